Source: an optimization exercise on an open RTL-to-GDS flow (aim: small area). Production flows keep margins and buffers that such runs may drop. The RTL was checked by simulation tests, not by an equivalence proof against the original design. Order is by start time. A run may have started before the one above it ended, and the first run may already hold edits. Some runs may be left out. An edit can pass the tests and still lose a function that they never use. Power figures rest on the tool's default switching activity, not on a simulated workload.

File: design/flow/config.mk
export PLATFORM = sky130hd
export DESIGN_NAME = frame_parser
export DESIGN_NICKNAME = frame_parser
export VERILOG_FILES = /design/flow/design.v
export SDC_FILE = /design/flow/constraint.sdc
export NUM_CORES = 4
export LEC_CHECK = 0
export CAP_MARGIN = 20
export CORE_MARGIN = 2
export CORE_UTILIZATION = 40
export PLACE_DENSITY = 0.6
export SLEW_MARGIN = 20
File: design/flow/constraint.sdc
create_clock -name core_clock -period 10.0 [get_ports {clk}]
set_input_delay 2.0000 -clock core_clock [delete_from_list [all_inputs] [get_ports {clk}]]
set_output_delay 2.0000 -clock core_clock [all_outputs]
set_load 0.01 [all_outputs]
File: design/flow/design.v
module frame_parser (
    input  wire        clk,
    input  wire        rst,               
    input  wire        cmd_valid,
    input  wire [7:0]  cmd_op,            
    input  wire [31:0] cmd_now,           
    input  wire [7:0]  cmd_byte,          
    output reg         rsp_valid,
    output reg  [7:0]  rsp_status,        
    output reg         rsp_begin,         
    output reg         rsp_data_valid,    
    output reg  [7:0]  rsp_data,          
    output reg  [23:0] rsp_type,          
    output reg  [15:0] rsp_plen,          
    output reg  [15:0] rsp_crc,           
    output reg  [31:0] rsp_time,          
    output reg  [31:0] rsp_attempted,     
    output reg  [31:0] rsp_valid_frames,  
    output reg  [31:0] rsp_cs_errors,     
    output reg  [31:0] rsp_malformed,     
    output reg  [31:0] rsp_timeouts       
);
    localparam [7:0]  START_MARKER   = 8'h02;
    localparam [7:0]  END_MARKER     = 8'h03;
    localparam [7:0]  ESC_MARKER     = 8'h1B;
    localparam [7:0]  ESC_XOR        = 8'h20;
    localparam [15:0] CRC_POLY       = 16'h1021;
    localparam [15:0] CRC_INIT       = 16'hFFFF;
    localparam        PAYLOAD_BUDGET = 999;
    localparam [31:0] TIMEOUT_MS     = 32'd5000;
    localparam [7:0] OP_FEED  = 8'h06;
    localparam [7:0] OP_TICK  = 8'h07;
    localparam [7:0] OP_STATS = 8'h08;
    localparam [7:0] OP_RESET = 8'h09;
    localparam [7:0] ST_OK      = 8'h00;
    localparam [7:0] ST_FRAME   = 8'h01;
    localparam [7:0] ST_ILLEGAL = 8'hFF;
    localparam [2:0] S_IDLE = 3'd0;
    localparam [2:0] S_LEN  = 3'd1;
    localparam [2:0] S_TYPE = 3'd2;
    localparam [2:0] S_PAY  = 3'd3;
    localparam [2:0] S_CS   = 3'd4;
    reg [2:0]  state;
    reg [1:0]  cnt;           
    reg [3:0]  dig0, dig1, dig2;
    reg [23:0] typ;
    reg [9:0]  raw_len;       
    reg [9:0]  pay_len;       
    reg        esc;
    reg [31:0] start;
    reg [15:0] crc;
    reg [7:0]  cs0, cs1, cs2;
    reg [31:0] attempted, valid_frames, cs_errors, malformed, timeouts;
    function [15:0] crc_byte(input [15:0] r_in, input [7:0] b);
        reg [15:0] r;
        integer i;
        begin
            r = r_in ^ {b, 8'h00};
            for (i = 0; i < 8; i = i + 1)
                r = r[15] ? ((r << 1) ^ CRC_POLY) : (r << 1);
            crc_byte = r;
        end
    endfunction
    function [7:0] hex_digit(input [3:0] x);
        hex_digit = (x <= 4'd9) ? (8'h30 + {4'd0, x}) : (8'h41 + {4'd0, x} - 8'd10);
    endfunction
    wire is_feed  = cmd_op == OP_FEED;
    wire is_tick  = cmd_op == OP_TICK;
    wire is_stats = cmd_op == OP_STATS;
    wire is_reset = cmd_op == OP_RESET;
    wire is_legal = is_feed | is_tick | is_stats | is_reset;
    wire [31:0] elapsed   = cmd_now - start;
    wire        timed_out = (is_feed | is_tick) && state != S_IDLE && elapsed > TIMEOUT_MS;
    wire [2:0]  cur_state = timed_out ? S_IDLE : state;
    wire        is_digit   = cmd_byte >= 8'h30 && cmd_byte <= 8'h39;
    wire        is_colon   = cmd_byte == 8'h3A;
    wire [15:0] crc_next   = crc_byte(crc, cmd_byte);
    wire [9:0]  declared   = dig0 * 7'd100 + dig1 * 4'd10 + dig2;
    wire [31:0] expect_cs  = {hex_digit(crc[15:12]), hex_digit(crc[11:8]),
                              hex_digit(crc[7:4]),   hex_digit(crc[3:0])};
    wire        over_budget = 4 + raw_len + 1 > PAYLOAD_BUDGET;
    reg [2:0]  n_state;
    reg [1:0]  n_cnt;
    reg        n_esc;
    reg        ev_begin, ev_malformed, ev_mismatch, ev_frame;
    reg        data_out;
    reg [7:0]  data_byte;
    always @(*) begin
        n_state      = cur_state;
        n_cnt        = cnt;
        n_esc        = esc;
        ev_begin     = 1'b0;
        ev_malformed = 1'b0;
        ev_mismatch  = 1'b0;
        ev_frame     = 1'b0;
        data_out     = 1'b0;
        data_byte    = cmd_byte;
        case (cur_state)
            S_IDLE: begin
                if (cmd_byte == START_MARKER) begin
                    n_state  = S_LEN;
                    n_cnt    = 2'd0;
                    ev_begin = 1'b1;
                end
            end
            S_LEN: begin
                if (cnt != 2'd3) begin
                    if (is_digit) n_cnt = cnt + 2'd1;
                    else          ev_malformed = 1'b1;
                end else begin
                    if (is_colon) begin
                        n_state = S_TYPE;
                        n_cnt   = 2'd0;
                    end else begin
                        ev_malformed = 1'b1;
                    end
                end
            end
            S_TYPE: begin
                if (cnt != 2'd3) begin
                    n_cnt = cnt + 2'd1;
                end else begin
                    if (is_colon) begin
                        n_state = S_PAY;
                        n_esc   = 1'b0;
                    end else begin
                        ev_malformed = 1'b1;
                    end
                end
            end
            S_PAY: begin
                if (esc) begin
                    n_esc     = 1'b0;
                    data_out  = 1'b1;
                    data_byte = cmd_byte ^ ESC_XOR;
                    if (over_budget) ev_malformed = 1'b1;
                end else if (cmd_byte == END_MARKER) begin
                    if (4 + raw_len != declared) ev_malformed = 1'b1;
                    else begin
                        n_state = S_CS;
                        n_cnt   = 2'd0;
                    end
                end else if (cmd_byte == ESC_MARKER) begin
                    n_esc = 1'b1;
                    if (over_budget) ev_malformed = 1'b1;
                end else begin
                    data_out = 1'b1;
                    if (over_budget) ev_malformed = 1'b1;
                end
            end
            S_CS: begin
                if (cnt != 2'd3) begin
                    n_cnt = cnt + 2'd1;
                end else begin
                    if ({cs0, cs1, cs2, cmd_byte} == expect_cs) ev_frame = 1'b1;
                    else                                        ev_mismatch = 1'b1;
                    n_state = S_IDLE;
                end
            end
            default: n_state = S_IDLE;
        endcase
        if (ev_malformed) begin
            n_state  = S_IDLE;
            data_out = 1'b0;
        end
    end
    always @(posedge clk) begin
        if (rst) begin
            state        <= S_IDLE;
            cnt          <= 2'd0;
            esc          <= 1'b0;
            attempted    <= 32'd0;
            valid_frames <= 32'd0;
            cs_errors    <= 32'd0;
            malformed    <= 32'd0;
            timeouts     <= 32'd0;
            rsp_valid    <= 1'b0;
        end else begin
            rsp_valid <= cmd_valid;
            if (cmd_valid) begin
                rsp_status     <= is_legal ? ST_OK : ST_ILLEGAL;
                rsp_begin      <= 1'b0;
                rsp_data_valid <= 1'b0;
                rsp_data       <= data_byte;
                rsp_type       <= typ;
                rsp_plen       <= {6'd0, pay_len};
                rsp_crc        <= crc;
                rsp_time       <= cmd_now;
                rsp_attempted    <= attempted;
                rsp_valid_frames <= valid_frames;
                rsp_cs_errors    <= cs_errors;
                rsp_malformed    <= malformed;
                rsp_timeouts     <= timeouts;
                if (is_reset) begin
                    state        <= S_IDLE;
                    cnt          <= 2'd0;
                    esc          <= 1'b0;
                    attempted    <= 32'd0;
                    valid_frames <= 32'd0;
                    cs_errors    <= 32'd0;
                    malformed    <= 32'd0;
                    timeouts     <= 32'd0;
                end
                if (timed_out) begin
                    timeouts <= timeouts + 32'd1;
                    state    <= S_IDLE;
                end
                if (is_feed) begin
                    state          <= n_state;
                    cnt            <= n_cnt;
                    esc            <= n_esc;
                    rsp_begin      <= ev_begin;
                    rsp_data_valid <= data_out;
                    if (ev_frame) rsp_status <= ST_FRAME;
                    if (ev_begin)     attempted    <= attempted + 32'd1;
                    if (ev_malformed) malformed    <= malformed + 32'd1;
                    if (ev_mismatch)  cs_errors    <= cs_errors + 32'd1;
                    if (ev_frame)     valid_frames <= valid_frames + 32'd1;
                    case (cur_state)
                        S_IDLE: if (ev_begin) begin
                            start   <= cmd_now;
                            crc     <= CRC_INIT;
                            raw_len <= 10'd0;
                            pay_len <= 10'd0;
                        end
                        S_LEN: begin
                            crc <= crc_next;
                            case (cnt)
                                2'd0: dig0 <= cmd_byte[3:0];
                                2'd1: dig1 <= cmd_byte[3:0];
                                2'd2: dig2 <= cmd_byte[3:0];
                                default: ;
                            endcase
                        end
                        S_TYPE: begin
                            crc <= crc_next;
                            if (cnt != 2'd3) typ <= {typ[15:0], cmd_byte};
                        end
                        S_PAY: if (esc || cmd_byte != END_MARKER) begin
                            crc     <= crc_next;
                            raw_len <= raw_len + 10'd1;
                            if (data_out) pay_len <= pay_len + 10'd1;
                        end
                        S_CS: begin
                            case (cnt)
                                2'd0: cs0 <= cmd_byte;
                                2'd1: cs1 <= cmd_byte;
                                2'd2: cs2 <= cmd_byte;
                                default: ;
                            endcase
                        end
                        default: ;
                    endcase
                end
            end
        end
    end
endmodule
File: design/flow/run.sh
#!/bin/bash
# synth_recipe.tcl (not shown) runs the flow's synth.tcl, then flattens the netlist and writes it again
# the make line also repeats each setting of config.mk as NAME=value (left out here)
make -C /OpenROAD-flow-scripts/flow DESIGN_CONFIG=/design/flow/config.mk WORK_HOME=/design/flow/orfs CLKGATE_MAP_FILE= SYNTH_SCRIPT=/design/flow/synth_recipe.tcl finish
==> metrics.cfg, run 1 <==
[global_route]
gr-usage-met2_pct = 33.98
grt_pass1_vias = 19370
antenna_found_initial = 3
top_usage_layer = met2
gr-total-overflow = 0
grt_pass1_wl_um = 109900
use_met3_pct = 4.244
grt.met1_usage_pct = 26.47
grtUsageTotal_pct = 20.44
grt_max_degree = 206

[job]
cap_viol_max_count = 0

[drt]
antenna_left = 0
wl_um = 71320
vias_per_cell = 5.645
drt_iter0_drc = 1488
drcViolationCount = 0
dr.pass1.iters = 6
num_vias = 20420
wl_per_cell_um = 19.72

[sta]
max_freq_mhz = 148.5
worst_pin_slew_ps = 1071
min_period_over_period_pct = 67.36
relSlewSlack_pct = 27.92
skew_ps = 24.39
setup_tns_ps = 0
min_period_ps = 6736
grt_setup_unrepaired = no
report.final.slew_viol_count = 0
finalHoldViolCount = 0
finalSetupViolCount = 0

[status]
status = timing/DRC/antenna clean

[cts]
clkTransAtPathRegs_ps = 60
cts_tree = done
clockBufferDepth = 3
holdBufCountCts = 0
cts_buffers = 59
cts-htree-levels = 2
clk_latency_ps = 630
post-cts-setup-buffers = 0
cts_sinks = 549
cts_resized = 0
clockRootBuffer = clkbuf_16

[die]
core_area_um2 = 65510
row_count = 94
boundaryPins = 318
die_h_um = 260.9
die_w_um = 260.9
start_util_pct = 40.31
die-area_um2 = 68080

[pwr]
vdd_ir_drop_max_v = 0.0001152
power.leakage_nw = 11.28
powerDensity_nw_per_um2 = 152.7
total_power_mw = 4.931

[layout]
area_delta_synth_final_pct = 22.29
fin_util_pct = 49.29
drive_above_1_share_pct = 6.432
nets = 2834
fillers = 5810

[logic_synthesis]
ys_ff_latch = 549
yosysTopAreaCell = edfxtp_1
synth_top_flop_cell = edfxtp_1
seq_area_frac_synth_pct = 56.11
avgSynthCellArea_um2 = 10.85
syn_area_um2 = 26400
synthTopCellsByCount = edfxtp_1 (382), nand2_1 (261), dfxtp_1 (167), nor2_1 (143), a21oi_1 (130)
synth_most_common_cell = edfxtp_1
syn_inst = 2434
synthTopCellsByArea = edfxtp_1 (43%), dfxtp_1 (13%), nand2_1 (3.7%), ha_1 (3.6%), a21oi_1 (2.5%)
async_reset_ff_share_pct = 0
ys_types = 96
synthDominantCellAreaShare_pct = 43.44
synth_edf_count = 382
yosys_warnings = 1

[critical_path]
cp_max_fo = 33
path_class = in -> reg
cp_slowest_cell = a21oi_1
crit_path_cell_trace = clkdlybuf4s50_1 > inv_1 > ha_1 > inv_1 > fa_1 > a211oi_2 > o21ai_2 > a22oi_4 > a21oi_1 > or3_1 > a2111o_1 > nor4_1 > nand3_2 > buf_4 > nand2_1 > nand2_1 > a21oi_1
path_delay_family = compound AO/OA/AOI/OAI gates
cp_data_required_time_ps = 10240
end_kind = register
critical_path_buf_inv_count = 4
startpoint_type = input pin
crit_arrival_ps = 6970
critPathMaxStageDelay_ps = 790

[place]
port_buffers = 311
dp_hpwl_um = 48900
gp_congestion = 0.8659

[hold_path]
hold_path_class = reg -> reg

==> metal layers <==
| layer | routed length (um) | share of wire, % |
|---|---|---|
| met1 | 30630 | 43 |
| met2 | 34160 | 48 |
| met3 | 4157 | 5.8 |
| met4 | 2348 | 3.3 |
| met5 | 26 | 0.036 |
==> state kept, by name, indices dropped and copies added, names as in the netlist, 10 cells and up <==
signal	cells
rsp_cs_errors	32
raw_len	10
crc	16
rsp_timeouts	32
rsp_crc	16
rsp_plen	10
malformed	32
rsp_attempted	32
typ	24
timeouts	32
rsp_malformed	32
rsp_valid_frames	32
pay_len	10
rsp_time	32
valid_frames	32
rsp_type	24
attempted	32
cs_errors	32
start	32
==> cell usage in the layout (no fill, tap or decap), types with 15 or more instances in the layout <==
master	synthesis	routed
edfxtp_1	382	382
clkdlybuf4s50_1	0	311
nand2_1	261	260
dfxtp_1	167	167
nor2_1	143	139
a21oi_1	130	130
inv_1	111	111
nand3_1	97	96
o21ai_0	76	76
ha_1	76	76
clkbuf_16	0	61
nand4_1	57	57
xnor2_1	55	55
nor3_1	55	53
and3_1	52	52
or3_1	47	47
o211ai_1	42	42
xor2_1	37	37
or4_1	37	37
a31oi_1	30	30
nor4_1	30	29
o31ai_1	25	25
buf_4	15	25
a21o_1	23	23
nand2b_1	19	19
o22a_1	18	18
a211o_1	17	17
mux2i_1	17	17
o21ai_1	16	16
a211oi_1	16	15
==> cell families after synthesis <==
kind of cell | after synthesis | share of synthesized area [%]
other | 1 | 0.01420
DFF | 549 | 56.11
and+or+nand+nor | 883 | 17.02
adders and majority gates | 82 | 4.056
xor gates and xnor gates | 93 | 3.142
AOI/OAI and AO/OA | 556 | 14.95
muxes | 22 | 0.8577
buffers and inverters | 248 | 3.862
==> power by group <==
group / total (mW) / switching [mW] / internal, mW
clock: 2.20 / 0.909 / 1.29
combinational: 0.264 / 0.150 / 0.114
sequential: 2.47 / 0.0118 / 2.45
==> final timing paths <==
path | from | to | slack [ps] | cells past startpoint
max | cmd_now[0] | raw_len[3] | 3260 | 17
min | typ[20] | rsp_type[20] | 420 | 0
max reg2reg | dig1[1] | pay_len[6] | 4350 | 16
min reg2reg | typ[20] | rsp_type[20] | 420 | 0
==> metrics by stage <==
| step | hold slack (ps) | worst slack [ps] | area, um^2 | cells |
|---|---|---|---|---|
| 2_1_floorplan | 400.3 | 62.92 | 26430 | 2439 |
| 3_3_place_gp | 402.9 | 2626 | 30290 | 3503 |
| 3_5_place_dp | 404.5 | 2485 | 30290 | 3503 |
| 4_1_cts | 418.8 | 3160 | 32260 | 3615 |
| 5_1_grt | 429.4 | 2947 | 32290 | 3616 |
| 6_report | 416.5 | 3264 | 32290 | 3617 |
==> cell type report <==
type	instances	area, um^2	area share (%)
Sequential cell	549	14810	45.88
Multi-Input combinational cell	1642	10660	33.01
Timing Repair Buffer	338	3348	10.37
Clock buffer	79	1664	5.154
Tap cell	864	1081	3.348
Inverter	111	416.7	1.290
Clock inverter	33	304.0	0.9416
Antenna cell	1	2.502	0.007750
==> run 2: changes to the inputs <==
==> design/flow/design.v (replaced) <==
module frame_parser (
    input  wire        clk,
    input  wire        rst,               
    input  wire        cmd_valid,
    input  wire [7:0]  cmd_op,            
    input  wire [31:0] cmd_now,           
    input  wire [7:0]  cmd_byte,          
    output wire        rsp_valid,
    output wire [7:0]  rsp_status,        
    output wire        rsp_begin,         
    output wire        rsp_data_valid,    
    output wire [7:0]  rsp_data,          
    output wire [23:0] rsp_type,          
    output wire [15:0] rsp_plen,          
    output wire [15:0] rsp_crc,           
    output wire [31:0] rsp_time,          
    output wire [31:0] rsp_attempted,     
    output wire [31:0] rsp_valid_frames,  
    output wire [31:0] rsp_cs_errors,     
    output wire [31:0] rsp_malformed,     
    output wire [31:0] rsp_timeouts       
);
    localparam [7:0]  START_MARKER = 8'h02;
    localparam [7:0]  END_MARKER   = 8'h03;
    localparam [7:0]  ESC_MARKER   = 8'h1B;
    localparam [15:0] CRC_POLY     = 16'h1021;
    localparam [31:0] TIMEOUT_MS   = 32'd5000;
    localparam [3:0] P_IDLE = 4'd15;
    reg [3:0]  pos;
    reg        esc;
    reg [11:0] dig;           
    reg [11:0] cnt;           
    reg [9:0]  pay_len;       
    reg [23:0] typ;
    reg [31:0] start;
    reg [15:0] crc;
    reg        cs_ok;         
    reg [31:0] attempted, valid_frames, cs_errors, malformed, timeouts;
    function [15:0] crc_byte(input [15:0] r_in, input [7:0] b);
        reg [15:0] r;
        integer i;
        begin
            r = r_in ^ {b, 8'h00};
            for (i = 0; i < 8; i = i + 1)
                r = r[15] ? ((r << 1) ^ CRC_POLY) : (r << 1);
            crc_byte = r;
        end
    endfunction
    function [7:0] hex_digit(input [3:0] x);
        hex_digit = (x <= 4'd9) ? (8'h30 + {4'd0, x}) : (8'h41 + {4'd0, x} - 8'd10);
    endfunction
    function [3:0] bcd_inc(input [3:0] d);
        bcd_inc = (d == 4'd9) ? 4'd0 : d + 4'd1;
    endfunction
    wire is_feed  = cmd_op == 8'h06;
    wire is_tick  = cmd_op == 8'h07;
    wire is_stats = cmd_op == 8'h08;
    wire is_reset = cmd_op == 8'h09;
    wire is_legal = is_feed | is_tick | is_stats | is_reset;
    wire feed = cmd_valid & is_feed;
    wire clr  = rst | (cmd_valid & is_reset);
    wire        idle      = pos == P_IDLE;
    wire [31:0] elapsed   = cmd_now - start;
    wire        timed_out = cmd_valid & (is_feed | is_tick) & ~idle & (elapsed > TIMEOUT_MS);
    wire [3:0]  cur       = timed_out ? P_IDLE : pos;
    wire c_idle = cur == P_IDLE;
    wire c_len  = cur[3:2] == 2'b00;
    wire c_type = cur[3:2] == 2'b01;
    wire c_pay  = cur == 4'd8;
    wire c_cs   = cur[3] & ~c_pay & ~c_idle;
    wire last   = cur[1:0] == 2'b11;       
    wire cs_first = cur == 4'd9;
    wire cs_last  = cur == 4'd12;
    wire b_start = cmd_byte == START_MARKER;
    wire b_end   = cmd_byte == END_MARKER;
    wire b_esc   = cmd_byte == ESC_MARKER;
    wire b_digit = cmd_byte >= 8'h30 && cmd_byte <= 8'h39;
    wire b_colon = cmd_byte == 8'h3A;
    reg [3:0] nib;
    always @(*) begin
        case (cur[1:0])
            2'b01:   nib = crc[15:12];
            2'b10:   nib = crc[11:8];
            2'b11:   nib = crc[7:4];
            default: nib = crc[3:0];
        endcase
    end
    wire cs_match = cmd_byte == hex_digit(nib);
    wire pay_end   = c_pay & ~esc & b_end;           
    wire pay_byte  = c_pay & ~pay_end;               
    wire over      = cnt == 12'h999;                 
    wire len_ok    = cnt == dig;
    wire ev_begin     = c_idle & b_start;
    wire ev_malformed = (c_len & ~last & ~b_digit) | ((c_len | c_type) & last & ~b_colon) |
                        (pay_byte & over) | (pay_end & ~len_ok);
    wire cs_good      = cs_match & (cs_first | cs_ok);
    wire ev_frame     = c_cs & cs_last & cs_good;
    wire ev_mismatch  = c_cs & cs_last & ~cs_good;
    wire data_out     = pay_byte & ~over & (esc | ~b_esc);
    wire advance = ev_begin | ((c_len | c_type) & ~ev_malformed) |
                   (pay_end & len_ok) | (c_cs & ~cs_last);
    wire hold    = (c_idle & ~b_start) | (pay_byte & ~over);
    assign rsp_valid        = cmd_valid;
    assign rsp_status       = is_legal ? {7'd0, is_feed & ev_frame} : 8'hFF;
    assign rsp_begin        = is_feed & ev_begin;
    assign rsp_data_valid   = is_feed & data_out;
    assign rsp_data         = {cmd_byte[7:6], cmd_byte[5] ^ esc, cmd_byte[4:0]};
    assign rsp_type         = typ;
    assign rsp_plen         = {6'd0, pay_len};
    assign rsp_crc          = crc;
    assign rsp_time         = cmd_now;
    assign rsp_attempted    = attempted;
    assign rsp_valid_frames = valid_frames;
    assign rsp_cs_errors    = cs_errors;
    assign rsp_malformed    = malformed;
    assign rsp_timeouts     = timeouts;
    always @(posedge clk) begin
        if (clr) begin
            pos <= P_IDLE;
        end else if (cmd_valid) begin
            if (is_feed)
                pos <= advance ? cur + 4'd1 : hold ? cur : P_IDLE;
            else if (timed_out)
                pos <= P_IDLE;
        end
    end
    always @(posedge clk) begin
        if (clr) begin
            attempted    <= 32'd0;
            valid_frames <= 32'd0;
            cs_errors    <= 32'd0;
            malformed    <= 32'd0;
            timeouts     <= 32'd0;
        end else if (cmd_valid) begin
            if (timed_out)              timeouts     <= timeouts + 32'd1;
            if (is_feed & ev_begin)     attempted    <= attempted + 32'd1;
            if (is_feed & ev_malformed) malformed    <= malformed + 32'd1;
            if (is_feed & ev_mismatch)  cs_errors    <= cs_errors + 32'd1;
            if (is_feed & ev_frame)     valid_frames <= valid_frames + 32'd1;
        end
    end
    always @(posedge clk) begin
        if (c_idle) start <= cmd_now;
        if (feed) begin
            esc <= pay_byte & ~esc & b_esc;
            if (c_idle)
                crc <= 16'hFFFF;
            else if (~c_cs & ~pay_end)
                crc <= crc_byte(crc, cmd_byte);
            if (c_len & ~last)
                dig <= {dig[7:0], cmd_byte[3:0]};
            if (c_type & ~last)
                typ <= {typ[15:0], cmd_byte};
            if (~c_pay)
                cnt <= 12'h004;
            else if (pay_byte)
                cnt <= {(cnt[7:0] == 8'h99) ? bcd_inc(cnt[11:8]) : cnt[11:8],
                        (cnt[3:0] == 4'h9)  ? bcd_inc(cnt[7:4])  : cnt[7:4],
                        bcd_inc(cnt[3:0])};
            if (c_idle)
                pay_len <= 10'd0;
            else if (data_out)
                pay_len <= pay_len + 10'd1;
            if (c_cs)
                cs_ok <= cs_good;
        end
    end
endmodule
==> run 2 against run 1 <==
  * Still clean on timing, DRC and antenna
  * Synthesized cell count down 30%
  * Sequential share of layout area decreased by 15 points
  * Global-route usage rose by 2.0 points
  * Cell count is 28% lower
==> metrics.cfg, run 2 <==
[place]
port_buffers = 311
postPlaceCellArea_um2 = 19400
gp_congestion = 0.8749
placed_cells = 2546
dp_hpwl_um = 33050

[global_route]
grt.met1_usage_pct = 30.18
grt_pass1_vias = 13340
grt_max_degree = 90
gr-usage-met2_pct = 35.26
grtUsageTotal_pct = 22.42
gr-total-overflow = 0
use_met3_pct = 6.562
grt_pass1_wl_um = 71440
top_usage_layer = met2
antenna_found_initial = 0

[logic_synthesis]
syn_inst = 1694
synth_edf_count = 108
syn_area_um2 = 15120
synth_top_flop_cell = dfxtp_1
yosysTopAreaCell = dfxtp_1
seq_area_frac_synth_pct = 43.17
synthTopCellsByArea = dfxtp_1 (22%), edfxtp_1 (21%), xor2_1 (4.9%), a21oi_1 (4.3%), nor2_1 (4.1%)
ys_types = 80
synthDominantCellAreaShare_pct = 21.72
avgSynthCellArea_um2 = 8.925
async_reset_ff_share_pct = 0
ys_ff_latch = 272
yosys_warnings = 1
synthTopCellsByCount = dfxtp_1 (164), nor2_1 (164), nand2_1 (153), a21oi_1 (130), edfxtp_1 (108)

[cts]
clk_latency_ps = 580
holdBufCountCts = 0
cts_tree = done
clockRootBuffer = clkbuf_16
clockBufferDepth = 3
cts-htree-levels = 1
cts_buffers = 31
clkTransAtPathRegs_ps = 60
cts_sinks = 272

[die]
boundaryPins = 318
row_count = 71
die_w_um = 198.4
die-area_um2 = 39370
start_util_pct = 40.42
core_area_um2 = 37400
die_h_um = 198.4

[layout]
layout_commonest_cell = clkdlybuf4s50_1
nets = 2180
fin_cells = 2614
area_delta_synth_final_pct = 39.10
fillers = 3340
fin_util_pct = 56.23
postLayoutCellArea_um2 = 21030
most-common-layout-cells = clkdlybuf4s50_1 (292), dfxtp_1 (164), buf_4 (163)
drive_above_1_share_pct = 14.98
diodes = 0

[sta]
max_freq_mhz = 101.0
finalSetupViolCount = 0
report.final.slew_viol_count = 0
min_period_ps = 9903
relSlewSlack_pct = 34.18
skew_ps = 11.02
min_period_over_period_pct = 99.03
finalHoldViolCount = 0
grt_setup_unrepaired = yes
worst_pin_slew_ps = 987.4

[critical_path]
r2r_slack_ps = 2460
crit_arrival_ps = 7900
ff2ff_path_depth = 38
path_class = in -> out
r2r-end = valid_frames[19]
end_kind = primary output
cp_max_fo = 3
cp_common_cell = buf_4
cp_data_required_time_ps = 8000
startpoint_type = input pin
critPathMaxStageDelay_ps = 520
cp_slowest_cell = or4_4
crit-reg2reg-launch = start[0]

[hold_path]
hold_depth = 0
min_to = typ[11]
hold_path_startpoint = typ[3]
hold_path_class = reg -> reg

[drt]
antenna_left = 0
num_vias = 14040
dr.pass1.iters = 5
drt_iter0_drc = 756
vias_per_cell = 5.372
wl_per_cell_um = 17.29
drcViolationCount = 0
wl_um = 45190

[job]
cap_viol_max_count = 0

[pwr]
vdd_ir_drop_max_v = 0.0001329
total_power_mw = 2.637
powerDensity_nw_per_um2 = 125.4
power.leakage_nw = 7.532

[status]
status = timing/DRC/antenna clean

==> run 2: cell types whose count changed after synthesis, sizes merged, moves of 28 or more <==
| cell | change |
|---|---|
| xor2 | +48 |
| o211ai | -32 |
| edfxtp | -274 |
| nand3 | -34 |
| nand2 | -108 |
| clkbuf | -37 |
| inv | -39 |
| ha | -28 |
| nor3 | -30 |
==> run 2: cells by family after synthesis <==
family,Yosys count,synth area share [%]
AOI/OAI and AO/OA,362,15.15
DFF,272,43.17
other,1,0.02480
xor gates and xnor gates,144,8.342
adders and majority gates,49,4.105
and+or+nand+nor,661,22.32
buffers and inverters,199,6.480
muxes,6,0.4055
==> run 2: worst max-delay path: cells and delay by family <==
| family | cells | cell delay (ps) |
|---|---|---|
| AND/OR/NAND/NOR | 11 | 1750 |
| buffers and inverters | 10 | 1460 |
| adder cells (fa/ha/maj) | 3 | 630 |
| AO/OA/AOI/OAI | 9 | 2040 |
==> run 2: cell type report <==
type / count / area [um^2] / share of cell area, %
Timing Repair Buffer: 475 / 4339 / 20.63
Sequential cell: 272 / 6526 / 31.03
Inverter: 72 / 270.3 / 1.285
Clock inverter: 7 / 81.33 / 0.3867
Clock buffer: 49 / 952.2 / 4.528
Tap cell: 511 / 639.4 / 3.040
Multi-Input combinational cell: 1228 / 8220 / 39.09
==> run 2: how the worst max path moves through the flow <==
stage | cells after the start | start | slack [ps] | end
CTS | 30 | cmd_now[11] | 2 | rsp_status[0]
floorplan | 32 | cmd_now[0] | 30 | rsp_status[0]
global route | 31 | cmd_now[1] | -230 | rsp_status[0]
finish | 33 | cmd_now[14] | 100 | rsp_status[0]
global placement | 33 | cmd_now[0] | -1000 | rsp_status[0]
detailed placement | 33 | cmd_now[0] | -1110 | rsp_status[0]
==> run 2: metrics by stage <==
step           TNS [ps]  setup slack (ps)  hold WS, ps
6_report              0             97.41        445.8
3_3_place_gp      -1000             -1000        430.2
2_1_floorplan         0             27.40        447.3
3_5_place_dp      -1111             -1111        432.7
4_1_cts               0             1.986        449.0
5_1_grt          -227.4            -227.4        468.9
==> run 2: power by group <==
| part | internal (mW) | switching (mW) | total [mW] |
|---|---|---|---|
| clock | 0.678 | 0.470 | 1.15 |
| combinational | 0.163 | 0.170 | 0.333 |
| sequential | 1.15 | 0.00226 | 1.16 |
| total | 1.99 | 0.642 | 2.64 |
==> run 2: repair_timing <==
action,in CTS,in global routing
pin swaps,42,14
setup endpoints to repair,1,1
gates resized for setup,93,29
setup buffers,9,3
cloned,0,0
hold endpoints to repair,0,0
==> run 2: layer usage <==
metal	routed length (um)	vias up
li1	-	6845
met1	20340	6754
met2	19950	373
met3	3860	71
met4	1041	0
met5	0	-
==> run 3: changes to the inputs <==
--- a/design/flow/design.v
+++ b/design/flow/design.v
@@ -52,6 +52,39 @@
     function [3:0] bcd_inc(input [3:0] d);
         bcd_inc = (d == 4'd9) ? 4'd0 : d + 4'd1;
     endfunction
+    function [31:0] inc32(input [31:0] q, input ci);
+        reg c;
+        integer i;
+        begin
+            c = ci;
+            for (i = 0; i < 32; i = i + 1) begin
+                inc32[i] = q[i] ^ c;
+                c = c & q[i];
+            end
+        end
+    endfunction
+    function [9:0] inc10(input [9:0] q, input ci);
+        reg c;
+        integer i;
+        begin
+            c = ci;
+            for (i = 0; i < 10; i = i + 1) begin
+                inc10[i] = q[i] ^ c;
+                c = c & q[i];
+            end
+        end
+    endfunction
+    function [31:0] sub32(input [31:0] a, input [31:0] b);
+        reg bw;
+        integer i;
+        begin
+            bw = 1'b0;
+            for (i = 0; i < 32; i = i + 1) begin
+                sub32[i] = a[i] ^ b[i] ^ bw;
+                bw = (~a[i] & b[i]) | (~(a[i] ^ b[i]) & bw);
+            end
+        end
+    endfunction
     wire is_feed  = cmd_op == 8'h06;
     wire is_tick  = cmd_op == 8'h07;
     wire is_stats = cmd_op == 8'h08;
@@ -60,8 +93,8 @@
     wire feed = cmd_valid & is_feed;
     wire clr  = rst | (cmd_valid & is_reset);
     wire        idle      = pos == P_IDLE;
-    wire [31:0] elapsed   = cmd_now - start;
-    wire        timed_out = cmd_valid & (is_feed | is_tick) & ~idle & (elapsed > TIMEOUT_MS);
+    wire [31:0] elapsed   = sub32(cmd_now, start);
+    wire        timed_out = cmd_valid & (is_feed | is_tick) & ~idle & ((|elapsed[31:13]) | (elapsed[12:0] > TIMEOUT_MS[12:0]));
     wire [3:0]  cur       = timed_out ? P_IDLE : pos;
     wire c_idle = cur == P_IDLE;
     wire c_len  = cur[3:2] == 2'b00;
@@ -131,12 +164,12 @@
             cs_errors    <= 32'd0;
             malformed    <= 32'd0;
             timeouts     <= 32'd0;
-        end else if (cmd_valid) begin
-            if (timed_out)              timeouts     <= timeouts + 32'd1;
-            if (is_feed & ev_begin)     attempted    <= attempted + 32'd1;
-            if (is_feed & ev_malformed) malformed    <= malformed + 32'd1;
-            if (is_feed & ev_mismatch)  cs_errors    <= cs_errors + 32'd1;
-            if (is_feed & ev_frame)     valid_frames <= valid_frames + 32'd1;
+        end else begin
+            timeouts     <= inc32(timeouts,     timed_out);
+            attempted    <= inc32(attempted,    feed & ev_begin);
+            malformed    <= inc32(malformed,    feed & ev_malformed);
+            cs_errors    <= inc32(cs_errors,    feed & ev_mismatch);
+            valid_frames <= inc32(valid_frames, feed & ev_frame);
         end
     end
     always @(posedge clk) begin
@@ -157,10 +190,7 @@
                 cnt <= {(cnt[7:0] == 8'h99) ? bcd_inc(cnt[11:8]) : cnt[11:8],
                         (cnt[3:0] == 4'h9)  ? bcd_inc(cnt[7:4])  : cnt[7:4],
                         bcd_inc(cnt[3:0])};
-            if (c_idle)
-                pay_len <= 10'd0;
-            else if (data_out)
-                pay_len <= pay_len + 10'd1;
+            pay_len <= c_idle ? 10'd0 : inc10(pay_len, data_out);
             if (c_cs)
                 cs_ok <= cs_good;
         end
==> run 3 against run 2 <==
  * The layout now fails its checks (setup timing)
  * Sequential share of layout area rose by 1.9 points
  * Die area fell by 15%
  * Clock power increased by 4%
  * Via count decreased by 39%
  * Largest power group is now clock
  * Sequential power is essentially flat
  * First-iteration DRC count down 51%
  * Critical path type is now in -> reg
  * Register-to-register slack worse by 10000 ps
  * Total power shrank 4.6%
==> metrics.cfg, run 3 <==
[sta]
setup_tns_ps = -1306500
grt_setup_unrepaired = yes
report.final.slew_viol_count = 0
skew_ps = 14.75
finalHoldViolCount = 0
min_period_ps = 18750
relSlewSlack_pct = 40.78
finalSetupViolCount = 304
worst_pin_slew_ps = 888.3
min_period_over_period_pct = 187.5
max_freq_mhz = 53.34
worst_slack_ps = -8748

[logic_synthesis]
ys_ff_latch = 272
syn_area_um2 = 12790
synth_edf_count = 108
yosys.area_share.simple_pct = 13.82
synth_adder_area_share_pct = 21.72
synthTopCellsByCount = ha_1 (174), and2_1 (168), dfxtp_1 (164), edfxtp_1 (108), inv_1 (53)
async_reset_ff_share_pct = 0
yosys_warnings = 1
syn_inst = 1036
synth_xor_area_share_pct = 3.356
synthMuxAreaShare_pct = 0.1664
yosysTopAreaCell = dfxtp_1
synth-compound-area-share_pct = 4.609
seq_area_frac_synth_pct = 51.04
ys_types = 62
synth_top_flop_cell = dfxtp_1
synthDominantCellAreaShare_pct = 25.68
synthTopCellsByArea = dfxtp_1 (26%), edfxtp_1 (25%), ha_1 (17%), and2_1 (8.2%), fa_1 (4.7%)
synth_most_common_cell = ha_1
synth_comb_area_leader = adder cells
avgSynthCellArea_um2 = 12.34

[die]
row_count = 65
core_area_um2 = 31560
die-area_um2 = 33410
boundaryPins = 318
start_util_pct = 40.52
die_w_um = 182.8
die_h_um = 182.8

[layout]
layout_commonest_cell = clkdlybuf4s50_1
nets = 1663
fillers = 2474
fin_util_pct = 62.73
diodes = 0
drive_above_1_share_pct = 29.10
most-common-layout-cells = clkdlybuf4s50_1 (305), dfxtp_1 (164), ha_4 (123)
fin_cells = 1835
area_delta_synth_final_pct = 54.81

[place]
gp_congestion = 0.8139
dp_hpwl_um = 22730
pre_cts_ws_ps = -10060
port_buffers = 311
placed_cells = 1767

[cts]
clk_latency_ps = 570
clockRootBuffer = clkbuf_16
cts_sinks = 272
cts_buffers = 31
clkTransAtPathRegs_ps = 60
cts_tree = done
cts-htree-levels = 1
clockBufferDepth = 3

[drt]
drcViolationCount = 0
vias_per_cell = 4.671
drt_iter0_drc = 368
dr.pass1.iters = 4
antenna_left = 0
wl_per_cell_um = 16.32
wl_um = 29940
num_vias = 8571

[critical_path]
startpoint_type = input pin
end_kind = register
crit_arrival_ps = 19200
cp_slowest_cell = fa_2
critPathMaxStageDelay_ps = 520
path_delay_family = adder cells
critical_path_buf_inv_count = 9
cp_data_required_time_ps = 10450
path_class = in -> reg
cp_common_cell = ha_4
cp_max_fo = 4

[global_route]
grtUsageTotal_pct = 17.68
grt_max_degree = 98
antenna_found_initial = 0
gr-total-overflow = 0
grt_pass1_vias = 8775
grt_pass1_wl_um = 47180

[status]
failed_checks = setup timing
status = failed layout checks

[pwr]
power.leakage_nw = 7.673
vdd_ir_drop_max_v = 0.0001548
powerDensity_nw_per_um2 = 127.2

[job]
cap_viol_max_count = 0

[hold_path]
hold_path_class = reg -> reg

run 3: layer usage:
layer  GRT usage [%]  vias up  share of wire (%)  wire length [um]
li1                -     4252                  -                 -
met1           21.50     4051                 42             12500
met2           31.54      223                 50             14900
met3           3.733       45                5.6              1668
met4           5.248        0                2.9               873
met5               0        -                  0                 0
run 3: repair_timing:
item                       in CTS  in global routing
pin swaps                      12                 12
gates resized for setup        90                 87
hold buffers                    0                  0
setup endpoints to repair     304                304
setup buffers                  10                  3
gates cloned                    0                  0
run 3: cell type report:
cell class	count	area [um^2]	area share (%)
tap	402	503.0	2.541
clock buffer	51	1020	5.152
multi-input combinational	642	7532	38.05
sequential	272	6526	32.97
inverter	53	211.5	1.068
timing repair buffer	408	3899	19.70
clock inverter	7	102.6	0.5183
run 3: cells by family (layout without fill, tap and decap cells):
family | after synthesis | after routing
other cells | 1 | 6
compound gates | 72 | 72
xor+xnor | 49 | 49
buf+inv | 127 | 519
flops | 272 | 272
simple gates | 309 | 309
fa+ha+maj | 204 | 204
mux | 2 | 2
run 3: power breakdown:
group / internal, mW / switching, mW
clock: 0.749 / 0.455
combinational: 0.0801 / 0.0745
sequential: 1.15 / 0.00382
run 3: worst paths after layout:
kind	from	to	slack, ps	cells after the start
worst max-delay path	cmd_now[0]	cs_errors[31]	-8750	85
worst min-delay path	typ[1]	typ[9]	450	0
worst max register to register	start[0]	cs_errors[31]	-7650	83
worst min register to register	typ[1]	typ[9]	450	0
run 3: stage by stage:
stage	power (mW)	hold slack, ps	cell area [um^2]
CTS	2.555	438.5	19460
global route	2.612	453.8	19790
floorplan	1.264	448.9	14060
detailed placement	1.335	432.8	17900
finish	2.517	449.2	19790
global placement	1.333	429.1	17900
==> run 4: changes to the inputs <==
--- a/design/flow/design.v
+++ b/design/flow/design.v
@@ -53,13 +53,17 @@
         bcd_inc = (d == 4'd9) ? 4'd0 : d + 4'd1;
     endfunction
     function [31:0] inc32(input [31:0] q, input ci);
-        reg c;
-        integer i;
+        reg cb, c;
+        integer b, i;
         begin
-            c = ci;
-            for (i = 0; i < 32; i = i + 1) begin
-                inc32[i] = q[i] ^ c;
-                c = c & q[i];
+            cb = ci;
+            for (b = 0; b < 4; b = b + 1) begin
+                c = cb;
+                for (i = 0; i < 8; i = i + 1) begin
+                    inc32[8*b+i] = q[8*b+i] ^ c;
+                    c = c & q[8*b+i];
+                end
+                cb = cb & (&q[8*b +: 8]);
             end
         end
     endfunction
@@ -68,20 +72,14 @@
         integer i;
         begin
             c = ci;
-            for (i = 0; i < 10; i = i + 1) begin
+            for (i = 0; i < 5; i = i + 1) begin
                 inc10[i] = q[i] ^ c;
                 c = c & q[i];
             end
-        end
-    endfunction
-    function [31:0] sub32(input [31:0] a, input [31:0] b);
-        reg bw;
-        integer i;
-        begin
-            bw = 1'b0;
-            for (i = 0; i < 32; i = i + 1) begin
-                sub32[i] = a[i] ^ b[i] ^ bw;
-                bw = (~a[i] & b[i]) | (~(a[i] ^ b[i]) & bw);
+            c = ci & (&q[4:0]);
+            for (i = 5; i < 10; i = i + 1) begin
+                inc10[i] = q[i] ^ c;
+                c = c & q[i];
             end
         end
     endfunction
@@ -93,8 +91,19 @@
     wire feed = cmd_valid & is_feed;
     wire clr  = rst | (cmd_valid & is_reset);
     wire        idle      = pos == P_IDLE;
-    wire [31:0] elapsed   = sub32(cmd_now, start);
-    wire        timed_out = cmd_valid & (is_feed | is_tick) & ~idle & ((|elapsed[31:13]) | (elapsed[12:0] > TIMEOUT_MS[12:0]));
+    wire [13:0] d_lo    = {1'b0, cmd_now[12:0]} - {1'b0, start[12:0]};
+    wire        lo_bw   = d_lo[13];
+    wire [18:0] t_hi    = cmd_now[31:13] ^ start[31:13];
+    wire        hi_eq   = ~|t_hi;                  
+    wire [17:0] inc_ok;                            
+    genvar gi;
+    generate for (gi = 0; gi < 18; gi = gi + 1) begin : g_inc
+        assign inc_ok[gi] = t_hi[gi+1] == (start[13+gi] & t_hi[gi]);
+    end endgenerate
+    wire        hi_inc  = t_hi[0] & (&inc_ok);
+    wire        hi_zero = lo_bw ? hi_inc : hi_eq;
+    wire        late    = ~hi_zero | (d_lo[12:0] > TIMEOUT_MS[12:0]);
+    wire        timed_out = cmd_valid & (is_feed | is_tick) & ~idle & late;
     wire [3:0]  cur       = timed_out ? P_IDLE : pos;
     wire c_idle = cur == P_IDLE;
     wire c_len  = cur[3:2] == 2'b00;
==> run 4 against run 3 <==
  * Now clean on timing, DRC and antenna
  * Combinational power rose by 27%
  * Total power decreased by 3.0%
  * Global-route usage rose by 0.80 points
  * Cell count increased by 7.8%
  * Clock power decreased by about 10%
  * Critical path type is now in -> out
  * Critical endpoint is now rsp_status[0]
  * Largest power group is now sequential cells
  * Highest routed layer unchanged
==> metrics.cfg, run 4 <==
[die]
die_w_um = 188.0
die_h_um = 188.0
boundaryPins = 318
core_area_um2 = 33450
start_util_pct = 40.47
row_count = 67
die-area_um2 = 35330

[logic_synthesis]
synth_top_flop_cell = dfxtp_1
seq_area_frac_synth_pct = 48.21
ys_types = 71
yosys_warnings = 1
async_reset_ff_share_pct = 0
synthDominantCellAreaShare_pct = 24.25
synthTopCellsByArea = dfxtp_1 (24%), edfxtp_1 (24%), ha_1 (18%), and2_1 (6.8%), xnor2_1 (3.0%)
synthTopCellsByCount = ha_1 (190), dfxtp_1 (164), and2_1 (147), edfxtp_1 (108), nor2_1 (70)
synth_most_common_cell = ha_1
syn_inst = 1221
yosysTopAreaCell = dfxtp_1
syn_area_um2 = 13540
avgSynthCellArea_um2 = 11.09
synth_edf_count = 108
ys_ff_latch = 272

[cts]
clockRootBuffer = clkbuf_16
cts_tree = done
clk_latency_ps = 580
holdBufCountCts = 0
cts_sinks = 272
cts_buffers = 30
clkTransAtPathRegs_ps = 60
clockBufferDepth = 3
cts-htree-levels = 1

[hold_path]
min_to = typ[10]
hold_path_startpoint = typ[2]
hold_depth = 0
hold_path_class = reg -> reg

[sta]
worst_pin_slew_ps = 778.6
report.final.slew_viol_count = 0
grt_setup_unrepaired = no
finalHoldViolCount = 0
min_period_ps = 9463
skew_ps = 16.12
finalSetupViolCount = 0
setup_tns_ps = 0
relSlewSlack_pct = 48.09
max_freq_mhz = 105.7
worst_hold_slack_ps = 444.9
min_period_over_period_pct = 94.63

[critical_path]
crit-reg2reg-launch = start[6]
r2r_slack_ps = 3240
end_kind = primary output
cp_max_fo = 4
path_class = in -> out
cp_data_required_time_ps = 8000
cp_slowest_cell = clkdlybuf4s50_1
crit_arrival_ps = 7460
critPathMaxStageDelay_ps = 440
r2r-end = valid_frames[31]
startpoint_type = input pin
ff2ff_path_depth = 32

[global_route]
grt_max_degree = 137
antenna_found_initial = 1
grt_pass1_vias = 9852
grt_pass1_wl_um = 52500
gr-total-overflow = 0
grtUsageTotal_pct = 18.48

[drt]
wl_um = 32770
drcViolationCount = 0
antenna_left = 0
vias_per_cell = 4.920
dr.pass1.iters = 5
drt_iter0_drc = 428
wl_per_cell_um = 16.57
num_vias = 9731

[pwr]
powerDensity_nw_per_um2 = 136.6
pwr-share-seq_pct = 47.7
p_int_mw = 1.879
switchingPower_mw = 0.5624
pwr-share-comb_pct = 8.1
netSwitchingFraction_pct = 23.03
vdd_ir_drop_max_v = 0.0001265
pwr-share-clk_pct = 44.2
power.leakage_nw = 7.754

[layout]
area_delta_synth_final_pct = 32.09
fin_util_pct = 53.46
nets = 1748
fillers = 2925
layout_commonest_cell = clkdlybuf4s50_1
most-common-layout-cells = clkdlybuf4s50_1 (310), ha_1 (190), dfxtp_1 (164)
drive_above_1_share_pct = 5.821

[place]
port_buffers = 311
dp_hpwl_um = 24620
gp_congestion = 0.9218

[status]
status = timing/DRC/antenna clean

[job]
cap_viol_max_count = 0

-- run 4: worst max-delay path: cells and delay by family --
| kind | cells | cell delay, ps |
|---|---|---|
| AOI/OAI and AO/OA | 16 | 3040 |
| adders and majority gates | 4 | 1080 |
| buffers and inverters | 7 | 1080 |
| and+or+nand+nor | 2 | 250 |
-- run 4: cell families after synthesis --
| group | synth area share (%) |
|---|---|
| AO/OA/AOI/OAI | 6.554 |
| XOR/XNOR | 5.629 |
| adder cells (fa/ha/maj) | 17.71 |
| buffers and inverters | 5.527 |
| flip-flops | 48.21 |
| multiplexers | 0.1571 |
| other | 0.02770 |
| AND/OR/NAND/NOR | 16.18 |
-- run 4: timing repair --
item                                   4_1_cts  5_1_grt
gates cloned                                 0        0
setup buffers                                1        0
endpoints found under the hold margin        0        0
pin swaps                                    1        1
gates resized for setup                      1        5
setup endpoints to repair                    1        1
-- run 4: metrics by stage --
stage | power [mW] | cell area (um^2) | setup WS [ps] | instances
finish | 2.442 | 17880 | 536.8 | 1978
global route | 2.539 | 17880 | 132.0 | 1978
CTS | 2.476 | 17860 | 45.54 | 1977
detailed placement | 1.385 | 16880 | -47.73 | 1921
global placement | 1.383 | 16880 | 139.9 | 1921
floorplan | 1.320 | 13560 | 851.6 | 1226
-- run 4: cell type report --
class	instances	area (um^2)	area share, %
flip-flops and latches	272	6526	36.50
multi-input cells	811	6314	35.31
clock inverters	11	105.1	0.5878
repair buffers	331	3269	18.28
clock buffers	44	873.3	4.884
diodes	1	2.502	0.01399
well taps	448	560.5	3.135
inverters	60	230.2	1.288
-- run 4: power by group through the flow --
stage | sequential [mW] | combinational (mW) | clock [mW]
CTS | 1.16 | 0.198 | 1.11
detailed placement | 1.19 | 0.196 | 0
global placement | 1.19 | 0.194 | 0
floorplan | 1.19 | 0.133 | 0
finish | 1.16 | 0.197 | 1.08
global route | 1.17 | 0.219 | 1.15
-- run 4: worst max path at each step --
stage                    start       endpoint  cells after the start
floorplan           cmd_now[0]  rsp_status[0]                     28
CTS                 cmd_now[0]  rsp_status[0]                     29
global route        cmd_now[0]  rsp_status[0]                     29
global placement    cmd_now[0]  rsp_status[0]                     28
detailed placement  cmd_now[0]  rsp_status[0]                     28
finish              cmd_now[0]  rsp_status[0]                     29
-- run 4: routing by layer --
metal	part of all wire, %	GRT usage (%)	vias to the layer above	wire length [um]
met5	0	0	-	0
li1	-	-	4838	-
met2	46	30.94	297	15080
met4	2.5	4.846	0	818
met1	43	22.70	4542	14060
met3	8.6	6.401	54	2822
==> run 5: changes to the inputs <==
==> design/flow/flow/run.sh (new file) <==
#!/bin/bash
# The standard layout, with the port buffers made of the smallest buffer
# cell instead of the one buffer_ports picks by default.
set -euo pipefail
export BUFFER_PORTS_ARGS="-buffer_cell sky130_fd_sc_hd__buf_1"
bash standard.sh > standard_flow.log 2>&1
==> design/flow/standard.sh (new file) <==
#!/bin/bash
# synth_recipe.tcl (not shown) runs the flow's synth.tcl, then flattens the netlist and writes it again
# the make line also repeats each setting of config.mk as NAME=value (left out here)
make -C /OpenROAD-flow-scripts/flow DESIGN_CONFIG=/design/flow/config.mk WORK_HOME=/design/flow/orfs CLKGATE_MAP_FILE= SYNTH_SCRIPT=/design/flow/synth_recipe.tcl "${@:-finish}"
removed: design/flow/run.sh
==> run 5 against run 4 <==
  * Combinational power is 14% lower
  * Global-route usage is 0.99 points lower
  * Fmax is 0.85% lower
  * Sequential share of layout area is 4.4 points higher
  * Non-clock buffer count is 9 lower
  * Clock skew is 4.4 ps lower
  * Flip-flop and latch count stayed put
  * Total power is 3.2% higher
  * Synthesized cell count stayed put
  * Register-to-register slack worse by 410 ps
  * Hold slack hardly changed
  * Cell count is 0.46% lower
  * Critical endpoint unchanged
  * Highest routed layer unchanged
==> metrics.cfg, run 5 <==
[place]
dp_hpwl_um = 23940
postPlaceCellArea_um2 = 14870
port_buffers = 311
gp_congestion = 0.8981

[layout]
nets = 1740
area_delta_synth_final_pct = 18.00
diodes = 0
fin_util_pct = 47.75
postLayoutCellArea_um2 = 15970
drive_above_1_share_pct = 5.523
fillers = 3159
layout_commonest_cell = buf_1
most-common-layout-cells = buf_1 (311), ha_1 (190), dfxtp_1 (164)

[pwr]
netSwitchingFraction_pct = 22.76
pwr-share-comb_pct = 6.8
vdd_ir_drop_max_v = 0.0001334
pwr-share-clk_pct = 47.0
p_int_mw = 1.946
pwr-share-seq_pct = 46.2
power.leakage_nw = 6.985
switchingPower_mw = 0.5736
powerDensity_nw_per_um2 = 157.7

[cts]
cts_buffers = 31
clkTransAtPathRegs_ps = 60
post-cts-setup-buffers = 0
clockRootBuffer = clkbuf_16
cts_sinks = 272
cts-htree-levels = 1
clk_latency_ps = 580
clockBufferDepth = 3
cts_tree = done
holdBufCountCts = 0

[global_route]
gr-total-overflow = 0
grt_max_degree = 100
antenna_found_initial = 0
grtUsageTotal_pct = 17.49
grt_pass1_vias = 9391
grt_pass1_wl_um = 49850

[sta]
relSlewSlack_pct = 38.72
min_period_over_period_pct = 95.45
max_freq_mhz = 104.8
skew_ps = 11.69
finalHoldViolCount = 0
min_period_ps = 9545
finalSetupViolCount = 0
worst_pin_slew_ps = 917.1
report.final.slew_viol_count = 0

[status]
status = timing/DRC/antenna clean

[logic_synthesis]
synthDominantCellAreaShare_pct = 24.25
ys_types = 71
avgSynthCellArea_um2 = 11.09
ys_ff_latch = 272
synth_most_common_cell = ha_1
seq_area_frac_synth_pct = 48.21
syn_area_um2 = 13540
syn_inst = 1221
yosys_warnings = 1
synthTopCellsByCount = ha_1 (190), dfxtp_1 (164), and2_1 (147), edfxtp_1 (108), nor2_1 (70)
yosysTopAreaCell = dfxtp_1
async_reset_ff_share_pct = 0
synth_top_flop_cell = dfxtp_1
synth_edf_count = 108
synthTopCellsByArea = dfxtp_1 (24%), edfxtp_1 (24%), ha_1 (18%), and2_1 (6.8%), xnor2_1 (3.0%)

[die]
core_area_um2 = 33450
row_count = 67
die_h_um = 188.0
boundaryPins = 318
die-area_um2 = 35330
start_util_pct = 40.47
die_w_um = 188.0

[drt]
num_vias = 9696
drt_iter0_drc = 369
dr.pass1.iters = 7
wl_um = 31680
wl_per_cell_um = 16.09
drcViolationCount = 0
antenna_left = 0
vias_per_cell = 4.924

[critical_path]
end_kind = primary output
critPathMaxStageDelay_ps = 420
startpoint_type = input pin
cp_data_required_time_ps = 8000
path_class = in -> out
cp_max_fo = 13
r2r_slack_ps = 2830
cp_slowest_cell = a221o_1
startpoint = cmd_now[0]
crit-reg2reg-launch = start[0]
crit_arrival_ps = 7540

[hold_path]
hold_path_startpoint = typ[6]
hold_path_class = reg -> reg

[job]
cap_viol_max_count = 0

==> run 5: cell types whose count changed in the layout (fill, tap and decap cells not counted), moves of 2 or more <==
cell and change:
buf_4 -8, buf_1 +311, clkinv_2 -3, bufinv_16 +3, clkbuf_1 -2, clkdlybuf4s50_1 -310
==> run 5: cell type report <==
class | count | area [um^2] | area share [%]
Clock buffer | 43 | 890.9 | 5.577
Clock inverter | 13 | 186.4 | 1.167
Inverter | 60 | 230.2 | 1.441
Multi-Input combinational cell | 811 | 6329 | 39.62
Sequential cell | 272 | 6526 | 40.86
Tap cell | 448 | 560.5 | 3.509
Timing Repair Buffer | 322 | 1250 | 7.825
==> run 5: stage by stage <==
step	hold slack, ps	power, mW	TNS (ps)	worst slack (ps)	std cells
after global routing	465.7	2.611	-15.45	-15.45	1969
final	445.1	2.519	0	455.3	1969
after global placement	429.0	1.355	0	498.9	1913
after CTS	446.8	2.549	0	280.4	1969
after detailed placement	434.8	1.357	0	292.2	1913
after floorplan	447.3	1.320	0	851.6	1226
==> run 5: cell families (layout without fill, tap and decap cells) <==
kind of cell | count (synthesis) | in the layout | synth area share, %
adder cells (fa/ha/maj) | 191 | 191 | 17.71
multiplexers | 2 | 2 | 0.1571
other | 1 | 6 | 0.02770
XOR/XNOR | 87 | 87 | 5.629
AO/OA/AOI/OAI | 123 | 123 | 6.554
AND/OR/NAND/NOR | 402 | 402 | 16.18
flip-flops | 272 | 272 | 48.21
buffers and inverters | 143 | 438 | 5.527
==> run 5: power by group through the flow <==
| stage | combinational (mW) | sequential [mW] | clock (mW) |
|---|---|---|---|
| floorplan | 0.133 | 1.19 | 0 |
| global placement | 0.167 | 1.19 | 0 |
| detailed placement | 0.169 | 1.19 | 0 |
| CTS | 0.170 | 1.16 | 1.21 |
| global route | 0.191 | 1.17 | 1.25 |
| finish | 0.170 | 1.16 | 1.18 |
==> run 5: what timing repair did <==
item | in CTS | in global routing
resized for setup | 0 | 7
setup endpoints to repair | 0 | 1
hold endpoints to repair | 0 | 0
==> run 5: worst paths after layout <==
| path | end | cells past startpoint |
|---|---|---|
| hold reg to reg | typ[14] | 0 |
| setup reg to reg | cs_errors[31] | 35 |
| hold / removal | typ[14] | 0 |
| setup / recovery | rsp_status[0] | 29 |
==> run 5: routing by layer <==
metal	routed length, um	GRT usage (%)
met1	13840	22.15
met2	14290	28.42
met3	2509	5.259
met4	1042	5.996
met5	0	0
==> run 5: worst max-delay path, delay by kind of cell <==
family / cells / cell delay [ps]
AOI/OAI and AO/OA: 16 / 3430
buffers and inverters: 7 / 780
adders and majority gates: 4 / 1060
and+or+nand+nor: 2 / 270
==> run 6: changes to the inputs <==
--- a/design/flow/design.v
+++ b/design/flow/design.v
@@ -49,8 +49,17 @@
     function [7:0] hex_digit(input [3:0] x);
         hex_digit = (x <= 4'd9) ? (8'h30 + {4'd0, x}) : (8'h41 + {4'd0, x} - 8'd10);
     endfunction
-    function [3:0] bcd_inc(input [3:0] d);
-        bcd_inc = (d == 4'd9) ? 4'd0 : d + 4'd1;
+    function [11:0] bcd_inc3(input [11:0] d, input ci);
+        reg c;
+        integer k;
+        begin
+            c = ci;
+            for (k = 0; k < 3; k = k + 1) begin
+                bcd_inc3[4*k +: 4] = c ? ((d[4*k +: 4] == 4'd9) ? 4'd0 : d[4*k +: 4] + 4'd1)
+                                       : d[4*k +: 4];
+                c = c & (d[4*k +: 4] == 4'd9);
+            end
+        end
     endfunction
     function [31:0] inc32(input [31:0] q, input ci);
         reg cb, c;
@@ -183,6 +192,8 @@
     end
     always @(posedge clk) begin
         if (c_idle) start <= cmd_now;
+        cnt     <= c_pay  ? bcd_inc3(cnt, feed & pay_byte) : 12'h004;
+        pay_len <= c_idle ? 10'd0 : inc10(pay_len, feed & data_out);
         if (feed) begin
             esc <= pay_byte & ~esc & b_esc;
             if (c_idle)
@@ -193,13 +204,6 @@
                 dig <= {dig[7:0], cmd_byte[3:0]};
             if (c_type & ~last)
                 typ <= {typ[15:0], cmd_byte};
-            if (~c_pay)
-                cnt <= 12'h004;
-            else if (pay_byte)
-                cnt <= {(cnt[7:0] == 8'h99) ? bcd_inc(cnt[11:8]) : cnt[11:8],
-                        (cnt[3:0] == 4'h9)  ? bcd_inc(cnt[7:4])  : cnt[7:4],
-                        bcd_inc(cnt[3:0])};
-            pay_len <= c_idle ? 10'd0 : inc10(pay_len, data_out);
             if (c_cs)
                 cs_ok <= cs_good;
         end
==> design/flow/flow/run.sh (replaced) <==
#!/bin/bash
# The standard layout, with two changes to how it is built:
#  - the port buffers are the smallest buffer cell (buf_1) instead of the
#    delay buffer buffer_ports picks by default;
#  - the clock tree is built from clkbuf_2 cells without dummy loads.
# standard.sh's whole output (every ORFS step) goes to standard_flow.log;
# each step's own log is kept under orfs/logs/.
set -euo pipefail
export BUFFER_PORTS_ARGS="-buffer_cell sky130_fd_sc_hd__buf_1"
export CTS_ARGS="-sink_clustering_enable -repair_clock_nets -dont_use_dummy_load -buf_list sky130_fd_sc_hd__clkbuf_2"
bash standard.sh > standard_flow.log 2>&1
==> run 6 against run 5 <==
  * Non-clock buffer count is the same
  * Highest routed layer unchanged
  * Synthesized cell count fell by 0.57%
  * Area after synthesis decreased by 1.8%
  * Count of clock-buffer cells in the layout up 31
  * Sequential share of layout area rose by 1.1 points
==> metrics.cfg, run 6 <==
[layout]
layout_commonest_cell = buf_1
fin_util_pct = 46.05
most-common-layout-cells = buf_1 (311), dfxtp_1 (186), ha_1 (184)
area_delta_synth_final_pct = 12.98
drive_above_1_share_pct = 7.227
nets = 1774

[global_route]
grt_pass1_vias = 9583
grt_pass1_wl_um = 49760
antenna_found_initial = 3
grtUsageTotal_pct = 17.99
gr-total-overflow = 0
grt_max_degree = 127

[cts]
cts_tree = done
post-cts-setup-buffers = 0
cts-htree-levels = 3
holdBufCountCts = 0
cts_buffers = 74
clockRootBuffer = clkbuf_2
cts_resized = 0
cts_sinks = 272
clockBufferDepth = 3
clkTransAtPathRegs_ps = 90
clk_latency_ps = 870

[pwr]
total_power_mw = 1.867
switchingPower_mw = 0.4853
pwr-share-seq_pct = 61.2
netSwitchingFraction_pct = 26.00
vdd_ir_drop_max_v = 0.00006973
powerDensity_nw_per_um2 = 124.3
p_int_mw = 1.382
pwr-share-comb_pct = 7.1
power.leakage_nw = 6.669
pwr-share-clk_pct = 31.7

[sta]
max_freq_mhz = 104.9
worst_slack_ps = 466.1
min_period_over_period_pct = 95.34
relSlewSlack_pct = 32.39
report.final.slew_viol_count = 0
setup_tns_ps = 0
finalHoldViolCount = 0
finalSetupViolCount = 0
worst_pin_slew_ps = 1014
min_period_ps = 9534
skew_ps = 122.2
grt_setup_unrepaired = no

[critical_path]
cp_max_fo = 8
critPathMaxStageDelay_ps = 420
cp_slowest_cell = a221o_1
path_class = in -> out
cp_data_required_time_ps = 8000
startpoint_type = input pin
end_kind = primary output
cp_common_cell = inv_1
crit_arrival_ps = 7530

[drt]
wl_per_cell_um = 15.95
dr.pass1.iters = 5
antenna_left = 0
vias_per_cell = 4.881
drt_iter0_drc = 357
wl_um = 31600
drcViolationCount = 0
num_vias = 9669

[logic_synthesis]
async_reset_ff_share_pct = 0
ys_types = 71
synthTopCellsByArea = dfxtp_1 (28%), edfxtp_1 (19%), ha_1 (17%), and2_1 (6.9%), xnor2_1 (3.6%)
yosysTopAreaCell = dfxtp_1
synth_most_common_cell = dfxtp_1
synth_edf_count = 86
ys_ff_latch = 272
syn_inst = 1214
syn_area_um2 = 13300
synthDominantCellAreaShare_pct = 28.00
yosys_warnings = 1
avgSynthCellArea_um2 = 10.95
synthTopCellsByCount = dfxtp_1 (186), ha_1 (184), and2_1 (147), edfxtp_1 (86), nor2_1 (73)
synth_top_flop_cell = dfxtp_1
seq_area_frac_synth_pct = 47.43

[die]
die-area_um2 = 34720
row_count = 66
die_h_um = 186.3
start_util_pct = 40.76
core_area_um2 = 32620
boundaryPins = 318
die_w_um = 186.3

[job]
cap_viol_max_count = 0

[hold_path]
hold_path_class = reg -> reg

[place]
dp_hpwl_um = 23870
gp_congestion = 0.8408
port_buffers = 311
pre_cts_ws_ps = 509.1

[status]
status = timing/DRC/antenna clean

## run 6: changes by cell type in the layout (fill, tap and decap cells not counted), sizes merged, moves of 6 or more
cell and delta:
ha -6, edfxtp -22, dfxtp +22, clkinv -7, nand3 -8, clkbuf +31
nor2 +6, xnor2 +8, inv -6
## run 6: final cells by class
type	instances	area, um^2
timing repair buffer	322	1250
tap	442	553.0
sequential	272	6306
fill	3190	17600
multi-input combinational	814	6332
inverter	54	202.7
antenna	3	7.507
clock buffer	74	370.4
## run 6: routing by layer
metal | wire length [um] | vias up | GRT usage, %
met1 | 13710 | 4458 | 21.88
met4 | 583 | 0 | 6.154
li1 | - | 4847 | -
met3 | 2752 | 44 | 6.846
met5 | 0 | - | 0
met2 | 14550 | 320 | 29.22
## run 6: path summary, 6_finish.rpt
check | startpoint | end | slack [ps] | cells after the start
worst max-delay path | cmd_now[0] | rsp_status[0] | 470 | 29
worst min-delay path | dig[4] | dig[8] | 430 | 0
worst max register to register | start[0] | valid_frames[7] | 2820 | 35
worst min register to register | dig[4] | dig[8] | 430 | 0
## run 6: kinds of logic after synthesis
logic type,count (synthesis),share of synthesized area [%]
AND/OR/NAND/NOR,417,17.57
adder cells (fa/ha/maj),185,17.46
buffers and inverters,133,5.288
other,1,0.02820
XOR/XNOR,95,6.258
AO/OA/AOI/OAI,110,5.891
flip-flops,272,47.43
multiplexers,1,0.07528
## run 6: power groups by stage
stage | Sequential, mW | Clock, mW | Combinational (mW)
floorplan | 1.17 | 0 | 0.102
global placement | 1.17 | 0 | 0.132
detailed placement | 1.17 | 0 | 0.133
CTS | 1.14 | 0.635 | 0.134
global route | 1.14 | 0.690 | 0.147
finish | 1.14 | 0.592 | 0.133
## run 6: metrics by stage
| step | instance area (um^2) | cells | hold WS, ps |
|---|---|---|---|
| 2_1_floorplan | 13320 | 1219 | 447.3 |
| 3_3_place_gp | 14640 | 1904 | 427.9 |
| 3_5_place_dp | 14640 | 1904 | 434.2 |
| 4_1_cts | 15010 | 1978 | 424.3 |
| 5_1_grt | 15020 | 1980 | 406.8 |
| 6_report | 15020 | 1981 | 428.5 |
## run 6: critical path, delay by kind of cell
| family | cells | cell delay [ps] |
|---|---|---|
| muxes | 1 | 190 |
| adders and majority gates | 4 | 980 |
| and+or+nand+nor | 6 | 960 |
| AOI/OAI and AO/OA | 12 | 2820 |
| buffers and inverters | 6 | 570 |
==> run 7: changes to the inputs <==
--- a/design/flow/design.v
+++ b/design/flow/design.v
@@ -62,17 +62,18 @@
         end
     endfunction
     function [31:0] inc32(input [31:0] q, input ci);
-        reg cb, c;
-        integer b, i;
-        begin
-            cb = ci;
-            for (b = 0; b < 4; b = b + 1) begin
-                c = cb;
-                for (i = 0; i < 8; i = i + 1) begin
-                    inc32[8*b+i] = q[8*b+i] ^ c;
-                    c = c & q[8*b+i];
-                end
-                cb = cb & (&q[8*b +: 8]);
+        reg c;
+        integer i;
+        begin
+            c = ci;
+            for (i = 0; i < 16; i = i + 1) begin
+                inc32[i] = q[i] ^ c;
+                c = c & q[i];
+            end
+            c = ci & (&q[15:0]);
+            for (i = 16; i < 32; i = i + 1) begin
+                inc32[i] = q[i] ^ c;
+                c = c & q[i];
             end
         end
     endfunction
@@ -81,12 +82,7 @@
         integer i;
         begin
             c = ci;
-            for (i = 0; i < 5; i = i + 1) begin
-                inc10[i] = q[i] ^ c;
-                c = c & q[i];
-            end
-            c = ci & (&q[4:0]);
-            for (i = 5; i < 10; i = i + 1) begin
+            for (i = 0; i < 10; i = i + 1) begin
                 inc10[i] = q[i] ^ c;
                 c = c & q[i];
             end
==> run 7 against run 6 <==
  * Final area about the same
  * Combinational power about the same
  * Sequential power about the same
  * Count of clock-buffer cells in the layout increased by 2
  * Flip-flop and latch count unchanged
  * Critical path type unchanged
  * Sequential share of layout area about the same
  * Fmax increased by 0.40%
  * Total power increased by 0.37%
  * Synthesized cell count decreased by 5.3%
==> metrics.cfg, run 7 <==
[status]
status = timing/DRC/antenna clean

[sta]
min_period_ps = 9496
worst_pin_slew_ps = 1012
finalSetupViolCount = 0
relSlewSlack_pct = 32.50
report.final.slew_viol_count = 0
worst_hold_slack_ps = 441.6
min_period_over_period_pct = 94.96
skew_ps = 204.1
finalHoldViolCount = 0
max_freq_mhz = 105.3

[logic_synthesis]
syn_area_um2 = 13010
avgSynthCellArea_um2 = 11.31
synth_comb_area_leader = adder cells
synth_edf_count = 86
ys_ff_latch = 272
async_reset_ff_share_pct = 0
synth-compound-area-share_pct = 5.337
syn_inst = 1150
synthMuxAreaShare_pct = 0.2308
yosysTopAreaCell = dfxtp_1
yosys.area_share.simple_pct = 16.58
synthTopCellsByCount = ha_1 (195), dfxtp_1 (186), and2_1 (166), edfxtp_1 (86), xnor2_1 (61)
synthDominantCellAreaShare_pct = 28.62
synthTopCellsByArea = dfxtp_1 (29%), edfxtp_1 (20%), ha_1 (19%), and2_1 (8.0%), xnor2_1 (4.1%)
yosys_warnings = 1
ys_types = 65
synth_most_common_cell = ha_1
synth_top_flop_cell = dfxtp_1
seq_area_frac_synth_pct = 48.47
synth_xor_area_share_pct = 5.318
synth_adder_area_share_pct = 18.91

[place]
gp_congestion = 0.8367
port_buffers = 311
dp_hpwl_um = 22520
placed_cells = 1870
postPlaceCellArea_um2 = 14610

[critical_path]
end_kind = primary output
cp_max_fo = 5
path_class = in -> out
critPathMaxStageDelay_ps = 430
startpoint_type = input pin
cp_data_required_time_ps = 8000
cp_slowest_cell = fa_1
crit_arrival_ps = 7500

[global_route]
grt_max_degree = 133
antenna_found_initial = 1
grt_pass1_vias = 9302
grtUsageTotal_pct = 17.65
gr-total-overflow = 0
grt_pass1_wl_um = 46920

[die]
die-area_um2 = 33990
boundaryPins = 318
row_count = 66
die_w_um = 184.4
core_area_um2 = 32290
start_util_pct = 40.30
die_h_um = 184.4

[drt]
antenna_left = 0
dr.pass1.iters = 5
num_vias = 9398
vias_per_cell = 4.824
wl_per_cell_um = 15.41
drcViolationCount = 0
wl_um = 30010
drt_iter0_drc = 301

[pwr]
pwr-share-clk_pct = 31.9
pwr-share-seq_pct = 60.9
netSwitchingFraction_pct = 25.71
powerDensity_nw_per_um2 = 124.8
switchingPower_mw = 0.4818
vdd_ir_drop_max_v = 0.00007745
pwr-share-comb_pct = 7.1
power.leakage_nw = 6.763
p_int_mw = 1.392

[cts]
clkTransAtPathRegs_ps = 80
holdBufCountCts = 0
clockBufferDepth = 3
cts_tree = done
clk_latency_ps = 950
clockRootBuffer = clkbuf_2
cts_sinks = 272
cts_buffers = 76
cts-htree-levels = 3

[hold_path]
hold_path_class = reg -> reg

[layout]
postLayoutCellArea_um2 = 15020
most-common-layout-cells = buf_1 (310), ha_1 (195), dfxtp_1 (186)
fillers = 3092
fin_cells = 1948
area_delta_synth_final_pct = 15.41
nets = 1754
layout_commonest_cell = buf_1
drive_above_1_share_pct = 9.103
fin_util_pct = 46.51

[job]
cap_viol_max_count = 0

[run 7: cell count changes after synthesis, sizes merged, moves of 6 or more]
cell    change
nor2b       +7
inv         -8
nor2       -36
and2       +22
nand2b      +6
xnor2       +6
nand4       -9
ha         +11
a21oi       -7
xor2       -22
nand2      -10
[run 7: layout make-up]
type / count / area (um^2) / area share, %
clock buffers: 76 / 380.4 / 2.533
diodes: 1 / 2.502 / 0.01666
well taps: 442 / 553.0 / 3.683
flip-flops and latches: 272 / 6306 / 41.99
multi-input cells: 757 / 6111 / 40.69
repair buffers: 354 / 1491 / 9.932
inverters: 46 / 172.7 / 1.150
[run 7: final timing paths]
check / from / slack [ps] / to / cells after the start
worst max register to register: start[0] / 1610 / cs_errors[15] / 44
worst min-delay path: typ[6] / 440 / typ[14] / 0
worst min register to register: typ[6] / 440 / typ[14] / 0
worst max-delay path: cmd_now[0] / 500 / rsp_status[0] / 30
[run 7: metrics by stage]
| step | setup TNS (ps) | setup WS [ps] | power (mW) |
|---|---|---|---|
| floorplan | 0 | 61.35 | 1.267 |
| global placement | -1244 | -184.7 | 1.299 |
| detailed placement | -3179 | -419.6 | 1.301 |
| CTS | 0 | 170.5 | 1.917 |
| global route | -17.87 | -17.87 | 1.982 |
| finish | 0 | 504.0 | 1.874 |
[run 7: metal layers]
| metal | wire, um | track usage, % | vias up |
|---|---|---|---|
| met4 | 1181 | 8.832 | 0 |
| met2 | 13370 | 27.59 | 330 |
| met5 | 0 | 0 | - |
| met1 | 12700 | 20.72 | 4310 |
| met3 | 2763 | 7.528 | 75 |
| li1 | - | - | 4683 |
[run 7: cells by family (layout without fill, tap and decap cells)]
logic type / count (synthesis) / count (layout)
AO/OA/AOI/OAI: 100 / 100
XOR/XNOR: 79 / 79
adder cells (fa/ha/maj): 196 / 196
buffers and inverters: 126 / 476
flip-flops: 272 / 272
multiplexers: 3 / 3
other: 1 / 7
AND/OR/NAND/NOR: 373 / 373
[run 7: power by group through the flow]
stage          clock network [mW]  logic [mW]  registers, mW
2_1_floorplan                   0      0.0998           1.17
3_3_place_gp                    0       0.132           1.17
3_5_place_dp                    0       0.133           1.17
4_1_cts                     0.641       0.134           1.14
5_1_grt                     0.690       0.150           1.14
6_report                    0.598       0.134           1.14
[run 7: critical path: cells and delay by family]
kind / cells / cell delay (ps)
compound gates: 13 / 2810
xor+xnor: 1 / 80
fa+ha+maj: 4 / 980
buf+inv: 7 / 800
simple gates: 5 / 840
[run 7: what timing repair did]
action                     CTS  global route
setup buffers                0             1
setup endpoints to repair    0             6
gates resized for setup      0             6
==> run 8: changes to the inputs <==
--- a/design/flow/design.v
+++ b/design/flow/design.v
@@ -96,12 +96,18 @@
     wire feed = cmd_valid & is_feed;
     wire clr  = rst | (cmd_valid & is_reset);
     wire        idle      = pos == P_IDLE;
-    wire [13:0] d_lo    = {1'b0, cmd_now[12:0]} - {1'b0, start[12:0]};
-    wire        lo_bw   = d_lo[13];
+    wire [13:0] lo_b;                              
+    wire [12:0] d_lo;
+    assign lo_b[0] = 1'b0;
+    genvar gi;
+    generate for (gi = 0; gi < 13; gi = gi + 1) begin : g_lo
+        assign d_lo[gi]   = cmd_now[gi] ^ start[gi] ^ lo_b[gi];
+        assign lo_b[gi+1] = (~cmd_now[gi] & start[gi]) | (~(cmd_now[gi] ^ start[gi]) & lo_b[gi]);
+    end endgenerate
+    wire        lo_bw   = lo_b[13];
     wire [18:0] t_hi    = cmd_now[31:13] ^ start[31:13];
     wire        hi_eq   = ~|t_hi;                  
     wire [17:0] inc_ok;                            
-    genvar gi;
     generate for (gi = 0; gi < 18; gi = gi + 1) begin : g_inc
         assign inc_ok[gi] = t_hi[gi+1] == (start[13+gi] & t_hi[gi]);
     end endgenerate
@@ -109,15 +115,18 @@
     wire        hi_zero = lo_bw ? hi_inc : hi_eq;
     wire        late    = ~hi_zero | (d_lo[12:0] > TIMEOUT_MS[12:0]);
     wire        timed_out = cmd_valid & (is_feed | is_tick) & ~idle & late;
-    wire [3:0]  cur       = timed_out ? P_IDLE : pos;
-    wire c_idle = cur == P_IDLE;
-    wire c_len  = cur[3:2] == 2'b00;
-    wire c_type = cur[3:2] == 2'b01;
-    wire c_pay  = cur == 4'd8;
-    wire c_cs   = cur[3] & ~c_pay & ~c_idle;
-    wire last   = cur[1:0] == 2'b11;       
-    wire cs_first = cur == 4'd9;
-    wire cs_last  = cur == 4'd12;
+    wire p_len  = pos[3:2] == 2'b00;
+    wire p_type = pos[3:2] == 2'b01;
+    wire p_pay  = pos == 4'd8;
+    wire p_cs   = pos[3] & ~p_pay & ~idle;
+    wire c_idle = idle | timed_out;
+    wire c_len  = p_len  & ~timed_out;
+    wire c_type = p_type & ~timed_out;
+    wire c_pay  = p_pay  & ~timed_out;
+    wire c_cs   = p_cs   & ~timed_out;
+    wire last   = pos[1:0] == 2'b11;       
+    wire cs_first = pos == 4'd9;
+    wire cs_last  = pos == 4'd12;
     wire b_start = cmd_byte == START_MARKER;
     wire b_end   = cmd_byte == END_MARKER;
     wire b_esc   = cmd_byte == ESC_MARKER;
@@ -125,7 +134,7 @@
     wire b_colon = cmd_byte == 8'h3A;
     reg [3:0] nib;
     always @(*) begin
-        case (cur[1:0])
+        case (pos[1:0])
             2'b01:   nib = crc[15:12];
             2'b10:   nib = crc[11:8];
             2'b11:   nib = crc[7:4];
@@ -133,20 +142,23 @@
         endcase
     end
     wire cs_match = cmd_byte == hex_digit(nib);
-    wire pay_end   = c_pay & ~esc & b_end;           
-    wire pay_byte  = c_pay & ~pay_end;               
+    wire pay_end   = p_pay & ~esc & b_end;           
+    wire pay_byte  = p_pay & ~pay_end;               
     wire over      = cnt == 12'h999;                 
     wire len_ok    = cnt == dig;
+    wire mal_nt    = (p_len & ~last & ~b_digit) | ((p_len | p_type) & last & ~b_colon) |
+                     (pay_byte & over) | (pay_end & ~len_ok);
+    wire cs_good   = cs_match & (cs_first | cs_ok);
+    wire data_nt   = pay_byte & ~over & (esc | ~b_esc);
     wire ev_begin     = c_idle & b_start;
-    wire ev_malformed = (c_len & ~last & ~b_digit) | ((c_len | c_type) & last & ~b_colon) |
-                        (pay_byte & over) | (pay_end & ~len_ok);
-    wire cs_good      = cs_match & (cs_first | cs_ok);
-    wire ev_frame     = c_cs & cs_last & cs_good;
-    wire ev_mismatch  = c_cs & cs_last & ~cs_good;
-    wire data_out     = pay_byte & ~over & (esc | ~b_esc);
-    wire advance = ev_begin | ((c_len | c_type) & ~ev_malformed) |
-                   (pay_end & len_ok) | (c_cs & ~cs_last);
-    wire hold    = (c_idle & ~b_start) | (pay_byte & ~over);
+    wire ev_malformed = mal_nt & ~timed_out;
+    wire ev_frame     = p_cs & cs_last & cs_good & ~timed_out;
+    wire ev_mismatch  = p_cs & cs_last & ~cs_good & ~timed_out;
+    wire data_out     = data_nt & ~timed_out;
+    wire advance = (idle & b_start) | ((p_len | p_type) & ~mal_nt) |
+                   (p_pay & ~esc & b_end & len_ok) | (p_cs & ~cs_last);
+    wire hold    = (idle & ~b_start) | (pay_byte & ~over);
+    wire [3:0] pos_feed = advance ? pos + 4'd1 : hold ? pos : P_IDLE;
     assign rsp_valid        = cmd_valid;
     assign rsp_status       = is_legal ? {7'd0, is_feed & ev_frame} : 8'hFF;
     assign rsp_begin        = is_feed & ev_begin;
@@ -166,7 +178,7 @@
             pos <= P_IDLE;
         end else if (cmd_valid) begin
             if (is_feed)
-                pos <= advance ? cur + 4'd1 : hold ? cur : P_IDLE;
+                pos <= timed_out ? (b_start ? 4'd0 : P_IDLE) : pos_feed;
             else if (timed_out)
                 pos <= P_IDLE;
         end
@@ -191,10 +203,10 @@
         cnt     <= c_pay  ? bcd_inc3(cnt, feed & pay_byte) : 12'h004;
         pay_len <= c_idle ? 10'd0 : inc10(pay_len, feed & data_out);
         if (feed) begin
-            esc <= pay_byte & ~esc & b_esc;
+            esc <= c_pay & ~esc & b_esc;
             if (c_idle)
                 crc <= 16'hFFFF;
-            else if (~c_cs & ~pay_end)
+            else if (~p_cs & ~pay_end)
                 crc <= crc_byte(crc, cmd_byte);
             if (c_len & ~last)
                 dig <= {dig[7:0], cmd_byte[3:0]};
==> run 8 against run 7 <==
  * First-iteration DRC count is 11% higher
  * Clock skew is 81 ps lower
  * Setup slack worse by 180 ps
  * Combinational power is 25% lower
  * Fmax fell by 1.8%
  * Area after synthesis down 2.1%
  * Flip-flop and latch count is the same
  * Sequential power about the same
  * Non-clock buffer count is 29 lower
  * Clock power down 3%
  * Hold slack got worse by 6.8 ps
  * Sequential share of layout area is 1.6 points higher
  * Largest power group unchanged
  * Highest routed layer is now met5
==> metrics.cfg, run 8 <==
[logic_synthesis]
ys_types = 62
syn_area_um2 = 12730
yosys_warnings = 1
synthDominantCellAreaShare_pct = 29.25
synthTopCellsByArea = dfxtp_1 (29%), edfxtp_1 (20%), ha_1 (18%), and2_1 (8.0%), xnor2_1 (4.3%)
synth-compound-area-share_pct = 3.037
avgSynthCellArea_um2 = 11.69
seq_area_frac_synth_pct = 49.53
synth_edf_count = 86
synth_comb_area_leader = adder cells
synth_top_flop_cell = dfxtp_1
synth_most_common_cell = dfxtp_1
yosysTopAreaCell = dfxtp_1
yosys.area_share.simple_pct = 16.52
synth_xor_area_share_pct = 5.228
synthMuxAreaShare_pct = 0.3145
async_reset_ff_share_pct = 0
synth_adder_area_share_pct = 19.97
synthTopCellsByCount = dfxtp_1 (186), ha_1 (184), and2_1 (163), edfxtp_1 (86), xnor2_1 (62)
ys_ff_latch = 272
syn_inst = 1089

[pwr]
powerDensity_nw_per_um2 = 126.2
total_power_mw = 1.826
power.leakage_nw = 6.476
vdd_ir_drop_max_v = 0.00007380

[critical_path]
end_kind = primary output
r2r-end = attempted[15]
ff2ff_path_depth = 40
r2r_slack_ps = 1680
critPathMaxStageDelay_ps = 540
cp_num_cells = 27
crit-reg2reg-launch = start[0]
critical_path_buf_inv_count = 9
cp_data_required_time_ps = 8000
cp_slowest_cell = or4_4
path_class = in -> out
cp_max_fo = 5
startpoint_type = input pin
path_delay_family = adder cells
cp_common_cell = fa_1
crit_arrival_ps = 7670

[hold_path]
hold_path_startpoint = typ[1]
hold_path_class = reg -> reg
hold_depth = 0
min_to = typ[9]

[drt]
vias_per_cell = 4.825
antenna_left = 0
wl_um = 28970
drcViolationCount = 0
dr.pass1.iters = 5
drt_iter0_drc = 333
wl_per_cell_um = 15.97
num_vias = 8753

[cts]
holdBufCountCts = 0
cts_buffers = 74
post-cts-setup-buffers = 0
clockRootBuffer = clkbuf_2
cts_sinks = 272
cts_tree = done
clockBufferDepth = 3
cts-htree-levels = 3
clk_latency_ps = 790
clkTransAtPathRegs_ps = 90

[sta]
worst_pin_slew_ps = 972.1
skew_ps = 123.5
finalHoldViolCount = 0
finalSetupViolCount = 0
setup_tns_ps = 0
min_period_ps = 9674
relSlewSlack_pct = 34.65
min_period_over_period_pct = 96.74
grt_setup_unrepaired = no
max_freq_mhz = 103.4
report.final.slew_viol_count = 0

[layout]
area_delta_synth_final_pct = 13.65
most-common-layout-cells = buf_1 (310), dfxtp_1 (186), ha_1 (184)
nets = 1660
fin_cells = 1814
drive_above_1_share_pct = 8.009
layout_commonest_cell = buf_1

[global_route]
grt_pass1_wl_um = 46020
antenna_found_initial = 2
gr-total-overflow = 0
grtUsageTotal_pct = 17.36
grt_pass1_vias = 8809
grt_max_degree = 114

[place]
gp_congestion = 0.8024
dp_hpwl_um = 21780
port_buffers = 311
placed_cells = 1739

[die]
core_area_um2 = 31470
start_util_pct = 40.45
die_w_um = 182.4
die-area_um2 = 33270
die_h_um = 182.4
row_count = 65
boundaryPins = 318

[job]
cap_viol_max_count = 0

[status]
status = timing/DRC/antenna clean

-- run 8: kinds of logic (layout without fill, tap and decap cells) --
| group | after synthesis | count (layout) |
|---|---|---|
| compound gates | 54 | 54 |
| other cells | 1 | 7 |
| mux | 4 | 4 |
| buf+inv | 129 | 446 |
| fa+ha+maj | 196 | 196 |
| xor+xnor | 76 | 76 |
| flops | 272 | 272 |
| simple gates | 357 | 357 |
-- run 8: repair_timing --
action,in CTS,in global routing
setup endpoints to repair,1,4
resized for setup,3,8
pin swaps,0,1
-- run 8: through the flow --
stage | util, % | hold slack, ps | setup slack [ps] | cell area [um^2]
6_report | 45.98 | 434.9 | 326.2 | 14470
3_3_place_gp | 44.66 | 431.3 | -280.8 | 14060
3_5_place_dp | 44.66 | 429.4 | -404.4 | 14060
2_1_floorplan | - | 448.7 | 34.04 | 12750
4_1_cts | 45.85 | 431.0 | 48.51 | 14430
5_1_grt | 45.98 | 430.9 | 31.53 | 14470
-- run 8: per-layer routing --
layer / track usage [%] / share of wire [%] / vias up
met4: 5.806 / 1.9 / 2
met5: 0 / 0.045 / -
li1: - / - / 4348
met3: 6.326 / 8.1 / 58
met2: 28.70 / 47 / 294
met1: 20.97 / 43 / 4051
-- run 8: worst reg2reg max path: cells and delay by family, from the launching register on --
| kind | cells | cell delay [ps] |
|---|---|---|
| AOI/OAI and AO/OA | 2 | 280 |
| xor gates and xnor gates | 1 | 160 |
| adders and majority gates | 28 | 6310 |
| buffers and inverters | 5 | 300 |
| DFF | 1 | 340 |
| and+or+nand+nor | 4 | 830 |
-- run 8: worst max path at each step --
stage,from,endpoint
6_report,cmd_now[0],rsp_status[0]
5_1_grt,cmd_now[0],rsp_status[0]
4_1_cts,cmd_now[0],rsp_status[0]
3_5_place_dp,cmd_now[0],attempted[31]
3_3_place_gp,cmd_now[0],timeouts[31]
2_1_floorplan,cmd_now[0],attempted[15]
-- run 8: power breakdown --
| group | internal (mW) | leakage [nW] | total (mW) | switching (mW) |
|---|---|---|---|---|
| Sequential | 1.14 | 2.32 | 1.14 | 0.00246 |
| Combinational | 0.0374 | 3.85 | 0.100 | 0.0627 |
| Clock | 0.192 | 0.307 | 0.583 | 0.391 |
-- run 8: layout make-up --
| class | instances | area, um^2 |
|---|---|---|
| antenna | 1 | 2.502 |
| clock buffer | 74 | 370.4 |
| fill | 3015 | 17000 |
| inverter | 47 | 176.4 |
| multi-input combinational | 693 | 5838 |
| sequential | 272 | 6306 |
| tap | 402 | 503.0 |
| timing repair buffer | 325 | 1274 |

[afterwards: timing with drivers on the ports]
How much do the figures lean on ideal ports? The routed layouts below were timed once more, with nothing changed but the port constraints. Step 1 sets driving cells, clkbuf_16 on the clock port and buf_2 on the other inputs (assumed; they add their load-dependent delay and slew). Step 2 moves the port delays by t, midway between the first and last clock arrival at a register: inputs arrive t later, outputs are due t later. That takes back most of the time a late clock gives input paths. a / b / c = ideal / step 1 / step 2; a / b = the first two.
| run | t (ns) | slack for setup (ns) | worst hold slack (ns) | worst slew at a driven data input, ns | cell pins on the clock port's net |
|---|---|---|---|---|---|
| run 1 | 0.686 | 3.264 / 3.305 / 2.619 | 0.417 / 0.417 / 0.417 | 0.09 | 1 |
| run 2 | 0.633 | 0.097 / 0.073 / 0.073 | 0.446 / 0.446 / 0.446 | 0.07 | 1 |
| run 3 | 0.613 | -8.748 / -8.759 / -9.373 | 0.449 / 0.449 / 0.449 | 0.06 | 1 |
| run 4 | 0.620 | 0.537 / 0.516 / 0.516 | 0.445 / 0.445 / 0.445 | 0.07 | 1 |
| run 5 | 0.619 | 0.455 / 0.434 / 0.434 | 0.445 / 0.445 / 0.445 | 0.06 | 1 |
| run 6 | 0.851 | 0.466 / 0.445 / 0.445 | 0.429 / 0.429 / 0.429 | 0.07 | 1 |
| run 7 | 0.892 | 0.504 / 0.475 / -0.256 | 0.442 / 0.442 / 0.442 | 0.04 | 1 |
| run 8 | 0.772 | 0.326 / 0.302 / -0.128 | 0.435 / 0.435 / 0.435 | 0.09 | 1 |
With both steps, setup timing fails in run 7 and run 8, where it was met with ideal ports. For run 7, which loses most, drivers alone change the setup slack by -0.029 ns; drivers and shift together by -0.760 ns.
